This design comes from an exercise in tuning for small area on the open sky130 flow, not from production work.
Where RTL was checked, it was by simulation tests only, not by an equivalence proof against the original.
Order is by start time. A run may have started before the one above it ended, and the first run may already hold edits.
Some runs may be left out. An edit can pass the tests and still lose a function that they never use.
Only the layout flow was run in runs 1, 3 and 4; the RTL was not checked for function there.

`design/flow/run.sh`:
```
#!/bin/bash
# synth_recipe.tcl (not shown) runs the flow's synth.tcl, then flattens the netlist and writes it again
# the make line also repeats each setting of config.mk as NAME=value (left out here)
make -C /OpenROAD-flow-scripts/flow DESIGN_CONFIG=/design/flow/config.mk WORK_HOME=/design/flow/orfs CLKGATE_MAP_FILE= SYNTH_SCRIPT=/design/flow/synth_recipe.tcl finish
```
`design/flow/config.mk`:
```
export PLATFORM = sky130hd
export DESIGN_NAME = bang_channel
export DESIGN_NICKNAME = bang_channel
export VERILOG_FILES = /design/flow/design.v
export SDC_FILE = /design/flow/constraint.sdc
export NUM_CORES = 4
export LEC_CHECK = 0
export CAP_MARGIN = 20
export CORE_MARGIN = 2
export CORE_UTILIZATION = 30
export SLEW_MARGIN = 20
```
`design/flow/constraint.sdc`:
```
create_clock -name core_clock -period 10.0 [get_ports {clk}]
set_input_delay 2.0000 -clock core_clock [delete_from_list [all_inputs] [get_ports {clk}]]
set_output_delay 2.0000 -clock core_clock [all_outputs]
set_load 0.01 [all_outputs]
```
`design/flow/design.v`:
```
module bang_channel #(
    parameter CAP = 32                      
) (
    input  wire        clk,
    input  wire        rst,                 
    input  wire        tick,                
    input  wire        rx_in,               
    input  wire        rx_en_in,            
    output reg         tx_out,              
    output reg         tx_en,               
    output wire        tx_oe,               
    input  wire        cmd_valid,
    input  wire [7:0]  cmd_data,
    output wire        cmd_ready,
    output reg         resp_valid,
    output reg  [7:0]  resp_data,
    output wire [15:0] status
);
    localparam MAXPAY = CAP - 2;
    localparam TW     = $clog2(8 * CAP + 8);       
    localparam CW     = $clog2(8 * (CAP - 1) + 1);  
    localparam [3:0] S_NOTINIT  = 4'd0,  S_READY    = 4'd1,
                     S_RX_START = 4'd2,  S_RX_CHAR  = 4'd3,
                     S_RX_ACK   = 4'd4,  S_RX_CHK   = 4'd5,
                     S_RX_ABORT = 4'd6,  S_RX_ERR   = 4'd7,
                     S_RX_DONE  = 4'd8,  S_TX_START = 4'd9,
                     S_TX_CHAR  = 4'd10, S_TX_END   = 4'd11,
                     S_TX_ACK   = 4'd12, S_TX_ERR   = 4'd13,
                     S_TX_DONE  = 4'd14;
    localparam [4:0] PRE  = 5'b10101;    
    localparam [3:0] POST = 4'b0101;     
    localparam       LISTEN = 1'b1;
    function pre_bit(input [2:0] k);
        pre_bit = PRE[k];
    endfunction
    function post_bit(input [2:0] k);
        post_bit = POST[k];
    endfunction
    localparam [2:0] H_IDLE   = 3'd0, H_LEN  = 3'd1, H_PAY = 3'd2,
                     H_COMMIT = 3'd3, H_STAT = 3'd4, H_GET = 3'd5;
    reg [3:0]    state;
    reg [TW-1:0] tis;
    reg          initialized;
    reg          tx_ready;
    reg          tx_in_progress;
    reg [7:0]    rx_buf [0:CAP-1];
    reg [7:0]    rx_len;
    reg [7:0]    rx_shift;
    reg [7:0]    tx_buf [0:CAP-1];
    reg [7:0]    tx_len;
    reg [CW-1:0] tx_cursor;
    reg          put_wait;
    reg [2:0]    hstate;
    reg [7:0]    put_n;             
    reg [7:0]    put_idx;           
    reg          put_zero;          
    reg [7:0]    pend [0:MAXPAY-1];
    reg [7:0]    resp_hi;           
    reg [7:0]    get_cnt;           
    reg [7:0]    get_idx;
    assign status    = {rx_len, put_wait, tx_in_progress, tx_ready, initialized, state};
    assign tx_oe     = initialized;
    assign cmd_ready = (hstate == H_IDLE) || (hstate == H_LEN) || (hstate == H_PAY);
    wire cmd_fire = cmd_valid && cmd_ready;
    wire [2:0] p = tis[2:0];                          
    wire [7:0] tx_cur_byte = tx_buf[tx_cursor >> 3];
    wire       tx_bit      = tx_cur_byte[tx_cursor[2:0]];
    wire       tx_bit0     = tx_buf[0][0];
    reg [7:0] rx_fold;
    integer fi;
    always @* begin
        rx_fold = 8'h00;
        for (fi = 0; fi < CAP; fi = fi + 1)
            if (fi + 2 <= rx_len)
                rx_fold = rx_fold ^ rx_buf[fi];
    end
    wire [7:0] rx_last = rx_buf[rx_len - 8'd1];
    reg [7:0] pend_fold;
    integer pi;
    always @* begin
        pend_fold = 8'h00;
        for (pi = 0; pi < MAXPAY; pi = pi + 1)
            if (pi < put_n)
                pend_fold = pend_fold ^ pend[pi];
    end
    wire       put_last_len = (hstate == H_LEN) && (cmd_data == 8'd0);
    wire       put_last_pay = (hstate == H_PAY) && (put_idx == put_n - 8'd1);
    wire       put_end      = cmd_fire && (put_last_len || put_last_pay);
    wire       put_zero_all = put_zero || ((hstate == H_PAY) && (cmd_data == 8'd0));
    wire [7:0] put_len_now  = (hstate == H_LEN) ? cmd_data : put_n;
    wire       put_ok       = initialized && (put_len_now <= MAXPAY) && !put_zero_all;
    wire do_commit  = (hstate == H_COMMIT) && !tx_in_progress;
    wire do_begin   = cmd_fire && (hstate == H_IDLE) && (cmd_data == 8'h01) && !initialized;
    wire do_get     = cmd_fire && (hstate == H_IDLE) && (cmd_data == 8'h04) && (state == S_RX_DONE);
    wire do_issue   = put_end && put_ok;
    wire tick_step  = tick && (state != S_NOTINIT);
    integer i;
    always @(posedge clk) begin
        if (rst) begin
            state          <= S_NOTINIT;
            tis            <= {TW{1'b0}};
            initialized    <= 1'b0;
            tx_ready       <= 1'b0;
            tx_in_progress <= 1'b0;
            rx_len         <= 8'd0;
            rx_shift       <= 8'd0;
            tx_len         <= 8'd0;
            tx_cursor      <= {CW{1'b0}};
            tx_out         <= 1'b0;
            tx_en          <= 1'b0;
            put_wait       <= 1'b0;
        end else begin
            if (tick_step) begin
                case (state)
                S_READY: begin
                    if (rx_en_in && rx_in == pre_bit(0)) begin
                        rx_len   <= 8'd0;
                        rx_buf[0] <= 8'h00;
                        rx_shift <= 8'd0;
                        tx_out <= pre_bit(0); tx_en <= 1'b0;
                        state <= S_RX_START; tis <= 0;
                    end else if (!rx_en_in && tx_ready) begin
                        tx_out <= pre_bit(0); tx_en <= 1'b1;
                        tx_in_progress <= 1'b1;
                        tx_cursor <= 0;
                        state <= S_TX_START; tis <= 0;
                    end else begin
                        tx_out <= 1'b0; tx_en <= 1'b0;
                        tis <= tis + 1'b1;
                    end
                end
                S_RX_START: begin
                    if (!rx_en_in || rx_in != pre_bit(tis[2:0] + 3'd1)) begin
                        tx_out <= 1'b0; tx_en <= 1'b0;
                        state <= S_RX_ABORT; tis <= 0;
                    end else begin
                        tx_out <= pre_bit(tis[2:0] + 3'd1); tx_en <= 1'b0;
                        if (tis == 3) begin
                            state <= S_RX_CHAR; tis <= 0;
                        end else begin
                            tis <= tis + 1'b1;
                        end
                    end
                end
                S_RX_CHAR: begin
                    if (rx_en_in) begin
                        if (p != 3'd7) begin
                            rx_shift <= rx_shift | ({7'd0, rx_in} << p);
                            tx_out <= LISTEN; tx_en <= 1'b0;
                            tis <= tis + 1'b1;
                        end else if (rx_len == CAP - 1) begin
                            tx_out <= 1'b0; tx_en <= 1'b0;
                            state <= S_RX_ABORT; tis <= 0;
                        end else begin
                            rx_buf[rx_len]        <= rx_shift | ({7'd0, rx_in} << p);
                            rx_buf[rx_len + 8'd1] <= 8'h00;
                            rx_len   <= rx_len + 8'd1;
                            rx_shift <= 8'd0;
                            tx_out <= LISTEN; tx_en <= 1'b0;
                            tis <= tis + 1'b1;
                        end
                    end else begin
                        if (p == 3'd0 && rx_in == post_bit(0)) begin
                            tx_out <= post_bit(0); tx_en <= 1'b0;
                            state <= S_RX_ACK; tis <= 0;
                        end else begin
                            tx_out <= 1'b0; tx_en <= 1'b0;
                            state <= S_RX_ERR; tis <= 0;
                        end
                    end
                end
                S_RX_ACK: begin
                    if (rx_en_in) begin
                        tx_out <= 1'b0; tx_en <= 1'b0;
                        state <= S_RX_ABORT; tis <= 0;
                    end else if (rx_in != post_bit(tis[2:0] + 3'd1)) begin
                        tx_out <= 1'b0; tx_en <= 1'b0;
                        state <= S_RX_ERR; tis <= 0;
                    end else begin
                        tx_out <= post_bit(tis[2:0] + 3'd1); tx_en <= 1'b0;
                        if (tis == 2) begin
                            state <= S_RX_CHK; tis <= 0;
                        end else begin
                            tis <= tis + 1'b1;
                        end
                    end
                end
                S_RX_CHK: begin
                    tx_out <= 1'b0; tx_en <= 1'b0;
                    if (rx_len <= 8'd1) begin
                        state <= S_RX_ERR; tis <= 0;
                    end else if (rx_fold == rx_last) begin
                        rx_len <= rx_len - 8'd1;
                        rx_buf[rx_len - 8'd1] <= 8'h00;
                        state <= S_RX_DONE; tis <= 0;
                    end else begin
                        state <= S_RX_ERR; tis <= 0;
                    end
                end
                S_RX_ABORT, S_RX_ERR: begin
                    rx_len   <= 8'd0;
                    rx_buf[0] <= 8'h00;
                    rx_shift <= 8'd0;
                    tx_in_progress <= 1'b0;
                    tx_out <= 1'b0; tx_en <= 1'b0;
                    state <= S_READY; tis <= 0;
                end
                S_RX_DONE: begin
                    tx_out <= 1'b0; tx_en <= 1'b0;
                    if (rx_len == 8'd0 && !rx_en_in) begin
                        state <= S_READY; tis <= 0;
                    end else begin
                        tis <= tis + 1'b1;
                    end
                end
                S_TX_START: begin
                    if (rx_en_in || rx_in != pre_bit(tis[2:0])) begin
                        tx_cursor <= 0; tx_in_progress <= 1'b0;
                        tx_out <= 1'b0; tx_en <= 1'b0;
                        state <= S_READY; tis <= 0;
                    end else if (tis < 4) begin
                        tx_out <= pre_bit(tis[2:0] + 3'd1); tx_en <= 1'b1;
                        tis <= tis + 1'b1;
                    end else begin
                        tx_out <= tx_bit0; tx_en <= 1'b1;
                        tx_cursor <= 1;
                        state <= S_TX_CHAR; tis <= 0;
                    end
                end
                S_TX_CHAR: begin
                    if (rx_en_in) begin
                        tx_cursor <= 0; tx_in_progress <= 1'b0;
                        tx_out <= 1'b0; tx_en <= 1'b0;
                        state <= S_READY; tis <= 0;
                    end else if (rx_in != LISTEN) begin
                        tx_out <= 1'b0; tx_en <= 1'b0;
                        state <= S_TX_ERR; tis <= 0;
                    end else begin
                        tx_out <= tx_bit; tx_en <= 1'b1;
                        tx_cursor <= tx_cursor + 1'b1;
                        if ({3'd0, tx_cursor} + 1 == {tx_len, 3'b000}) begin
                            state <= S_TX_END; tis <= 0;
                        end else begin
                            tis <= tis + 1'b1;
                        end
                    end
                end
                S_TX_END: begin
                    tx_out <= post_bit(0); tx_en <= 1'b0;
                    state <= S_TX_ACK; tis <= 0;
                end
                S_TX_ACK: begin
                    if (rx_en_in || rx_in != post_bit(tis[2:0])) begin
                        tx_out <= 1'b0; tx_en <= 1'b0;
                        state <= S_TX_ERR; tis <= 0;
                    end else if (tis < 3) begin
                        tx_out <= post_bit(tis[2:0] + 3'd1); tx_en <= 1'b0;
                        tis <= tis + 1'b1;
                    end else begin
                        tx_out <= 1'b0; tx_en <= 1'b0;
                        state <= S_TX_DONE; tis <= 0;
                    end
                end
                S_TX_ERR: begin
                    tx_cursor <= 0; tx_in_progress <= 1'b0;
                    tx_out <= 1'b0; tx_en <= 1'b0;
                    state <= S_READY; tis <= 0;
                end
                S_TX_DONE: begin
                    tx_len <= 8'd0;
                    tx_cursor <= 0;
                    tx_ready <= 1'b0;
                    tx_in_progress <= 1'b0;
                    tx_out <= 1'b0; tx_en <= 1'b0;
                    state <= S_READY; tis <= 0;
                end
                default: ;
                endcase
            end
            if (do_begin) begin
                initialized    <= 1'b1;
                state          <= S_READY;
                tis            <= 0;
                rx_len         <= 8'd0;
                rx_buf[0]      <= 8'h00;
                rx_shift       <= 8'd0;
                tx_len         <= 8'd0;
                tx_cursor      <= 0;
                tx_ready       <= 1'b0;
                tx_in_progress <= 1'b0;
                tx_out         <= 1'b0;
                tx_en          <= 1'b0;
            end
            if (do_get)
                rx_len <= 8'd0;
            if (do_issue) begin
                tx_ready <= 1'b0;
                put_wait <= 1'b1;
            end
            if (do_commit) begin
                for (i = 0; i < CAP; i = i + 1) begin
                    if (i < MAXPAY && i < put_n)
                        tx_buf[i] <= pend[i];
                    else if (i == put_n)
                        tx_buf[i] <= pend_fold;
                end
                tx_len    <= put_n + 8'd1;
                tx_cursor <= 0;
                tx_ready  <= 1'b1;
                put_wait  <= 1'b0;
            end
        end
    end
    always @(posedge clk) begin
        if (rst) begin
            hstate     <= H_IDLE;
            resp_valid <= 1'b0;
            resp_data  <= 8'd0;
            put_n      <= 8'd0;
            put_idx    <= 8'd0;
            put_zero   <= 1'b0;
            resp_hi    <= 8'd0;
            get_cnt    <= 8'd0;
            get_idx    <= 8'd0;
        end else begin
            resp_valid <= 1'b0;
            case (hstate)
            H_IDLE: if (cmd_fire) begin
                case (cmd_data)
                8'h01: begin                                    
                    resp_valid <= 1'b1;
                    resp_data  <= initialized ? 8'h01 : 8'h00;
                end
                8'h02: hstate <= H_LEN;                         
                8'h03: begin                                    
                    resp_valid <= 1'b1;
                    resp_data  <= (state == S_RX_DONE && rx_len != 8'd0) ? 8'h01 : 8'h00;
                end
                8'h04: begin                                    
                    resp_valid <= 1'b1;
                    if (state == S_RX_DONE && rx_len != 8'd0) begin
                        resp_data <= rx_len;
                        get_cnt   <= rx_len;
                        get_idx   <= 8'd0;
                        hstate    <= H_GET;
                    end else begin
                        resp_data <= 8'h00;
                    end
                end
                8'h05: begin                                    
                    resp_valid <= 1'b1;
                    resp_data  <= status[7:0];
                    resp_hi    <= status[15:8];
                    hstate     <= H_STAT;
                end
                default: begin                                  
                    resp_valid <= 1'b1;
                    resp_data  <= 8'hFF;
                end
                endcase
            end
            H_LEN: if (cmd_fire) begin
                put_n    <= cmd_data;
                put_idx  <= 8'd0;
                put_zero <= 1'b0;
                if (cmd_data != 8'd0)
                    hstate <= H_PAY;
            end
            H_PAY: if (cmd_fire) begin
                if (put_idx < MAXPAY)
                    pend[put_idx] <= cmd_data;
                if (cmd_data == 8'd0)
                    put_zero <= 1'b1;
                put_idx <= put_idx + 8'd1;
            end
            H_COMMIT: if (do_commit) begin
                resp_valid <= 1'b1;
                resp_data  <= 8'h00;
                hstate     <= H_IDLE;
            end
            H_STAT: begin
                resp_valid <= 1'b1;
                resp_data  <= resp_hi;
                hstate     <= H_IDLE;
            end
            H_GET: begin
                resp_valid <= 1'b1;
                resp_data  <= rx_buf[get_idx];
                get_idx    <= get_idx + 8'd1;
                if (get_idx + 8'd1 == get_cnt)
                    hstate <= H_IDLE;
            end
            default: hstate <= H_IDLE;
            endcase
            if (put_end) begin
                if (put_ok) begin
                    hstate <= H_COMMIT;
                end else begin
                    hstate     <= H_IDLE;
                    resp_valid <= 1'b1;
                    resp_data  <= !initialized ? 8'h02 :
                                  (put_len_now > MAXPAY) ? 8'h03 : 8'h04;
                end
            end
        end
    end
endmodule
```
==> summary.txt, run 1 <==
Global route
  – Vias in the first global route: 37880
  – First-pass GRT wire length: 304800 µm
  – Remaining global-route overflow: 0
  – Largest net degree at the start of global routing: 97
  – Antenna violations before repair: 12
  – All-Layer GR Usage: 26.08%

Setup path
  – Worst path max stage delay: 0.89 ns
  – CP top delay family: simple AND/OR/NAND/NOR gates
  – Worst Setup Path Type: flip-flop to flip-flop
  – CP Capture Point: rx_buf[18][0]
  – Reg2reg path depth: 18
  – Top fanout value on the critical path: 96
  – WP data arrival: around 8.3 ns
  – Slowest-stage cell, CP: nand2_4
  – CP Launch Type: flip-flop
  – Critical R2R Launch: rx_len[0]
  – CP required: 10.63 ns
  – Crit path buffers/inverters: 4
  – R2R Setup Slk: around 2.3 ns
  – Critical path origin: rx_len[0]
  – CP Cell Sequence: inv_1 > ha_2 > buf_4 > buf_4 > mux4_2 > and3_1 > a211oi_1 > nor4b_1 > xor3_1 > xnor3_1 > xnor3_1 > nor4_4 > nand4_4 > or3_1 > nand2_4 > buf_4 > o21ai_0 > a21oi_1
  – Worst R2R End: rx_buf[18][0]
  – Crit path depth: 18
  – Critical Path End Type: flip-flop
  – Critical Path Most Common Cell: buf_4

STA
  – # setup viols final: 0
  – Setup Skew: 0.06819 ns
  – Slew margin rel.: 18.98%
  – Hold slack: between 0.4 and 0.5 ns
  – Final hold vios: 0
  – RSZ-0062 raised after global routing: no
  – F_max: approximately 130 MHz
  – Period minus WS final: 7.680 ns
  – Slew @ Worst Pin: 1.211 ns
  – Final period util: 76.80%
  – Final Slew Violations: 0
  – Setup TNS: 0 ns

Drt
  – DRT Pass-1 Iters: 6
  – Starting DRT DRC Count: 6791
  – Routed vias: 42470
  – Drt total wl: 221200 µm
  – DRC: 0
  – Post-detailed-route count of antenna-violating nets: 0
  – Vias per cell: 6.084
  – WL/cell: 31.68 µm

Clocking
  – TritonCTS Sinks: 861
  – Worst-skew pair later-pin latency: roughly 0.76 ns
  – Clock-pin slew on the worst setup and hold paths: 0.06 ns
  – Clock Tree Root: clkbuf_16
  – TritonCTS clock tree: built
  – CTS H-tree depth: 3
  – Post-CTS Resized: 0
  – CTS buffer count: 89
  – Post-CTS Hold Buffers: 0
  – Post-CTS Setup Inserts: 0
  – CTS Buffer Depth: 3

Logic synthesis
  – Mean Syn Cell Area: 10.05 µm²
  – Synth Register Bits: 861
  – Top_reg_cell synth: edfxtp_1
  – Yosys synthesis warning count: 2
  – Post-synthesis cell type count: 104
  – Post-synth top area share: 30.73%
  – Post-Syn Instances: 4825
  – Count leader, synth: nand2_1
  – Top cells by count, synth: 546 x nand2_1, 499 x nor2_1, 496 x edfxtp_1
  – Cell taking the most area after synthesis: edfxtp_1
  – Sequential fraction of the synthesis area: around 46%
  – Mapped Area: approximately 48000 µm²
  – Area contributors post-synth: edfxtp_1 31%, dfxtp_1 15%, mux4_2 5.9%, o21ai_0 5.0%, xnor2_1 5.0%
  – Synth async-reset ratio: 0%
  – Post-synth EDFFs: 496

Place
  – Placed insts: 6810
  – I/O Buffers: 42
  – GP Congestion: 1.069
  – DP Wirelength: 162500 µm

Worst hold path
  – Tightest Hold Check Type: flip-flop to flip-flop

Cells and area
  – Final Util: 33.72%
  – Fillers: approximately 16000
  – Share of cells above drive strength 1: 10.42%
  – Nets: 4780
  – Area Overhead vs Synth: 11.71%
  – Multi-input gate area: 24770 µm²
  – Post-route insts no fill: 6981
  – Sequential Area: 22210 µm²

Floorplan
  – Initial core utilization: just over 30%
  – Die Y: 406.0 µm
  – Num rows: roughly 150
  – I/O pin total: 43
  – Full die area: 164800 µm²
  – Die width: 406.0 µm
  – Total core area: 160600 µm²

Run status
  – Status: complete, no violations

Flow run
  – Max-Cap Viols: 0
==> flip-flops by register name, summed over array words and instances, names as in the netlist, 9 cells and up, named ones only <==
register  cells
tis           9
pend        240
rx_buf      256
tx_buf      256
==> layer usage <==
| metal | share of wire, % | vias to the layer above | wire length [µm] | global-route usage (%) |
|---|---|---|---|---|
| met3 | 13 | 496 | 28370 | 7.038 |
| met2 | 42 | 3138 | 92750 | 37.79 |
| met4 | 5.4 | 6 | 11900 | 12.13 |
| met5 | 0.068 | - | 150 | 0 |
| li1 | - | 17630 | - | - |
| met1 | 40 | 21200 | 87990 | 35.97 |
==> layout by cell type (no fill, tap or decap), types with 29 or more instances in the layout <==
| cell | Yosys | routed |
|---|---|---|
| edfxtp_1 | 496 | 496 |
| xor2_1 | 108 | 106 |
| nand2_1 | 546 | 545 |
| and3_1 | 37 | 37 |
| xnor2_1 | 278 | 272 |
| a22oi_1 | 43 | 43 |
| o22ai_1 | 34 | 34 |
| nor2_1 | 499 | 486 |
| a21oi_1 | 326 | 325 |
| nand3_1 | 214 | 214 |
| mux2i_1 | 186 | 186 |
| a221oi_1 | 51 | 51 |
| nand4_1 | 31 | 31 |
| nor3_1 | 41 | 36 |
| inv_1 | 38 | 37 |
| clkbuf_16 | 0 | 89 |
| a31oi_1 | 38 | 38 |
| dfxtp_1 | 365 | 359 |
| o21ai_0 | 487 | 487 |
| xnor3_1 | 29 | 29 |
| clkdlybuf4s50_1 | 0 | 34 |
| mux4_2 | 127 | 127 |
| buf_4 | 13 | 113 |
==> through the flow <==
stage          setup WS [ns]  cell area, µm²
6_report               2.320           54150
3_5_place_dp           2.533           51090
2_1_floorplan          3.316           48470
4_1_cts                2.483           54090
3_3_place_gp           2.658           51080
5_1_grt                2.013           54140
==> kinds of logic (layout without fill, tap and decap cells) <==
family,after synthesis,in the layout,synth area share (%)
adders and majority gates,23,23,0.5937
DFF,861,861,45.80
buffers and inverters,373,364,3.495
other,0,5,0
muxes,334,334,10.78
and+or+nand+nor,1561,1561,14.69
xor gates and xnor gates,416,416,8.371
AOI/OAI and AO/OA,1257,1257,16.27
==> worst reg2reg max path, delay by kind of cell, from the launching register on <==
family	cells	cell delay (ns)
and+or+nand+nor	6	2.57
buffers and inverters	4	1.51
xor gates and xnor gates	3	1.03
adders and majority gates	1	0.87
DFF	1	0.67
AOI/OAI and AO/OA	3	0.53
muxes	1	0.38
==> cell type report <==
class	count	share of cell area, %
Clock inverter	54	1.144
Multi-Input combinational cell	3591	45.75
Antenna cell	5	0.02311
Sequential cell	861	41.02
Clock buffer	110	4.388
Tap cell	2160	4.991
Timing Repair Buffer	158	2.394
Inverter	42	0.2911
==> worst min-delay path by stage <==
stage / from / to / slack (ns) / cells after the start
finish: tx_len[6] / tx_len[6] / 0.46 / 2
global route: tx_len[6] / tx_len[6] / 0.48 / 2
CTS: tx_len[6] / tx_len[6] / 0.46 / 2
detailed placement: tx_len[6] / tx_len[6] / 0.44 / 2
global placement: tx_len[7] / tx_len[7] / 0.44 / 2
floorplan: tx_len[6] / tx_len[6] / 0.43 / 2
Power of run 1 is not shown: the default activity estimate is doubtful for this run.
==> inputs of run 2 (changes only) <==
==> design/flow/design.v (replaced) <==
module bang_channel #(
    parameter CAP = 32                      
) (
    input  wire        clk,
    input  wire        rst,                 
    input  wire        tick,                
    input  wire        rx_in,               
    input  wire        rx_en_in,            
    output reg         tx_out,              
    output reg         tx_en,               
    output wire        tx_oe,               
    input  wire        cmd_valid,
    input  wire [7:0]  cmd_data,
    output wire        cmd_ready,
    output reg         resp_valid,
    output reg  [7:0]  resp_data,
    output wire [15:0] status
);
    localparam MAXPAY = CAP - 2;            
    localparam [3:0] S_NOTINIT  = 4'd0,  S_READY    = 4'd1,
                     S_RX_START = 4'd2,  S_RX_CHAR  = 4'd3,
                     S_RX_ACK   = 4'd4,  S_RX_CHK   = 4'd5,
                     S_RX_ABORT = 4'd6,  S_RX_ERR   = 4'd7,
                     S_RX_DONE  = 4'd8,  S_TX_START = 4'd9,
                     S_TX_CHAR  = 4'd10, S_TX_END   = 4'd11,
                     S_TX_ACK   = 4'd12, S_TX_ERR   = 4'd13,
                     S_TX_DONE  = 4'd14;
    localparam [2:0] H_IDLE   = 3'd0, H_LEN  = 3'd1, H_PAY = 3'd2,
                     H_COMMIT = 3'd3, H_STAT = 3'd4, H_GET = 3'd5;
    reg [3:0]    state;
    reg [2:0]    tis;               
    reg          tx_ready;
    reg [4:0]    rx_len;
    reg [6:0]    rx_sh;             
    reg [7:0]    acc;               
    reg [7:0]    rx_buf [0:MAXPAY-1];
    reg [7:0]    tx_buf [1:MAXPAY];
    reg [4:0]    tx_first;          
    reg [4:0]    tcb;               
    reg [2:0]    hstate;
    reg          put_zero;          
    reg          put_long;          
    reg [7:0]    cnt;               
    reg [4:0]    ptr;               
    reg [7:0]    pend [1:MAXPAY];
    wire initialized    = (state != S_NOTINIT);
    wire tx_in_progress = state[3] & (state[2] | state[1] | state[0]);
    wire put_wait       = (hstate == H_COMMIT);
    assign status    = {3'b000, rx_len, put_wait, tx_in_progress, tx_ready, initialized, state};
    assign tx_oe     = initialized;
    assign cmd_ready = (hstate == H_IDLE) || (hstate == H_LEN) || (hstate == H_PAY);
    wire cmd_fire = cmd_valid && cmd_ready;
    reg        tx_bit;
    integer k;
    always @* begin
        tx_bit = acc[7] & (tcb == 5'd0);
        for (k = 1; k <= MAXPAY; k = k + 1)
            tx_bit = tx_bit | (tx_buf[k][tis] & (tcb == k));
    end
    reg  [7:0] rx_rd;
    integer m;
    always @* begin
        rx_rd = 8'h00;
        for (m = 0; m < MAXPAY; m = m + 1)
            rx_rd = rx_rd | (rx_buf[m] & {8{ptr == m}});
    end
    wire h_idle = (hstate == H_IDLE);
    wire h_len  = (hstate == H_LEN);
    wire h_pay  = (hstate == H_PAY);
    wire put_end      = cmd_fire && ((h_len && cmd_data == 8'd0) || (h_pay && cnt == 8'd1));
    wire put_zero_all = put_zero || (h_pay && cmd_data == 8'd0);
    wire put_too_long = h_pay && put_long;
    wire put_ok       = initialized && !put_too_long && !put_zero_all;
    wire do_commit  = put_wait && !tx_in_progress;
    wire do_begin   = cmd_fire && h_idle && (cmd_data == 8'h01) && !initialized;
    wire do_get     = cmd_fire && h_idle && (cmd_data == 8'h04) && (state == S_RX_DONE);
    wire do_issue   = put_end && put_ok;
    wire tick_step  = tick && initialized;
    wire rx_done_msg = (state == S_RX_DONE) && (rx_len != 5'd0);
    wire [7:0] rx_byte = {rx_in, rx_sh};
    wire rx_wr = tick_step && (state == S_RX_CHAR) && rx_en_in && (tis == 3'd7);
    wire pay_wr = cmd_fire && h_pay;
    integer i;
    always @(posedge clk) begin
        if (rx_wr)
            for (i = 0; i < MAXPAY; i = i + 1)
                if (rx_len == i)
                    rx_buf[i] <= rx_byte;
        if (pay_wr) begin
            pend[1] <= cmd_data;
            for (i = 2; i <= MAXPAY; i = i + 1)
                pend[i] <= pend[i - 1];
        end
        if (do_commit)
            for (i = 1; i <= MAXPAY; i = i + 1)
                tx_buf[i] <= pend[i];
        if (tick)
            rx_sh <= {rx_in, rx_sh[6:1]};
    end
    always @(posedge clk) begin
        if (rst) begin
            state    <= S_NOTINIT;
            tis      <= 3'd0;
            tx_ready <= 1'b0;
            rx_len   <= 5'd0;
            tx_out   <= 1'b0;
            tx_en    <= 1'b0;
        end else begin
            if (tick_step) begin
                case (state)
                S_READY: begin
                    tis <= 3'd0;
                    if (rx_en_in && rx_in) begin
                        tx_out <= 1'b1; tx_en <= 1'b0;
                        state <= S_RX_START;
                    end else if (!rx_en_in && tx_ready) begin
                        tx_out <= 1'b1; tx_en <= 1'b1;
                        state <= S_TX_START; tis <= 3'd4;
                    end else begin
                        tx_out <= 1'b0; tx_en <= 1'b0;
                    end
                end
                S_RX_START: begin
                    if (!rx_en_in || rx_in != tis[0]) begin
                        tx_out <= 1'b0; tx_en <= 1'b0;
                        state <= S_RX_ABORT; tis <= 3'd0;
                    end else begin
                        tx_out <= tis[0]; tx_en <= 1'b0;
                        tis <= tis + 3'd1;
                        if (tis[1:0] == 2'd3) begin
                            state <= S_RX_CHAR; tis <= 3'd0;
                        end
                    end
                end
                S_RX_CHAR: begin
                    if (rx_en_in) begin
                        if (tis == 3'd7 && rx_len == 5'd31) begin
                            tx_out <= 1'b0; tx_en <= 1'b0;
                            state <= S_RX_ABORT; tis <= 3'd0;
                        end else begin
                            if (tis == 3'd7)
                                rx_len <= rx_len + 5'd1;
                            tx_out <= 1'b1; tx_en <= 1'b0;
                            tis <= tis + 3'd1;
                        end
                    end else begin
                        tis <= 3'd0;
                        if (tis == 3'd0 && rx_in) begin
                            tx_out <= 1'b1; tx_en <= 1'b0;
                            state <= S_RX_ACK;
                        end else begin
                            tx_out <= 1'b0; tx_en <= 1'b0;
                            state <= S_RX_ERR;
                        end
                    end
                end
                S_RX_ACK: begin
                    if (rx_en_in) begin
                        tx_out <= 1'b0; tx_en <= 1'b0;
                        state <= S_RX_ABORT; tis <= 3'd0;
                    end else if (rx_in != tis[0]) begin
                        tx_out <= 1'b0; tx_en <= 1'b0;
                        state <= S_RX_ERR; tis <= 3'd0;
                    end else begin
                        tx_out <= tis[0]; tx_en <= 1'b0;
                        tis <= tis + 3'd1;
                        if (tis[1:0] == 2'd2) begin
                            state <= S_RX_CHK; tis <= 3'd0;
                        end
                    end
                end
                S_RX_CHK: begin
                    tx_out <= 1'b0; tx_en <= 1'b0;
                    tis <= 3'd0;
                    if (rx_len[4:1] == 4'd0 || acc != 8'd0) begin
                        state <= S_RX_ERR;
                    end else begin
                        rx_len <= rx_len - 5'd1;
                        state <= S_RX_DONE;
                    end
                end
                S_RX_ABORT, S_RX_ERR: begin
                    rx_len <= 5'd0;
                    tx_out <= 1'b0; tx_en <= 1'b0;
                    state <= S_READY; tis <= 3'd0;
                end
                S_RX_DONE: begin
                    tx_out <= 1'b0; tx_en <= 1'b0;
                    tis <= 3'd0;
                    if (rx_len == 5'd0 && !rx_en_in)
                        state <= S_READY;
                end
                S_TX_START: begin
                    if (rx_en_in || rx_in == tis[0]) begin
                        tx_out <= 1'b0; tx_en <= 1'b0;
                        state <= S_READY; tis <= 3'd0;
                    end else if (tis != 3'd0) begin
                        tx_out <= tis[0]; tx_en <= 1'b1;
                        tis <= tis + 3'd1;
                    end else begin
                        tx_out <= tx_bit; tx_en <= 1'b1;
                        state <= S_TX_CHAR; tis <= 3'd1;
                    end
                end
                S_TX_CHAR: begin
                    if (rx_en_in) begin
                        tx_out <= 1'b0; tx_en <= 1'b0;
                        state <= S_READY; tis <= 3'd0;
                    end else if (!rx_in) begin
                        tx_out <= 1'b0; tx_en <= 1'b0;
                        state <= S_TX_ERR; tis <= 3'd0;
                    end else begin
                        tx_out <= tx_bit; tx_en <= 1'b1;
                        tis <= tis + 3'd1;
                        if (tcb == 5'd0 && tis == 3'd7) begin
                            state <= S_TX_END; tis <= 3'd0;
                        end
                    end
                end
                S_TX_END: begin
                    tx_out <= 1'b1; tx_en <= 1'b0;
                    state <= S_TX_ACK; tis <= 3'd0;
                end
                S_TX_ACK: begin
                    if (rx_en_in || rx_in == tis[0]) begin
                        tx_out <= 1'b0; tx_en <= 1'b0;
                        state <= S_TX_ERR; tis <= 3'd0;
                    end else if (tis[1:0] != 2'd3) begin
                        tx_out <= tis[0]; tx_en <= 1'b0;
                        tis <= tis + 3'd1;
                    end else begin
                        tx_out <= 1'b0; tx_en <= 1'b0;
                        state <= S_TX_DONE; tis <= 3'd0;
                    end
                end
                S_TX_ERR: begin
                    tx_out <= 1'b0; tx_en <= 1'b0;
                    state <= S_READY; tis <= 3'd0;
                end
                S_TX_DONE: begin
                    tx_ready <= 1'b0;
                    tx_out <= 1'b0; tx_en <= 1'b0;
                    state <= S_READY; tis <= 3'd0;
                end
                default: ;
                endcase
            end
            if (do_begin) begin
                state    <= S_READY;
                tis      <= 3'd0;
                rx_len   <= 5'd0;
                tx_ready <= 1'b0;
                tx_out   <= 1'b0;
                tx_en    <= 1'b0;
            end
            if (do_get)
                rx_len <= 5'd0;
            if (do_issue)
                tx_ready <= 1'b0;
            if (do_commit)
                tx_ready <= 1'b1;
        end
    end
    wire acc_in = (state == S_RX_CHAR) ? rx_in : tx_bit;
    always @(posedge clk) begin
        if (tick && state == S_READY) begin
            tcb <= tx_first;
            acc <= 8'd0;
        end else begin
            if (tick && state == S_TX_CHAR && tis == 3'd7)
                tcb <= tcb - 5'd1;
            if (tick && ((state == S_RX_CHAR && rx_en_in) || (state == S_TX_START && tis == 3'd0) || state == S_TX_CHAR))
                acc <= {acc[6:0], acc[7] ^ acc_in};
        end
        if (do_commit)
            tx_first <= ptr;
    end
    always @(posedge clk) begin
        if (rst) begin
            hstate     <= H_IDLE;
            resp_valid <= 1'b0;
            put_zero   <= 1'b0;
        end else begin
            resp_valid <= 1'b0;
            case (hstate)
            H_IDLE: if (cmd_fire) begin
                case (cmd_data)
                8'h01: begin                                    
                    resp_valid <= 1'b1;
                    resp_data  <= initialized ? 8'h01 : 8'h00;
                end
                8'h02: hstate <= H_LEN;                         
                8'h03: begin                                    
                    resp_valid <= 1'b1;
                    resp_data  <= rx_done_msg ? 8'h01 : 8'h00;
                end
                8'h04: begin                                    
                    resp_valid <= 1'b1;
                    resp_data  <= (state == S_RX_DONE) ? {3'b000, rx_len} : 8'h00;
                    cnt        <= {3'b000, rx_len};
                    ptr        <= 5'd0;
                    if (rx_done_msg)
                        hstate <= H_GET;
                end
                8'h05: begin                                    
                    resp_valid <= 1'b1;
                    resp_data  <= status[7:0];
                    cnt        <= status[15:8];
                    hstate     <= H_STAT;
                end
                default: begin                                  
                    resp_valid <= 1'b1;
                    resp_data  <= 8'hFF;
                end
                endcase
            end
            H_LEN: if (cmd_fire) begin
                cnt      <= cmd_data;
                ptr      <= cmd_data[4:0];
                put_long <= (cmd_data > MAXPAY);
                put_zero <= 1'b0;
                if (cmd_data != 8'd0)
                    hstate <= H_PAY;
            end
            H_PAY: if (cmd_fire) begin
                if (cmd_data == 8'd0)
                    put_zero <= 1'b1;
                cnt <= cnt - 8'd1;
            end
            H_COMMIT: if (do_commit) begin
                resp_valid <= 1'b1;
                resp_data  <= 8'h00;
                hstate     <= H_IDLE;
            end
            H_STAT: begin
                resp_valid <= 1'b1;
                resp_data  <= cnt;
                hstate     <= H_IDLE;
            end
            H_GET: begin
                resp_valid <= 1'b1;
                resp_data  <= rx_rd;
                ptr        <= ptr + 5'd1;
                cnt        <= cnt - 8'd1;
                if (cnt == 8'd1)
                    hstate <= H_IDLE;
            end
            default: hstate <= H_IDLE;
            endcase
            if (put_end) begin
                if (put_ok) begin
                    hstate <= H_COMMIT;
                end else begin
                    hstate     <= H_IDLE;
                    resp_valid <= 1'b1;
                    resp_data  <= !initialized ? 8'h02 :
                                  put_too_long ? 8'h03 : 8'h04;
                end
            end
        end
    end
endmodule
==> run 2 against run 1 <==
  * First-iteration DRC count fell by 66%
  * Cell count fell by 54%
  * Synthesized cell count fell by 63%
  * Die area fell by 37%
  * Final area fell by 36%
  * Still clean on timing, DRC and antenna
  * Non-clock buffer count fell by 85
  * Critical path depth fell by 14
  * Routed wire length fell by 66%
  * Fmax rose by 59%
==> summary.txt, run 2 <==
Drt
  – Post-detailed-route count of antenna-violating nets: 0
  – Met3 wire length: 6682 µm
  – Top Metal Used: met5
  – Routed vias: 16760
  – Starting DRT DRC Count: 2307
  – WL/cell: between 20 and 25 µm
  – Met2 WL post-DR: 35500 µm
  – Vias per cell: 5.239
  – Met1 Wirelength: just over 30000 µm
  – Drt total wl: 76260 µm
  – DRT Pass-1 Iters: 7
  – DRC: 0

Floorplan
  – Die width: around 320 µm
  – I/O pin total: 43
  – Total core area: around 100000 µm²
  – Initial core utilization: 30.29%
  – Num rows: 116
  – Full die area: 103700 µm²
  – Die Y: between 300 and 400 µm

Logic synthesis
  – Area contributors post-synth: edfxtp_1 75%, mux4_2 3.3%, dfxtp_1 1.8%, nor2_1 1.5%, a22oi_1 1.3%
  – Top_reg_cell synth: edfxtp_1
  – Post-synthesis cell type count: 77
  – Post-synth top area share: 75.15%
  – Mapped Area: ~30000 µm²
  – Post-synth EDFFs: 759
  – Count leader, synth: edfxtp_1
  – Mean Syn Cell Area: 17.12 µm²
  – Synth async-reset ratio: 0%
  – Synth Register Bits: 787
  – Sequential fraction of the synthesis area: 76.99%
  – Top cells by count, synth: 759 x edfxtp_1, 120 x nor2_1, 89 x nand2_1
  – Cell taking the most area after synthesis: edfxtp_1
  – Post-Syn Instances: 1772
  – Yosys synthesis warning count: 4

Setup path
  – Slowest-stage cell, CP: clkdlybuf4s50_1
  – Reg2reg path depth: 9
  – Top fanout value on the critical path: 7
  – CP top delay family: buffers and inverters
  – Critical R2R Launch: ptr[0]
  – Worst path max stage delay: 0.60 ns
  – CP Launch Type: flip-flop
  – WP data arrival: 2.82 ns
  – CP Cell Sequence: or2_2 > nor3_1 > inv_1 > clkdlybuf4s50_1
  – Critical Path End Type: output pin
  – Worst Setup Path Type: flip-flop to output pin
  – CP required: 8.00 ns
  – Crit path buffers/inverters: 2
  – Worst R2R End: resp_data[0]
  – R2R Setup Slk: between 5 and 6 ns

Cells and area
  – Fillers: 9428
  – Most common cell after layout, fill and taps aside: edfxtp_1
  – Share of cells above drive strength 1: a little under an eighth
  – Largest registers: pend: 240 flops, rx_buf: 240 flops, tx_buf: 240 flops
  – Area Overhead vs Synth: 14.64%
  – Commonest non-fill, non-tap cells in the layout: 759 x edfxtp_1, 120 x nor2_1, 89 x nand2_1
  – Nets: ~1900

Clocking
  – Post-CTS Hold Buffers: 0
  – CTS buffer count: 77
  – Clock Tree Root: clkbuf_16
  – TritonCTS clock tree: built
  – Clock-pin slew on the worst setup and hold paths: roughly 0.060 ns
  – CTS H-tree depth: 3
  – TritonCTS Sinks: 787
  – Post-CTS Setup Inserts: 0
  – Worst-skew pair later-pin latency: ~0.65 ns
  – Post-CTS Resized: 0
  – CTS Buffer Depth: 3

STA
  – Final Slew Violations: 0
  – F_max: 207.4 MHz
  – # setup viols final: 0
  – Setup TNS: 0 ns
  – Final period util: 48.22%
  – Slew margin rel.: 24.22%
  – RSZ-0062 raised after global routing: no
  – Setup Skew: 0.04016 ns
  – Period minus WS final: 4.822 ns
  – Final hold vios: 0
  – Slew @ Worst Pin: 1.137 ns

Global route
  – Antenna violations before repair: 4
  – Vias in the first global route: between 15000 and 20000
  – First-pass GRT wire length: 110800 µm
  – Largest net degree at the start of global routing: approximately 170
  – All-Layer GR Usage: 14.42%
  – Remaining global-route overflow: 0

Place
  – DP Wirelength: around 50000 µm
  – GP Congestion: just under 1
  – I/O Buffers: 39

Worst hold path
  – Tightest Hold Check Type: flip-flop to flip-flop
  – Hold_sp: pend[30][2]
  – Hold Path End: tx_buf[30][2]
  – Worst Hold Path Cells: 0

Run status
  – Status: complete, no violations

Flow run
  – Max-Cap Viols: 0
## run 2: cell count changes in the layout (fill, tap and decap cells not counted), sizes merged, moves of 104 or more
cell	change
a21oi	-271
dfxtp	-337
edfxtp	+263
mux2i	-159
nand2	-460
nand3	-183
nor2	-380
o21ai	-477
xnor2	-270
xor2	-104
## run 2: per-stage QoR
step	cell area [µm²]	setup WS (ns)	instances	hold slack, ns	util (%)
after floorplan	30350	1.474	1774	0.4003	-
after global placement	32230	4.870	3055	0.4028	32.18
after detailed placement	32260	4.795	3057	0.4045	32.21
after CTS	34760	5.170	3199	0.4188	34.71
after global routing	34770	5.084	3199	0.4343	34.72
final	34770	5.178	3200	0.4187	34.72
## run 2: kinds of logic after synthesis
| kind of cell | count (synthesis) | share of synthesized area (%) |
|---|---|---|
| flops | 787 | 76.99 |
| compound gates | 311 | 7.380 |
| simple gates | 432 | 7.236 |
| other cells | 1 | 0.01236 |
| mux | 88 | 5.223 |
| xor+xnor | 12 | 0.3465 |
| fa+ha+maj | 27 | 1.114 |
| buf+inv | 114 | 1.695 |
## run 2: worst reg2reg max path: stages (launching register included)
cell,delay (ns)
edfxtp_1,0.53
ha_1,0.48
and4_1,0.51
a22o_1,0.30
a221oi_1,0.46
o2111ai_1,0.19
nor4_1,0.79
o21ai_0,0.28
a211oi_1,0.31
o22ai_1,0.11
## run 2: how the worst max path moves through the flow
stage | to | startpoint | slack [ns] | cells after the start
2_1_floorplan | put_zero | cmd_valid | 1.47 | 4
3_3_place_gp | rx_buf[13][4] | rx_en_in | 4.87 | 5
3_5_place_dp | rx_buf[13][4] | rx_en_in | 4.79 | 5
4_1_cts | tx_oe | state[1] | 5.17 | 4
5_1_grt | tx_oe | state[1] | 5.08 | 4
6_report | tx_oe | state[1] | 5.18 | 4
## run 2: cell type report
| type | count | area, µm² | area share (%) |
|---|---|---|---|
| antenna | 1 | 2.502 | 0.007197 |
| clock buffer | 88 | 1968 | 5.660 |
| clock inverter | 54 | 539.3 | 1.551 |
| inverter | 26 | 97.59 | 0.2807 |
| multi-input combinational | 873 | 6492 | 18.67 |
| sequential | 787 | 23360 | 67.19 |
| tap | 1298 | 1624 | 4.671 |
| timing repair buffer | 73 | 685.7 | 1.972 |
## run 2: metal layers
| metal | vias to the layer above | GRT usage, % |
|---|---|---|
| li1 | 7243 | - |
| met1 | 8561 | 19.06 |
| met2 | 775 | 22.58 |
| met3 | 181 | 3.773 |
| met4 | 4 | 5.846 |
| met5 | - | 0 |
Power of run 2 is not shown: the default activity estimate is doubtful for this run.
==> inputs of run 3 (changes only) <==
--- a/design/flow/design.v
+++ b/design/flow/design.v
@@ -31,7 +31,6 @@
     reg [2:0]    tis;               
     reg          tx_ready;
     reg [4:0]    rx_len;
-    reg [6:0]    rx_sh;             
     reg [7:0]    acc;               
     reg [7:0]    rx_buf [0:MAXPAY-1];
     reg [7:0]    tx_buf [1:MAXPAY];
@@ -50,20 +49,25 @@
     assign tx_oe     = initialized;
     assign cmd_ready = (hstate == H_IDLE) || (hstate == H_LEN) || (hstate == H_PAY);
     wire cmd_fire = cmd_valid && cmd_ready;
-    reg        tx_bit;
-    integer k;
-    always @* begin
-        tx_bit = acc[7] & (tcb == 5'd0);
-        for (k = 1; k <= MAXPAY; k = k + 1)
-            tx_bit = tx_bit | (tx_buf[k][tis] & (tcb == k));
-    end
-    reg  [7:0] rx_rd;
-    integer m;
-    always @* begin
-        rx_rd = 8'h00;
-        for (m = 0; m < MAXPAY; m = m + 1)
-            rx_rd = rx_rd | (rx_buf[m] & {8{ptr == m}});
-    end
+    wire [MAXPAY-1:0] tx_sel, rx_sel;
+    wire [7:0]        tx_byte, rx_rd;
+    genvar gk, gb;
+    generate
+        for (gk = 0; gk < MAXPAY; gk = gk + 1) begin : g_sel
+            assign tx_sel[gk] = (tcb == gk + 1);
+            assign rx_sel[gk] = (ptr == gk);
+        end
+        for (gb = 0; gb < 8; gb = gb + 1) begin : g_rd
+            wire [MAXPAY-1:0] tx_col, rx_col;
+            for (gk = 0; gk < MAXPAY; gk = gk + 1) begin : g_col
+                assign tx_col[gk] = tx_buf[gk + 1][gb];
+                assign rx_col[gk] = rx_buf[gk][gb];
+            end
+            bang_aor #(.N(MAXPAY)) u_tx (.d(tx_col), .s(tx_sel), .y(tx_byte[gb]));
+            bang_aor #(.N(MAXPAY)) u_rx (.d(rx_col), .s(rx_sel), .y(rx_rd[gb]));
+        end
+    endgenerate
+    wire tx_bit = (tcb == 5'd0) ? acc[7] : tx_byte[tis];
     wire h_idle = (hstate == H_IDLE);
     wire h_len  = (hstate == H_LEN);
     wire h_pay  = (hstate == H_PAY);
@@ -77,15 +81,14 @@
     wire do_issue   = put_end && put_ok;
     wire tick_step  = tick && initialized;
     wire rx_done_msg = (state == S_RX_DONE) && (rx_len != 5'd0);
-    wire [7:0] rx_byte = {rx_in, rx_sh};
-    wire rx_wr = tick_step && (state == S_RX_CHAR) && rx_en_in && (tis == 3'd7);
+    wire rx_wr = tick && (state == S_RX_CHAR) && rx_en_in;
     wire pay_wr = cmd_fire && h_pay;
     integer i;
     always @(posedge clk) begin
         if (rx_wr)
             for (i = 0; i < MAXPAY; i = i + 1)
                 if (rx_len == i)
-                    rx_buf[i] <= rx_byte;
+                    rx_buf[i] <= {rx_in, rx_buf[i][7:1]};
         if (pay_wr) begin
             pend[1] <= cmd_data;
             for (i = 2; i <= MAXPAY; i = i + 1)
@@ -94,8 +97,6 @@
         if (do_commit)
             for (i = 1; i <= MAXPAY; i = i + 1)
                 tx_buf[i] <= pend[i];
-        if (tick)
-            rx_sh <= {rx_in, rx_sh[6:1]};
     end
     always @(posedge clk) begin
         if (rst) begin
@@ -106,7 +107,7 @@
             tx_out   <= 1'b0;
             tx_en    <= 1'b0;
         end else begin
-            if (tick_step) begin
+            if (tick) begin
                 case (state)
                 S_READY: begin
                     tis <= 3'd0;
@@ -284,79 +285,84 @@
             resp_valid <= 1'b0;
             case (hstate)
             H_IDLE: if (cmd_fire) begin
-                case (cmd_data)
-                8'h01: begin                                    
-                    resp_valid <= 1'b1;
-                    resp_data  <= initialized ? 8'h01 : 8'h00;
-                end
-                8'h02: hstate <= H_LEN;                         
-                8'h03: begin                                    
-                    resp_valid <= 1'b1;
-                    resp_data  <= rx_done_msg ? 8'h01 : 8'h00;
-                end
-                8'h04: begin                                    
-                    resp_valid <= 1'b1;
-                    resp_data  <= (state == S_RX_DONE) ? {3'b000, rx_len} : 8'h00;
-                    cnt        <= {3'b000, rx_len};
-                    ptr        <= 5'd0;
-                    if (rx_done_msg)
-                        hstate <= H_GET;
-                end
-                8'h05: begin                                    
-                    resp_valid <= 1'b1;
-                    resp_data  <= status[7:0];
-                    cnt        <= status[15:8];
-                    hstate     <= H_STAT;
-                end
-                default: begin                                  
-                    resp_valid <= 1'b1;
-                    resp_data  <= 8'hFF;
-                end
-                endcase
+                resp_valid <= (cmd_data != 8'h02);
+                if (cmd_data == 8'h02)
+                    hstate <= H_LEN;
+                if (cmd_data == 8'h04 && rx_done_msg)
+                    hstate <= H_GET;
+                if (cmd_data == 8'h05)
+                    hstate <= H_STAT;
             end
             H_LEN: if (cmd_fire) begin
-                cnt      <= cmd_data;
-                ptr      <= cmd_data[4:0];
-                put_long <= (cmd_data > MAXPAY);
                 put_zero <= 1'b0;
                 if (cmd_data != 8'd0)
                     hstate <= H_PAY;
             end
-            H_PAY: if (cmd_fire) begin
-                if (cmd_data == 8'd0)
-                    put_zero <= 1'b1;
-                cnt <= cnt - 8'd1;
-            end
+            H_PAY: if (cmd_fire && cmd_data == 8'd0)
+                put_zero <= 1'b1;
             H_COMMIT: if (do_commit) begin
                 resp_valid <= 1'b1;
-                resp_data  <= 8'h00;
                 hstate     <= H_IDLE;
             end
             H_STAT: begin
                 resp_valid <= 1'b1;
-                resp_data  <= cnt;
                 hstate     <= H_IDLE;
             end
             H_GET: begin
                 resp_valid <= 1'b1;
-                resp_data  <= rx_rd;
-                ptr        <= ptr + 5'd1;
-                cnt        <= cnt - 8'd1;
                 if (cnt == 8'd1)
                     hstate <= H_IDLE;
             end
             default: hstate <= H_IDLE;
             endcase
             if (put_end) begin
-                if (put_ok) begin
-                    hstate <= H_COMMIT;
-                end else begin
-                    hstate     <= H_IDLE;
-                    resp_valid <= 1'b1;
-                    resp_data  <= !initialized ? 8'h02 :
-                                  put_too_long ? 8'h03 : 8'h04;
-                end
+                hstate     <= put_ok ? H_COMMIT : H_IDLE;
+                resp_valid <= !put_ok;
             end
         end
     end
+    always @(posedge clk) begin
+        case (hstate)
+        H_IDLE: begin
+            case (cmd_data)
+            8'h01:   resp_data <= {7'd0, initialized};                        
+            8'h03:   resp_data <= {7'd0, rx_done_msg};                        
+            8'h04:   resp_data <= (state == S_RX_DONE) ? {3'd0, rx_len} : 8'h00;  
+            8'h05:   resp_data <= status[7:0];                                
+            default: resp_data <= 8'hFF;                                      
+            endcase
+            cnt <= {3'd0, rx_len};
+            ptr <= 5'd0;
+        end
+        H_LEN: begin
+            resp_data <= initialized ? 8'h04 : 8'h02;
+            cnt       <= cmd_data;
+            ptr       <= cmd_data[4:0];
+            put_long  <= (cmd_data > MAXPAY);
+        end
+        H_PAY: begin
+            resp_data <= !initialized ? 8'h02 : put_long ? 8'h03 : 8'h04;
+            if (cmd_fire)
+                cnt <= cnt - 8'd1;
+        end
+        H_STAT:
+            resp_data <= cnt;
+        H_GET: begin
+            resp_data <= rx_rd;
+            ptr       <= ptr + 5'd1;
+            cnt       <= cnt - 8'd1;
+        end
+        default:
+            resp_data <= 8'h00;
+        endcase
+    end
+endmodule
+module bang_aor #(
+    parameter N = 30
+) (
+    input  wire [N-1:0] d,
+    input  wire [N-1:0] s,
+    output wire         y
+);
+    assign y = |(d & s);
 endmodule
--- a/design/flow/config.mk
+++ b/design/flow/config.mk
@@ -8,4 +8,7 @@
 export CAP_MARGIN = 20
 export CORE_MARGIN = 2
 export CORE_UTILIZATION = 30
+export CTS_BUF_LIST = sky130_fd_sc_hd__clkbuf_8
 export SLEW_MARGIN = 20
+export SYNTH_HIERARCHICAL = 1
+export SYNTH_MINIMUM_KEEP_SIZE = 0
==> run 3 against run 2 <==
  * Core utilization shrank 0.059 points
  * Via count shrank 1.8%
  * Final area shrank 3.7%
  * Global-route usage shrank 0.49 points
  * Clock skew grew 0.059 ns
  * Sequential cell count shrank 7
  * Fmax shrank 6.1%
  * Die area shrank 3.7%
  * Synthesized cell count shrank 2.9%
  * First-iteration DRC count shrank 24%
  * Register-to-register slack gained 0.17 ns
  * Cell count grew 1.5%
==> summary.txt, run 3 <==
Place
  – I/O Buffers: 39
  – GP Congestion: 0.9122
  – DP Wirelength: 46840 µm

Logic synthesis
  – Top cells by count, synth: 744 x edfxtp_1, 232 x a22oi_1, 140 x nor2_1
  – Synth async-reset ratio: 0%
  – Synth Register Bits: 780
  – Cell taking the most area after synthesis: edfxtp_1
  – Count leader, synth: edfxtp_1
  – Top_reg_cell synth: edfxtp_1
  – Yosys synthesis warning count: 10
  – Post-synthesis cell type count: 87
  – Mapped Area: 29190 µm²
  – Post-synth EDFFs: 744
  – Mean Syn Cell Area: 16.96 µm²
  – Post-synth top area share: 76.55%
  – Sequential fraction of the synthesis area: 79.02%
  – Post-Syn Instances: 1721
  – Area contributors post-synth: edfxtp_1 77%, a22oi_1 6.0%, dfxtp_1 2.5%, nor2_1 1.8%, nand4_1 1.2%

Floorplan
  – Total core area: 96570 µm²
  – Die width: between 300 and 400 µm
  – Num rows: ~110
  – I/O pin total: 43
  – Initial core utilization: 30.22%
  – Die Y: around 320 µm
  – Full die area: ~100000 µm²

Worst hold path
  – Tightest Hold Check Type: flip-flop to flip-flop
  – Hold_sp: pend[30][4]

Setup path
  – Critical Path End Type: output pin
  – Top fanout value on the critical path: 25
  – Critical R2R Launch: hstate[1]
  – Worst path max stage delay: 0.91 ns
  – Worst Setup Path Type: flip-flop to output pin
  – WP data arrival: 3.14 ns
  – Slowest-stage cell, CP: dfxtp_1
  – CP required: 8.00 ns
  – CP Cell Sequence: nand2b_1 > nor2_1 > clkdlybuf4s50_1
  – Critical path origin: hstate[1]
  – CP Launch Type: flip-flop

Clocking
  – CTS buffer count: 120
  – TritonCTS clock tree: built
  – Worst-skew pair later-pin latency: between 0.7 and 0.8 ns
  – CTS H-tree depth: 3
  – Clock Tree Root: clkbuf_8
  – Clock-pin slew on the worst setup and hold paths: 0.07 ns
  – Post-CTS Resized: 0
  – TritonCTS Sinks: approximately 800
  – CTS Buffer Depth: 3
  – Post-CTS Setup Inserts: 0
  – Post-CTS Hold Buffers: 0

Global route
  – First-pass GRT wire length: 104200 µm
  – Remaining global-route overflow: 0
  – All-Layer GR Usage: 13.93%
  – Vias in the first global route: about 17000
  – Antenna violations before repair: 5
  – Largest net degree at the start of global routing: 105

Cells and area
  – Share of cells above drive strength 1: 11.77%
  – Commonest non-fill, non-tap cells in the layout: 744 x edfxtp_1, 232 x a22oi_1, 136 x nor2_1
  – Nets: 1911
  – Most common cell after layout, fill and taps aside: edfxtp_1
  – Largest registers: pend: 240 flops, rx_buf: 240 flops, tx_buf: 240 flops
  – Area Overhead vs Synth: 14.68%

STA
  – Slew margin rel.: 15.77%
  – Final period util: 51.36%
  – # setup viols final: 0
  – Setup Skew: 0.09966 ns
  – Final hold vios: 0
  – Slew @ Worst Pin: about 1.3 ns
  – F_max: 194.7 MHz
  – Final Slew Violations: 0
  – Period minus WS final: around 5.1 ns
  – Setup TNS: 0 ns
  – RSZ-0062 raised after global routing: no

Run status
  – Status: complete, no violations

Drt
  – Starting DRT DRC Count: 1750
  – Drt total wl: 71120 µm
  – WL/cell: ~22 µm
  – Routed vias: between 15000 and 20000
  – Post-detailed-route count of antenna-violating nets: 0
  – Vias per cell: 5.065
  – DRT Pass-1 Iters: 7
  – DRC: 0

Flow run
  – Max-Cap Viols: 0
## run 3: changes by cell type in the layout (fill, tap and decap cells not counted), moves of 25 or more
cell       delta
a22oi_1     +179
clkbuf_8    +120
clkbuf_16    -77
inv_1        +44
mux4_2       -43
nand4_1      +26
a22o_1       -25
## run 3: per-layer routing
metal	vias to the layer above	GRT usage, %	share of wire (%)
met5	-	0	0.063
met1	8279	18.59	42
met4	8	4.685	2.8
met2	741	21.70	46
met3	147	4.158	9.3
li1	7281	-	-
## run 3: logic make-up after synthesis
kind of cell | synth area share (%)
flops | 79.02
simple gates | 7.399
xor+xnor | 0.3301
buf+inv | 1.209
fa+ha+maj | 1.157
other cells | 0.01285
compound gates | 9.941
mux | 0.9345
## run 3: final cells by class
type	count	area [µm²]
fillers	9093	63090
flip-flops and latches	780	23060
multi-input cells	867	5794
clock buffers	120	1652
well taps	1276	1597
repair buffers	75	675.6
clock inverters	103	571.8
inverters	26	113.9
diodes	2	5.005
## run 3: critical path, delay by kind of cell, from the launching register on
kind / cells / cell delay, ns
AND/OR/NAND/NOR: 2 / 0.81
flip-flops: 1 / 0.91
buffers and inverters: 1 / 0.68
## run 3: path summary, 6_finish.rpt
| check | endpoint | slack [ns] | depth (start not counted) |
|---|---|---|---|
| worst max-delay path | status[7] | 4.86 | 3 |
| worst min-delay path | tx_buf[30][4] | 0.36 | 0 |
| worst max register to register | tx_buf[3][3] | 5.94 | 5 |
| worst min register to register | tx_buf[30][4] | 0.36 | 0 |
## run 3: stage by stage
step | util (%) | instances | hold WS [ns] | area, µm² | worst slack (ns)
after floorplan | - | 1723 | 0.4003 | 29190 | 2.626
after global placement | 32.31 | 3021 | 0.4066 | 31200 | 5.050
after detailed placement | 32.35 | 3024 | 0.4057 | 31240 | 4.966
after CTS | 34.65 | 3247 | 0.3584 | 33460 | 4.866
after global routing | 34.66 | 3247 | 0.3744 | 33470 | 4.761
final | 34.66 | 3249 | 0.3645 | 33470 | 4.864
Power of run 3 is not shown: the default activity estimate is doubtful for this run.
==> inputs of run 4 (changes only) <==
--- a/design/flow/config.mk
+++ b/design/flow/config.mk
@@ -7,8 +7,8 @@
 export LEC_CHECK = 0
 export CAP_MARGIN = 20
 export CORE_MARGIN = 2
-export CORE_UTILIZATION = 30
-export CTS_BUF_LIST = sky130_fd_sc_hd__clkbuf_8
+export CORE_UTILIZATION = 55
+export CTS_BUF_LIST = sky130_fd_sc_hd__clkbuf_4
 export SLEW_MARGIN = 20
 export SYNTH_HIERARCHICAL = 1
 export SYNTH_MINIMUM_KEEP_SIZE = 0
==> run 4 against run 3 <==
  * Clock skew is 0.014 ns lower
  * Cell count shrank 15%
  * Synthesized cell count is the same
  * Setup slack improved by 0.13 ns
  * Register-to-register slack lost 0.11 ns
  * Core utilization increased by 28 points
  * Routed wire length is 4.8% lower
  * Worst hold slack improved by 0.047 ns
  * Highest routed layer is now met4
  * Fmax grew 2.6%
  * Global-route usage increased by 11 points
==> summary.txt, run 4 <==
Cells and area
  – Most common cell after layout, fill and taps aside: edfxtp_1
  – Nets: 1988
  – Fillers: 3962
  – Share of cells above drive strength 1: 18.08%
  – Area Overhead vs Synth: 12.75%
  – Post-route insts no fill: 2776
  – Largest registers: pend: 240 flops, rx_buf: 240 flops, tx_buf: 240 flops
  – Commonest non-fill, non-tap cells in the layout: 744 x edfxtp_1, 274 x clkbuf_4, 232 x a22oi_1
  – Final Util: 62.62%

Clocking
  – Worst-skew pair later-pin latency: 1.03 ns
  – Post-CTS Setup Inserts: 0
  – TritonCTS clock tree: built
  – Clock Tree Root: clkbuf_4
  – CTS buffer count: 192
  – CTS Buffer Depth: 3
  – Post-CTS Hold Buffers: 0
  – TritonCTS Sinks: 780
  – CTS H-tree depth: 4
  – Clock-pin slew on the worst setup and hold paths: 0.07 ns
  – Post-CTS Resized: 0

Logic synthesis
  – Count leader, synth: edfxtp_1
  – Yosys synthesis warning count: 10
  – Synth async-reset ratio: 0%
  – Mean Syn Cell Area: 16.96 µm²
  – Top_reg_cell synth: edfxtp_1
  – Area contributors post-synth: edfxtp_1 77%, a22oi_1 6.0%, dfxtp_1 2.5%, nor2_1 1.8%, nand4_1 1.2%
  – Sequential fraction of the synthesis area: approximately four fifths
  – Post-synth top area share: 76.55%
  – Post-synth EDFFs: 744
  – Top cells by count, synth: 744 x edfxtp_1, 232 x a22oi_1, 140 x nor2_1
  – Post-Syn Instances: 1721
  – Mapped Area: approximately 29000 µm²
  – Cell taking the most area after synthesis: edfxtp_1
  – Post-synthesis cell type count: 87
  – Synth Register Bits: 780

Global route
  – Antenna violations before repair: 4
  – Remaining global-route overflow: 0
  – Vias in the first global route: about 17000
  – Largest net degree at the start of global routing: 133
  – All-Layer GR Usage: around 25%
  – First-pass GRT wire length: roughly 100000 µm

Floorplan
  – Initial core utilization: 55.54%
  – Die Y: 234.4 µm
  – I/O pin total: 43
  – Total core area: 52550 µm²
  – Die width: 234.4 µm
  – Full die area: 54920 µm²
  – Num rows: 84

STA
  – Setup Skew: 0.08586 ns
  – Setup TNS: 0 ns
  – Period minus WS final: 5.004 ns
  – Final period util: between 50% and 60%
  – # setup viols final: 0
  – Slew margin rel.: between 20 and 30%
  – RSZ-0062 raised after global routing: no
  – Final hold vios: 0
  – Final Slew Violations: 0
  – Slew @ Worst Pin: 1.122 ns
  – Hold slack: 0.4119 ns
  – F_max: 199.8 MHz

Drt
  – DRT Pass-1 Iters: 8
  – WL/cell: between 20 and 25 µm
  – Post-detailed-route count of antenna-violating nets: 0
  – DRC: 0
  – Drt total wl: 67680 µm
  – Vias per cell: 6.036
  – Starting DRT DRC Count: roughly 1700
  – Routed vias: around 17000

Setup path
  – Critical Path End Type: output pin
  – Reg2reg path depth: 11
  – Worst Setup Path Type: flip-flop to output pin
  – CP required: 8.00 ns
  – Top fanout value on the critical path: 28
  – CP Launch Type: flip-flop
  – WP data arrival: 3.00 ns

Worst hold path
  – Worst Hold Path Cells: 0
  – Tightest Hold Check Type: flip-flop to flip-flop

Flow run
  – Max-Cap Viols: 0

Place
  – I/O Buffers: 39
  – DP Wirelength: 43700 µm
  – Placed insts: 2441
  – GP Congestion: 0.8908

Run status
  – Status: complete, no violations
==> run 4: cell type report <==
class                   count  area [µm²]  share of cell area (%)
repair buffers             80       698.2                   2.122
clock inverters            58       316.6                  0.9619
diodes                      3       7.507                 0.02281
flip-flops and latches    780       23060                   70.08
well taps                 688       860.8                   2.616
clock buffers             274        2057                   6.250
inverters                  26       113.9                  0.3460
multi-input cells         867        5793                   17.60
==> run 4: logic make-up (layout without fill, tap and decap cells) <==
group                      count (synthesis)  after routing  synth area share [%]
DFF                                      780            780                 79.02
and+or+nand+nor                          411            411                 7.399
AOI/OAI and AO/OA                        391            391                 9.941
buffers and inverters                     76            438                 1.209
adders and majority gates                 27             27                 1.157
muxes                                     24             24                0.9345
xor gates and xnor gates                  11             11                0.3301
other                                      1              6               0.01285
==> run 4: critical path, stage by stage, from the launching register on <==
cell and delay, ns:
dfxtp_1 0.30, buf_4 0.21, or2_4 0.31, nor3_2 0.34, clkinv_2 0.27, clkdlybuf4s50_1 0.54
==> run 4: path summary, 6_finish.rpt <==
kind,startpoint,to,slack [ns]
min,pend[30][3],tx_buf[30][3],0.41
max,state[1],tx_oe,5.00
max reg2reg,tcb[2],acc[0],5.83
min reg2reg,pend[30][3],tx_buf[30][3],0.41
==> run 4: per-stage QoR <==
| stage | cell area, µm² | setup slack (ns) |
|---|---|---|
| 2_1_floorplan | 29190 | 2.626 |
| 3_3_place_gp | 30530 | 5.178 |
| 3_5_place_dp | 30530 | 5.107 |
| 4_1_cts | 32900 | 4.878 |
| 5_1_grt | 32910 | 4.805 |
| 6_report | 32910 | 4.996 |
==> run 4: layer usage <==
metal	wire length (µm)	GRT usage (%)	up-vias	part of all wire (%)
li1	-	-	7557	-
met1	27400	32.35	8417	40
met2	33830	41.43	676	50
met3	4547	6.870	107	6.7
met4	1909	10.06	0	2.8
met5	0	0	-	0
Power of run 4 is not shown: the default activity estimate is doubtful for this run.
==> inputs of run 5 (changes only) <==
--- a/design/flow/design.v
+++ b/design/flow/design.v
@@ -364,5 +364,19 @@
     input  wire [N-1:0] s,
     output wire         y
 );
-    assign y = |(d & s);
+    wire [N/3-1:0] n;
+    genvar i;
+    generate
+        for (i = 0; i < N / 3; i = i + 1) begin : g_grp
+            bang_aoi3 u (.d(d[3*i +: 3]), .s(s[3*i +: 3]), .yn(n[i]));
+        end
+    endgenerate
+    assign y = ~&n;
+endmodule
+module bang_aoi3 (
+    input  wire [2:0] d,
+    input  wire [2:0] s,
+    output wire       yn
+);
+    assign yn = ~|(d & s);
 endmodule
--- a/design/flow/config.mk
+++ b/design/flow/config.mk
@@ -7,8 +7,10 @@
 export LEC_CHECK = 0
 export CAP_MARGIN = 20
 export CORE_MARGIN = 2
-export CORE_UTILIZATION = 55
-export CTS_BUF_LIST = sky130_fd_sc_hd__clkbuf_4
+export CORE_UTILIZATION = 30
+export CTS_BUF_LIST = sky130_fd_sc_hd__clkbuf_8
+export CTS_CLUSTER_DIAMETER = 50
+export CTS_CLUSTER_SIZE = 16
 export SLEW_MARGIN = 20
 export SYNTH_HIERARCHICAL = 1
 export SYNTH_MINIMUM_KEEP_SIZE = 0
==> run 5 against run 4 <==
  * Sequential cell count unchanged
  * Critical path depth unchanged
  * Clock skew is 0.030 ns lower
  * Worst hold slack got worse by 0.0068 ns
  * Non-clock buffer count decreased by 24
  * Cell count rose by 8.1%
  * Area after synthesis decreased by 1.4%
  * Fmax is 4.7% higher
  * Critical path type unchanged
  * Highest routed layer is now met5
==> summary.txt, run 5 <==
Logic synthesis
  – Yosys synthesis warning count: 10
  – Count leader, synth: edfxtp_1
  – Top_reg_cell synth: edfxtp_1
  – Synth async-reset ratio: 0%
  – Main combinational cell family by area after synthesis: compound AO/OA/AOI/OAI gates
  – Top cells by count, synth: 744 x edfxtp_1, 160 x a222oi_1, 140 x nor2_1
  – Area contributors post-synth: edfxtp_1 78%, a222oi_1 5.6%, dfxtp_1 2.5%, nor2_1 1.8%, ha_1 1.2%
  – Post-Syn Instances: 1625
  – XOR/XNOR share of the synthesized area: 0.3349%
  – Adder-Cell Fraction of Synth Area: approximately 1.2%
  – Simple-gate share of the synthesized area: 7.020%
  – Sequential fraction of the synthesis area: 80.17%
  – Post-synthesis compound-gate area fraction: 9.112%
  – Mux cell area share after synthesis: 0.9482%
  – Post-synth EDFFs: 744
  – Post-synth top area share: 77.67%
  – Synth Register Bits: just under 800
  – Mean Syn Cell Area: 17.70 µm²
  – Cell taking the most area after synthesis: edfxtp_1
  – Post-synthesis cell type count: 87
  – Mapped Area: 28770 µm²

Cells and area
  – Most common cell after layout, fill and taps aside: edfxtp_1
  – Largest registers: pend: 240 flops, rx_buf: 240 flops, tx_buf: 240 flops
  – Area Overhead vs Synth: 10.29%
  – Share of cells above drive strength 1: 6.863%
  – Fillers: 9103
  – Nets: roughly 1700
  – Commonest non-fill, non-tap cells in the layout: 744 x edfxtp_1, 160 x a222oi_1, 138 x nor2_1

Place
  – DP Wirelength: ~43000 µm
  – GP Congestion: slightly below 0.9
  – I/O Buffers: 39

Worst hold path
  – Hold_sp: pend[18][5]
  – Tightest Hold Check Type: flip-flop to flip-flop
  – Hold Path End: pend[19][5]
  – Worst Hold Path Cells: 0

Clocking
  – TritonCTS clock tree: built
  – Clock-pin slew on the worst setup and hold paths: 0.10 ns
  – CTS buffer count: between 50 and 60
  – Post-CTS Setup Inserts: 0
  – CTS H-tree depth: 2
  – Post-CTS Hold Buffers: 0
  – TritonCTS Sinks: 780
  – Post-CTS Resized: 0
  – Worst-skew pair later-pin latency: 0.71 ns
  – Clock Tree Root: clkbuf_8
  – CTS Buffer Depth: 3

Drt
  – Starting DRT DRC Count: 2402
  – Vias per cell: between 5 and 6
  – Post-detailed-route count of antenna-violating nets: 0
  – WL/cell: 21.27 µm
  – Drt total wl: 63840 µm
  – DRC: 0
  – DRT Pass-1 Iters: 14
  – Routed vias: 15550

Setup path
  – CP Launch Type: flip-flop
  – Reg2reg path depth: 12
  – Worst Setup Path Type: flip-flop to output pin
  – CP required: around 8.0 ns
  – R2R Setup Slk: 6.03 ns
  – Worst R2R End: acc[0]
  – Top fanout value on the critical path: 28
  – Critical Path End Type: output pin
  – Critical R2R Launch: tcb[0]
  – WP data arrival: approximately 2.8 ns

STA
  – Final hold vios: 0
  – RSZ-0062 raised after global routing: no
  – Period minus WS final: 4.777 ns
  – Setup TNS: 0 ns
  – # setup viols final: 0
  – F_max: 209.3 MHz
  – Setup Skew: 0.05557 ns
  – Slew @ Worst Pin: roughly 1.1 ns
  – Slew margin rel.: 25.89%
  – Final Slew Violations: 0
  – Final period util: 47.77%

Global route
  – Remaining global-route overflow: 0
  – Vias in the first global route: 15200
  – First-pass GRT wire length: 94390 µm
  – Largest net degree at the start of global routing: 100
  – All-Layer GR Usage: 12.47%
  – Antenna violations before repair: 8

Floorplan
  – Total core area: 95010 µm²
  – Num rows: 113
  – Die width: 313.7 µm
  – I/O pin total: 43
  – Die Y: approximately 310 µm
  – Initial core utilization: 30.28%
  – Full die area: a little under 100000 µm²

Run status
  – Status: complete, no violations

Flow run
  – Max-Cap Viols: 0
[run 5: worst max path at each step]
stage / startpoint / endpoint / slack [ns] / depth (start not counted)
2_1_floorplan: cmd_valid / put_zero / 2.63 / 4
3_3_place_gp: cmd_valid / pend[29][5] / 5.20 / 4
3_5_place_dp: cmd_valid / pend[29][5] / 5.12 / 4
4_1_cts: state[1] / status[4] / 5.18 / 5
5_1_grt: state[1] / tx_oe / 5.10 / 5
6_report: state[1] / status[4] / 5.22 / 5
[run 5: layout make-up]
class / count / area [µm²] / share of cell area [%]
antenna: 2 / 5.005 / 0.01578
multi-input combinational: 771 / 5364 / 16.91
timing repair buffer: 56 / 541.8 / 1.708
tap: 1265 / 1583 / 4.989
clock inverter: 41 / 230.2 / 0.7257
inverter: 26 / 113.9 / 0.3589
clock buffer: 60 / 825.8 / 2.603
sequential: 780 / 23060 / 72.69
[run 5: Yosys stat by module (local to each module, per instance), a selection]
module | cell area (µm²) | copies in the design | cells inside | flip-flops and latches
bang_aoi3 | 10.01 | 160 | 1 | 0
bang_channel | 26800 | 1 | 1401 | 780
[run 5: routing by layer]
| layer | vias up | track usage, % | wire length [µm] |
|---|---|---|---|
| li1 | 6867 | - | - |
| met1 | 7920 | 16.83 | 26690 |
| met2 | 649 | 20.07 | 29890 |
| met3 | 102 | 2.975 | 5717 |
| met4 | 10 | 3.545 | 1487 |
| met5 | - | 0 | 59 |
[run 5: metrics by stage]
| step | std cells | setup slack [ns] | util [%] | instance area [µm²] | hold slack (ns) |
|---|---|---|---|---|---|
| global placement | 2897 | 5.204 | 32.24 | 30630 | 0.4054 |
| finish | 3001 | 5.223 | 33.39 | 31730 | 0.4051 |
| CTS | 2998 | 5.183 | 33.35 | 31680 | 0.3989 |
| global route | 3000 | 5.096 | 33.39 | 31720 | 0.4246 |
| detailed placement | 2897 | 5.123 | 32.24 | 30630 | 0.4059 |
| floorplan | 1627 | 2.626 | - | 28770 | 0.4003 |
[run 5: cell families after synthesis]
group / count (synthesis)
DFF: 780
and+or+nand+nor: 395
AOI/OAI and AO/OA: 311
buffers and inverters: 76
adders and majority gates: 27
muxes: 24
xor gates and xnor gates: 11
other: 1
[run 5: critical path, stage by stage, from the launching register on]
cell and delay [ns]:
dfxtp_1 0.31, buf_4 0.21, or2_4 0.31, nor3_2 0.36, clkinv_2 0.32, clkdlybuf4s50_1 0.56
Power of run 5 is not shown: the default activity estimate is doubtful for this run.
==> inputs of run 6 (changes only) <==
==> design/flow/flow/run.sh (new file) <==
#!/bin/bash
# The standard layout, with clock tree synthesis told to cluster 16 sinks per
# clkbuf_8 (at most 50 um across) and to add no dummy balancing loads.
set -euo pipefail
export CTS_ARGS="-sink_clustering_enable -repair_clock_nets -dont_use_dummy_load -sink_clustering_size 16 -sink_clustering_max_diameter 50 -buf_list sky130_fd_sc_hd__clkbuf_8"
bash standard.sh > standard_flow.log 2>&1
==> design/flow/standard.sh (new file) <==
#!/bin/bash
# synth_recipe.tcl (not shown) runs the flow's synth.tcl, then flattens the netlist and writes it again
# the make line also repeats each setting of config.mk as NAME=value (left out here)
make -C /OpenROAD-flow-scripts/flow DESIGN_CONFIG=/design/flow/config.mk WORK_HOME=/design/flow/orfs CLKGATE_MAP_FILE= SYNTH_SCRIPT=/design/flow/synth_recipe.tcl "${@:-finish}"
--- a/design/flow/config.mk
+++ b/design/flow/config.mk
@@ -8,9 +8,6 @@
 export CAP_MARGIN = 20
 export CORE_MARGIN = 2
 export CORE_UTILIZATION = 30
-export CTS_BUF_LIST = sky130_fd_sc_hd__clkbuf_8
-export CTS_CLUSTER_DIAMETER = 50
-export CTS_CLUSTER_SIZE = 16
 export SLEW_MARGIN = 20
 export SYNTH_HIERARCHICAL = 1
 export SYNTH_MINIMUM_KEEP_SIZE = 0
removed: design/flow/run.sh
==> run 6 against run 5 <==
  * Fmax increased by 1.4%
  * Routed wire length is 0.50% lower
  * Die area stayed put
  * Worst hold slack got worse by 0.065 ns
  * Highest routed layer unchanged
==> summary.txt, run 6 <==
Logic synthesis
  – Mapped Area: 28770 µm²
  – XOR/XNOR share of the synthesized area: 0.3349%
  – Adder-Cell Fraction of Synth Area: 1.174%
  – Post-Syn Instances: 1625
  – Main combinational cell family by area after synthesis: compound AO/OA/AOI/OAI gates
  – Cell taking the most area after synthesis: edfxtp_1
  – Mux cell area share after synthesis: 0.9482%
  – Post-synthesis cell type count: 87
  – Top_reg_cell synth: edfxtp_1
  – Top cells by count, synth: 744 x edfxtp_1, 160 x a222oi_1, 140 x nor2_1
  – Mean Syn Cell Area: between 15 and 20 µm²
  – Post-synth EDFFs: ~740
  – Synth async-reset ratio: 0%
  – Post-synthesis compound-gate area fraction: 9.112%
  – Post-synth top area share: 77.67%
  – Sequential fraction of the synthesis area: approximately 80%
  – Synth Register Bits: 780
  – Simple-gate share of the synthesized area: between 7 and 8%
  – Yosys synthesis warning count: 10
  – Count leader, synth: edfxtp_1
  – Area contributors post-synth: edfxtp_1 78%, a222oi_1 5.6%, dfxtp_1 2.5%, nor2_1 1.8%, ha_1 1.2%

STA
  – Period minus WS final: 4.710 ns
  – Setup TNS: 0 ns
  – Hold slack: between 0.3 and 0.4 ns
  – Final hold vios: 0
  – # setup viols final: 0
  – Slew margin rel.: 23.29%
  – Slew @ Worst Pin: 1.146 ns
  – Setup Skew: 0.1123 ns
  – Final period util: 47.10%
  – Smallest setup slack after layout: between 5 and 6 ns
  – RSZ-0062 raised after global routing: no
  – F_max: 212.3 MHz
  – Final Slew Violations: 0

Setup path
  – Slowest-stage cell, CP: clkdlybuf4s50_1
  – WP data arrival: about 2.7 ns
  – CP Launch Type: flip-flop
  – CP Cell Sequence: buf_4 > or2_4 > nor3_2 > clkinv_2 > clkdlybuf4s50_1
  – Top fanout value on the critical path: 28
  – CP top delay family: buffers and inverters
  – Worst path max stage delay: approximately 0.56 ns
  – Critical Path End Type: output pin
  – Worst Setup Path Type: flip-flop to output pin
  – CP required: 8.00 ns
  – Crit path buffers/inverters: 3

Drt
  – Starting DRT DRC Count: 2616
  – Drt total wl: 63530 µm
  – DRC: 0
  – WL/cell: roughly 21 µm
  – DRT Pass-1 Iters: 17
  – Vias per cell: roughly 5.2
  – Routed vias: ~15000
  – Post-detailed-route count of antenna-violating nets: 0

Cells and area
  – Share of cells above drive strength 1: under 10%
  – Most common cell after layout, fill and taps aside: edfxtp_1
  – Final Util: 33.12%
  – Nets: 1734
  – Area Overhead vs Synth: 9.391%
  – Commonest non-fill, non-tap cells in the layout: 744 x edfxtp_1, 160 x a222oi_1, 138 x nor2_1
  – Largest registers: pend: 240 flops, rx_buf: 240 flops, tx_buf: 240 flops

Clocking
  – TritonCTS Sinks: 780
  – Worst-skew pair later-pin latency: 0.71 ns
  – Post-CTS Setup Inserts: 0
  – Clock Tree Root: clkbuf_8
  – Clock-pin slew on the worst setup and hold paths: 0.09 ns
  – CTS H-tree depth: 2
  – TritonCTS clock tree: built
  – CTS Buffer Depth: 3
  – Post-CTS Hold Buffers: 0
  – Post-CTS Resized: 0
  – CTS buffer count: 58

Place
  – DP Worst Slack: 5.123 ns
  – I/O Buffers: 39
  – GP Congestion: 0.8823
  – DP Wirelength: 42720 µm

Global route
  – Vias in the first global route: 15090
  – Remaining global-route overflow: 0
  – Largest net degree at the start of global routing: 100
  – All-Layer GR Usage: 12.41%
  – Antenna violations before repair: 8
  – First-pass GRT wire length: 93830 µm

Floorplan
  – Die width: 313.7 µm
  – I/O pin total: 43
  – Total core area: 95010 µm²
  – Initial core utilization: 30.28%
  – Num rows: 113
  – Die Y: 313.7 µm
  – Full die area: 98380 µm²

Flow run
  – Max-Cap Viols: 0

Run status
  – Status: complete, no violations

Worst hold path
  – Tightest Hold Check Type: flip-flop to flip-flop
-- run 6: area by class of cell --
cell class | count | area, µm²
Clock buffer | 58 | 798.3
Antenna cell | 2 | 5.005
Tap cell | 1265 | 1583
Timing Repair Buffer | 56 | 541.8
Sequential cell | 780 | 23060
Multi-Input combinational cell | 771 | 5364
Inverter | 26 | 113.9
Fill cell | 9110 | 63540
-- run 6: worst paths after layout --
path | from | end | slack, ns | cells past startpoint
setup / recovery | state[1] | tx_oe | 5.29 | 5
hold / removal | pend[18][5] | pend[19][5] | 0.34 | 0
setup reg to reg | tcb[0] | acc[0] | 5.95 | 12
hold reg to reg | pend[18][5] | pend[19][5] | 0.34 | 0
-- run 6: stage by stage --
stage               cells  cell area, µm²
finish               2958           31470
global route         2957           31470
CTS                  2955           31430
detailed placement   2897           30630
global placement     2897           30630
floorplan            1627           28770
-- run 6: cell families (layout without fill, tap and decap cells) --
family,Yosys count,after routing
flops,780,780
simple gates,395,395
compound gates,311,311
buf+inv,76,140
fa+ha+maj,27,27
mux,24,24
xor+xnor,11,11
other cells,1,5
-- run 6: Yosys stat by module (local to each module, per instance), excerpt --
| module | cells inside | flip-flops and latches | copies in the design |
|---|---|---|---|
| bang_channel | 1401 | 780 | 1 |
| bang_aoi3 | 1 | 0 | 160 |
-- run 6: metal layers --
layer	up-vias	wire length (µm)	GRT usage, %
li1	6822	-	-
met3	101	5458	2.817
met4	10	1454	3.578
met1	7782	26840	16.84
met5	-	58	0
met2	638	29720	19.95
-- run 6: worst reg2reg max path, stage by stage, from the launching register on --
cell      delay (ns)
edfxtp_1        0.45
inv_1           0.11
ha_1            0.23
nand2b_1        0.23
nor2_1          0.23
a222oi_1        0.72
nand4_1         0.14
or3_1           0.34
mux4_2          0.56
mux2_2          0.35
a221o_1         0.30
a31oi_1         0.16
nor2_1          0.05
Power of run 6 is not shown: the default activity estimate is doubtful for this run.
==> inputs of run 7 (changes only) <==
--- a/design/flow/design.v
+++ b/design/flow/design.v
@@ -79,7 +79,6 @@
     wire do_begin   = cmd_fire && h_idle && (cmd_data == 8'h01) && !initialized;
     wire do_get     = cmd_fire && h_idle && (cmd_data == 8'h04) && (state == S_RX_DONE);
     wire do_issue   = put_end && put_ok;
-    wire tick_step  = tick && initialized;
     wire rx_done_msg = (state == S_RX_DONE) && (rx_len != 5'd0);
     wire rx_wr = tick && (state == S_RX_CHAR) && rx_en_in;
     wire pay_wr = cmd_fire && h_pay;
@@ -173,7 +172,7 @@
                 S_RX_CHK: begin
                     tx_out <= 1'b0; tx_en <= 1'b0;
                     tis <= 3'd0;
-                    if (rx_len[4:1] == 4'd0 || acc != 8'd0) begin
+                    if (rx_len[4:1] == 4'd0 || acc != 8'h01) begin
                         state <= S_RX_ERR;
                     end else begin
                         rx_len <= rx_len - 5'd1;
@@ -270,7 +269,7 @@
         end else begin
             if (tick && state == S_TX_CHAR && tis == 3'd7)
                 tcb <= tcb - 5'd1;
-            if (tick && ((state == S_RX_CHAR && rx_en_in) || (state == S_TX_START && tis == 3'd0) || state == S_TX_CHAR))
+            if (tick && (state == S_RX_CHAR || (state == S_TX_START && tis == 3'd0) || state == S_TX_CHAR))
                 acc <= {acc[6:0], acc[7] ^ acc_in};
         end
         if (do_commit)
==> design/flow/flow/run.sh (replaced) <==
#!/bin/bash
# The standard layout with two changes: ports are buffered with buf_1, and
# clock tree synthesis clusters 10 sinks per clkbuf_4 (at most 40 um across)
# and adds no dummy balancing loads.
set -euo pipefail
export BUFFER_PORTS_ARGS="-buffer_cell sky130_fd_sc_hd__buf_1"
export CTS_ARGS="-sink_clustering_enable -repair_clock_nets -dont_use_dummy_load -sink_clustering_size 10 -sink_clustering_max_diameter 40 -buf_list sky130_fd_sc_hd__clkbuf_4"
bash standard.sh > standard_flow.log 2>&1
==> run 7 against run 6 <==
  * Register-to-register slack worse by 0.07 ns
  * Count of clock-buffer cells in the layout increased by 43
  * Cell count rose by 1.6%
  * Sequential cell count unchanged
  * Core utilization decreased by 0.33 points
  * Setup slack improved by 0.26 ns
  * Routed wire length decreased by 2.1%
  * First-iteration DRC count up 2.0%
  * Largest cell class unchanged
  * Highest routed layer unchanged
==> summary.txt, run 7 <==
Place
  – GP Congestion: 0.8955
  – Placed insts: 2898
  – DP Wirelength: 41910 µm
  – I/O Buffers: 39

Setup path
  – Top fanout value on the critical path: 26
  – CP Launch Type: flip-flop
  – Critical Path End Type: output pin
  – Worst Setup Path Type: flip-flop to output pin
  – CP required: 8.00 ns
  – WP data arrival: roughly 2.5 ns

STA
  – F_max: approximately 220 MHz
  – Final Slew Violations: 0
  – Final period util: ~45%
  – Period minus WS final: roughly 4.5 ns
  – Final hold vios: 0
  – RSZ-0062 raised after global routing: no
  – Setup Skew: 0.1144 ns
  – # setup viols final: 0
  – Slew @ Worst Pin: 1.057 ns
  – Setup TNS: 0 ns
  – Slew margin rel.: just under 30%

Cells and area
  – Area Overhead vs Synth: 8.403%
  – Largest registers: pend: 240 flops, rx_buf: 240 flops, tx_buf: 240 flops
  – Fillers: 9045
  – Post-route insts no fill: approximately 3000
  – Share of cells above drive strength 1: about 8.0%
  – Nets: 1778
  – Most common cell after layout, fill and taps aside: edfxtp_1
  – Commonest non-fill, non-tap cells in the layout: 744 x edfxtp_1, 160 x nor2_1, 160 x a222oi_1

Clocking
  – Post-CTS Hold Buffers: 0
  – Post-CTS Setup Inserts: 0
  – Clock-pin slew on the worst setup and hold paths: 0.10 ns
  – TritonCTS Sinks: 780
  – CTS buffer count: slightly above 100
  – Post-CTS Resized: 0
  – Clock Tree Root: clkbuf_4
  – Worst-skew pair later-pin latency: 0.88 ns
  – CTS Buffer Depth: 3
  – CTS H-tree depth: 3
  – TritonCTS clock tree: built

Floorplan
  – Total core area: 94870 µm²
  – Die Y: around 310 µm
  – I/O pin total: 43
  – Die width: 313.3 µm
  – Num rows: 113
  – Full die area: 98140 µm²
  – Initial core utilization: 30.25%

Logic synthesis
  – Post-synth EDFFs: 744
  – Mapped Area: 28690 µm²
  – Synth Register Bits: 780
  – Post-Syn Instances: 1630
  – Mean Syn Cell Area: about 18 µm²
  – Sequential fraction of the synthesis area: 80.37%
  – Post-synthesis cell type count: 79
  – Area contributors post-synth: edfxtp_1 78%, a222oi_1 5.6%, dfxtp_1 2.5%, nor2_1 2.1%, ha_1 1.2%
  – Top cells by count, synth: 744 x edfxtp_1, 160 x a222oi_1, 160 x nor2_1
  – Top_reg_cell synth: edfxtp_1
  – Synth async-reset ratio: 0%
  – Post-synth top area share: approximately 78%
  – Count leader, synth: edfxtp_1
  – Cell taking the most area after synthesis: edfxtp_1
  – Yosys synthesis warning count: 10

Global route
  – Remaining global-route overflow: 0
  – Antenna violations before repair: 7
  – All-Layer GR Usage: 12.35%
  – First-pass GRT wire length: 94500 µm
  – Vias in the first global route: roughly 16000
  – Largest net degree at the start of global routing: ~180

Drt
  – Vias per cell: 5.214
  – Starting DRT DRC Count: 2669
  – Top Metal Used: met5
  – Met2 WL post-DR: between 20000 and 30000 µm
  – DRC: 0
  – Post-detailed-route count of antenna-violating nets: 0
  – DRT Pass-1 Iters: 15
  – Drt total wl: 62180 µm
  – Met1 Wirelength: 27030 µm
  – WL/cell: roughly 21 µm
  – Routed vias: 15670
  – Met3 wire length: 5024 µm

Run status
  – Status: complete, no violations

Worst hold path
  – Tightest Hold Check Type: flip-flop to flip-flop

Flow run
  – Max-Cap Viols: 0
-- run 7: routing by layer --
metal	global-route usage [%]	vias to the layer above
li1	-	6967
met1	17.04	7818
met2	18.92	742
met3	2.971	136
met4	4.665	6
met5	0	-
-- run 7: Yosys stat by module (local to each module, per instance), excerpt --
module	cells inside	area (µm²)
bang_channel	1406	26730
bang_aoi3	1	10.01
-- run 7: cell type report --
| cell class | count | area (µm²) | share of cell area, % |
|---|---|---|---|
| Timing Repair Buffer | 54 | 271.5 | 0.8729 |
| Tap cell | 1265 | 1583 | 5.089 |
| Clock buffer | 101 | 758.2 | 2.438 |
| Inverter | 25 | 101.3 | 0.3258 |
| Sequential cell | 780 | 23060 | 74.14 |
| Multi-Input combinational cell | 775 | 5316 | 17.09 |
| Antenna cell | 5 | 12.51 | 0.04023 |
-- run 7: worst max-delay path: stages, from the launching register on --
cell and delay (ns):
dfxtp_1 0.30, buf_4 0.22, nor4_2 0.74, inv_2 0.19
buf_1 0.18
-- run 7: cell families after synthesis --
family | after synthesis | synth area share [%]
adder cells (fa/ha/maj) | 27 | 1.177
other | 1 | 0.01307
flip-flops | 780 | 80.37
multiplexers | 22 | 0.8721
AND/OR/NAND/NOR | 398 | 6.876
AO/OA/AOI/OAI | 311 | 9.118
XOR/XNOR | 14 | 0.4273
buffers and inverters | 77 | 1.142
-- run 7: final timing paths --
kind         slack (ns)          to  startpoint  cells after the start
min                0.38  pend[2][5]  pend[1][5]                      0
min reg2reg        0.38  pend[2][5]  pend[1][5]                      0
max reg2reg        5.88      tx_out      tcb[0]                     12
max                5.55   status[4]    state[1]                      4
-- run 7: stage by stage --
stage | utilization, % | hold slack (ns) | worst slack, ns | area, µm²
after floorplan | - | 0.4003 | 1.147 | 28700
after global placement | 31.97 | 0.4067 | 5.615 | 30330
after detailed placement | 31.97 | 0.4052 | 5.531 | 30330
after CTS | 32.77 | 0.3799 | 5.484 | 31080
after global routing | 32.78 | 0.3949 | 5.469 | 31100
final | 32.79 | 0.3809 | 5.549 | 31100
Power of run 7 is not shown: the default activity estimate is doubtful for this run.
==> inputs of run 8 (changes only) <==
--- a/design/flow/design.v
+++ b/design/flow/design.v
@@ -42,6 +42,21 @@
     reg [7:0]    cnt;               
     reg [4:0]    ptr;               
     reg [7:0]    pend [1:MAXPAY];
+    localparam [4:0] SLOT0 = 5'b00001;
+    function [4:0] fwd(input [4:0] v);
+        fwd = {v[3:0], v[4] ^ v[2]};
+    endfunction
+    function [4:0] bwd(input [4:0] v);
+        bwd = {v[0] ^ v[3], v[4:1]};
+    endfunction
+    function [4:0] code(input integer j);
+        integer n;
+        begin
+            code = SLOT0;
+            for (n = 0; n < j; n = n + 1)
+                code = fwd(code);
+        end
+    endfunction
     wire initialized    = (state != S_NOTINIT);
     wire tx_in_progress = state[3] & (state[2] | state[1] | state[0]);
     wire put_wait       = (hstate == H_COMMIT);
@@ -54,8 +69,8 @@
     genvar gk, gb;
     generate
         for (gk = 0; gk < MAXPAY; gk = gk + 1) begin : g_sel
-            assign tx_sel[gk] = (tcb == gk + 1);
-            assign rx_sel[gk] = (ptr == gk);
+            assign tx_sel[gk] = (tcb == code(gk + 1));
+            assign rx_sel[gk] = (ptr == code(gk));
         end
         for (gb = 0; gb < 8; gb = gb + 1) begin : g_rd
             wire [MAXPAY-1:0] tx_col, rx_col;
@@ -67,7 +82,7 @@
             bang_aor #(.N(MAXPAY)) u_rx (.d(rx_col), .s(rx_sel), .y(rx_rd[gb]));
         end
     endgenerate
-    wire tx_bit = (tcb == 5'd0) ? acc[7] : tx_byte[tis];
+    wire tx_bit = (tcb == SLOT0) ? acc[7] : tx_byte[tis ^ 3'd4];
     wire h_idle = (hstate == H_IDLE);
     wire h_len  = (hstate == H_LEN);
     wire h_pay  = (hstate == H_PAY);
@@ -100,7 +115,6 @@
     always @(posedge clk) begin
         if (rst) begin
             state    <= S_NOTINIT;
-            tis      <= 3'd0;
             tx_ready <= 1'b0;
             rx_len   <= 5'd0;
             tx_out   <= 1'b0;
@@ -109,13 +123,12 @@
             if (tick) begin
                 case (state)
                 S_READY: begin
-                    tis <= 3'd0;
                     if (rx_en_in && rx_in) begin
                         tx_out <= 1'b1; tx_en <= 1'b0;
                         state <= S_RX_START;
                     end else if (!rx_en_in && tx_ready) begin
                         tx_out <= 1'b1; tx_en <= 1'b1;
-                        state <= S_TX_START; tis <= 3'd4;
+                        state <= S_TX_START;
                     end else begin
                         tx_out <= 1'b0; tx_en <= 1'b0;
                     end
@@ -123,29 +136,26 @@
                 S_RX_START: begin
                     if (!rx_en_in || rx_in != tis[0]) begin
                         tx_out <= 1'b0; tx_en <= 1'b0;
-                        state <= S_RX_ABORT; tis <= 3'd0;
+                        state <= S_RX_ABORT;
                     end else begin
                         tx_out <= tis[0]; tx_en <= 1'b0;
-                        tis <= tis + 3'd1;
                         if (tis[1:0] == 2'd3) begin
-                            state <= S_RX_CHAR; tis <= 3'd0;
+                            state <= S_RX_CHAR;
                         end
                     end
                 end
                 S_RX_CHAR: begin
                     if (rx_en_in) begin
-                        if (tis == 3'd7 && rx_len == 5'd31) begin
+                        if (tis == 3'd3 && rx_len == 5'd31) begin
                             tx_out <= 1'b0; tx_en <= 1'b0;
-                            state <= S_RX_ABORT; tis <= 3'd0;
+                            state <= S_RX_ABORT;
                         end else begin
-                            if (tis == 3'd7)
+                            if (tis == 3'd3)
                                 rx_len <= rx_len + 5'd1;
                             tx_out <= 1'b1; tx_en <= 1'b0;
-                            tis <= tis + 3'd1;
                         end
                     end else begin
-                        tis <= 3'd0;
-                        if (tis == 3'd0 && rx_in) begin
+                        if (tis == 3'd4 && rx_in) begin
                             tx_out <= 1'b1; tx_en <= 1'b0;
                             state <= S_RX_ACK;
                         end else begin
@@ -157,21 +167,19 @@
                 S_RX_ACK: begin
                     if (rx_en_in) begin
                         tx_out <= 1'b0; tx_en <= 1'b0;
-                        state <= S_RX_ABORT; tis <= 3'd0;
+                        state <= S_RX_ABORT;
                     end else if (rx_in != tis[0]) begin
                         tx_out <= 1'b0; tx_en <= 1'b0;
-                        state <= S_RX_ERR; tis <= 3'd0;
+                        state <= S_RX_ERR;
                     end else begin
                         tx_out <= tis[0]; tx_en <= 1'b0;
-                        tis <= tis + 3'd1;
                         if (tis[1:0] == 2'd2) begin
-                            state <= S_RX_CHK; tis <= 3'd0;
+                            state <= S_RX_CHK;
                         end
                     end
                 end
                 S_RX_CHK: begin
                     tx_out <= 1'b0; tx_en <= 1'b0;
-                    tis <= 3'd0;
                     if (rx_len[4:1] == 4'd0 || acc != 8'h01) begin
                         state <= S_RX_ERR;
                     end else begin
@@ -182,72 +190,67 @@
                 S_RX_ABORT, S_RX_ERR: begin
                     rx_len <= 5'd0;
                     tx_out <= 1'b0; tx_en <= 1'b0;
-                    state <= S_READY; tis <= 3'd0;
+                    state <= S_READY;
                 end
                 S_RX_DONE: begin
                     tx_out <= 1'b0; tx_en <= 1'b0;
-                    tis <= 3'd0;
                     if (rx_len == 5'd0 && !rx_en_in)
                         state <= S_READY;
                 end
                 S_TX_START: begin
                     if (rx_en_in || rx_in == tis[0]) begin
                         tx_out <= 1'b0; tx_en <= 1'b0;
-                        state <= S_READY; tis <= 3'd0;
-                    end else if (tis != 3'd0) begin
+                        state <= S_READY;
+                    end else if (tis != 3'd4) begin
                         tx_out <= tis[0]; tx_en <= 1'b1;
-                        tis <= tis + 3'd1;
                     end else begin
                         tx_out <= tx_bit; tx_en <= 1'b1;
-                        state <= S_TX_CHAR; tis <= 3'd1;
+                        state <= S_TX_CHAR;
                     end
                 end
                 S_TX_CHAR: begin
                     if (rx_en_in) begin
                         tx_out <= 1'b0; tx_en <= 1'b0;
-                        state <= S_READY; tis <= 3'd0;
+                        state <= S_READY;
                     end else if (!rx_in) begin
                         tx_out <= 1'b0; tx_en <= 1'b0;
-                        state <= S_TX_ERR; tis <= 3'd0;
+                        state <= S_TX_ERR;
                     end else begin
                         tx_out <= tx_bit; tx_en <= 1'b1;
-                        tis <= tis + 3'd1;
-                        if (tcb == 5'd0 && tis == 3'd7) begin
-                            state <= S_TX_END; tis <= 3'd0;
+                        if (tcb == SLOT0 && tis == 3'd3) begin
+                            state <= S_TX_END;
                         end
                     end
                 end
                 S_TX_END: begin
                     tx_out <= 1'b1; tx_en <= 1'b0;
-                    state <= S_TX_ACK; tis <= 3'd0;
+                    state <= S_TX_ACK;
                 end
                 S_TX_ACK: begin
                     if (rx_en_in || rx_in == tis[0]) begin
                         tx_out <= 1'b0; tx_en <= 1'b0;
-                        state <= S_TX_ERR; tis <= 3'd0;
+                        state <= S_TX_ERR;
                     end else if (tis[1:0] != 2'd3) begin
                         tx_out <= tis[0]; tx_en <= 1'b0;
-                        tis <= tis + 3'd1;
                     end else begin
                         tx_out <= 1'b0; tx_en <= 1'b0;
-                        state <= S_TX_DONE; tis <= 3'd0;
+                        state <= S_TX_DONE;
                     end
                 end
                 S_TX_ERR: begin
                     tx_out <= 1'b0; tx_en <= 1'b0;
-                    state <= S_READY; tis <= 3'd0;
+                    state <= S_READY;
                 end
                 S_TX_DONE: begin
                     tx_ready <= 1'b0;
                     tx_out <= 1'b0; tx_en <= 1'b0;
-                    state <= S_READY; tis <= 3'd0;
+                    state <= S_READY;
                 end
                 default: ;
                 endcase
             end
             if (do_begin) begin
                 state    <= S_READY;
-                tis      <= 3'd0;
                 rx_len   <= 5'd0;
                 tx_ready <= 1'b0;
                 tx_out   <= 1'b0;
@@ -261,15 +264,23 @@
                 tx_ready <= 1'b1;
         end
     end
+    always @(posedge clk) begin
+        if (tick) begin
+            if (state == S_READY)
+                tis <= 3'd0;
+            else if (!((state == S_RX_CHAR && !rx_en_in) || state == S_TX_END))
+                tis <= tis + 3'd1;
+        end
+    end
     wire acc_in = (state == S_RX_CHAR) ? rx_in : tx_bit;
     always @(posedge clk) begin
         if (tick && state == S_READY) begin
             tcb <= tx_first;
             acc <= 8'd0;
         end else begin
-            if (tick && state == S_TX_CHAR && tis == 3'd7)
-                tcb <= tcb - 5'd1;
-            if (tick && (state == S_RX_CHAR || (state == S_TX_START && tis == 3'd0) || state == S_TX_CHAR))
+            if (tick && state == S_TX_CHAR && tis == 3'd3)
+                tcb <= bwd(tcb);
+            if (tick && (state == S_RX_CHAR || (state == S_TX_START && tis == 3'd4) || state == S_TX_CHAR))
                 acc <= {acc[6:0], acc[7] ^ acc_in};
         end
         if (do_commit)
@@ -331,24 +342,26 @@
             default: resp_data <= 8'hFF;                                      
             endcase
             cnt <= {3'd0, rx_len};
-            ptr <= 5'd0;
+            ptr <= SLOT0;
         end
         H_LEN: begin
             resp_data <= initialized ? 8'h04 : 8'h02;
             cnt       <= cmd_data;
-            ptr       <= cmd_data[4:0];
+            ptr       <= SLOT0;
             put_long  <= (cmd_data > MAXPAY);
         end
         H_PAY: begin
             resp_data <= !initialized ? 8'h02 : put_long ? 8'h03 : 8'h04;
-            if (cmd_fire)
+            if (cmd_fire) begin
                 cnt <= cnt - 8'd1;
+                ptr <= fwd(ptr);
+            end
         end
         H_STAT:
             resp_data <= cnt;
         H_GET: begin
             resp_data <= rx_rd;
-            ptr       <= ptr + 5'd1;
+            ptr       <= fwd(ptr);
             cnt       <= cnt - 8'd1;
         end
         default:
==> run 8 against run 7 <==
  * Critical path depth is 1 lower
  * Non-clock buffer count fell by 1
  * Die area decreased by 0.11%
  * Count of clock-buffer cells in the layout rose by 2
  * Core utilization about the same
  * Global-route usage up 0.17 points
  * Sequential share of layout area up 0.15 points
  * Worst hold slack worse by 0.012 ns
  * Critical path type unchanged
  * Largest cell class unchanged
==> summary.txt, run 8 <==
Place
  – DP Wirelength: 42270 µm
  – GP Congestion: 0.9109
  – I/O Buffers: 39

Logic synthesis
  – Post-synth EDFFs: 747
  – Count leader, synth: edfxtp_1
  – Post-synth top area share: between 70 and 80%
  – Mean Syn Cell Area: 17.77 µm²
  – Post-synthesis cell type count: 83
  – Yosys synthesis warning count: 10
  – Synth Register Bits: 780
  – Area contributors post-synth: edfxtp_1 78%, a222oi_1 5.6%, dfxtp_1 2.3%, nor2_1 1.7%, nand2_1 1.0%
  – Synth async-reset ratio: 0%
  – Sequential fraction of the synthesis area: 80.57%
  – Cell taking the most area after synthesis: edfxtp_1
  – Post-Syn Instances: approximately 1600
  – Top_reg_cell synth: edfxtp_1
  – Top cells by count, synth: 747 x edfxtp_1, 160 x a222oi_1, 130 x nor2_1
  – Mapped Area: 28660 µm²

STA
  – Setup TNS: 0 ns
  – Period minus WS final: approximately 4.8 ns
  – RSZ-0062 raised after global routing: no
  – Final period util: 47.59%
  – Final hold vios: 0
  – # setup viols final: 0
  – Slew @ Worst Pin: 1.114 ns
  – F_max: 210.1 MHz
  – Setup Skew: approximately 0.17 ns
  – Slew margin rel.: 25.46%
  – Final Slew Violations: 0

Setup path
  – WP data arrival: 2.76 ns
  – Reg2reg path depth: 10
  – Worst R2R End: acc[0]
  – CP Launch Type: flip-flop
  – Critical Path End Type: output pin
  – R2R Setup Slk: 6.03 ns
  – CP required: 8.00 ns
  – Top fanout value on the critical path: 19
  – Critical R2R Launch: tcb[3]
  – Critical path origin: state[2]
  – Worst Setup Path Type: flip-flop to output pin

Clocking
  – Post-CTS Hold Buffers: 0
  – Post-CTS Setup Inserts: 0
  – Worst-skew pair later-pin latency: approximately 0.94 ns
  – TritonCTS Sinks: just under 800
  – Post-CTS Resized: 0
  – Clock-pin slew on the worst setup and hold paths: 0.10 ns
  – Clock Tree Root: clkbuf_4
  – CTS buffer count: 103
  – CTS Buffer Depth: 3
  – CTS H-tree depth: 3
  – TritonCTS clock tree: built

Cells and area
  – Most common cell after layout, fill and taps aside: edfxtp_1
  – Sequential Area: 23090 µm²
  – Share of cells above drive strength 1: 8.985%
  – Fillers: roughly 9000
  – Area Overhead vs Synth: 8.447%
  – Multi-input gate area: 5253 µm²
  – Largest registers: pend: 240 flops, rx_buf: 240 flops, tx_buf: 240 flops
  – Nets: between 1500 and 2000
  – Commonest non-fill, non-tap cells in the layout: 747 x edfxtp_1, 160 x a222oi_1, 130 x nor2_1

Drt
  – Drt total wl: 63310 µm
  – Met3 wire length: 5028 µm
  – Post-detailed-route count of antenna-violating nets: 0
  – Starting DRT DRC Count: 2915
  – Vias per cell: 5.281
  – DRC: 0
  – Routed vias: 15770
  – WL/cell: roughly 21 µm
  – Met2 WL post-DR: 28870 µm
  – DRT Pass-1 Iters: 14
  – Top Metal Used: met5
  – Met1 Wirelength: 27120 µm

Floorplan
  – Num rows: 113
  – I/O pin total: 43
  – Die width: ~310 µm
  – Full die area: 98030 µm²
  – Initial core utilization: 30.21%
  – Die Y: ~310 µm
  – Total core area: around 95000 µm²

Global route
  – First-pass GRT wire length: 95520 µm
  – Vias in the first global route: ~16000
  – Antenna violations before repair: 4
  – All-Layer GR Usage: 12.52%
  – Largest net degree at the start of global routing: 207
  – Remaining global-route overflow: 0

Worst hold path
  – Tightest Hold Check Type: flip-flop to flip-flop
  – Worst Hold Path Cells: 0
  – Hold Path End: rx_buf[17][6]
  – Hold_sp: rx_buf[17][7]

Flow run
  – Max-Cap Viols: 0

Run status
  – Status: complete, no violations
-- run 8: cell count changes in the layout (fill, tap and decap cells not counted), sizes merged, moves of 4 or more --
| cell | change |
|---|---|
| nor2 | -30 |
| nand2 | +7 |
| nor4b | +4 |
| ha | -12 |
| a211oi | -6 |
| o21ai | -6 |
| inv | -6 |
| or3 | +5 |
| a21oi | +4 |
| or3b | +5 |
| and2 | +5 |
| nand3b | +5 |
-- run 8: how the worst max path moves through the flow --
stage,end,depth (start not counted),slack [ns]
3_3_place_gp,pend[25][2],4,5.52
4_1_cts,status[4],3,5.19
6_report,status[4],3,5.24
5_1_grt,status[4],3,5.14
2_1_floorplan,tx_buf[10][0],4,2.55
3_5_place_dp,pend[27][2],4,5.51
-- run 8: kinds of logic after synthesis --
family	synth area share (%)
DFF	80.57
and+or+nand+nor	7.391
AOI/OAI and AO/OA	9.085
buffers and inverters	1.166
muxes	0.8469
adders and majority gates	0.6548
xor gates and xnor gates	0.2750
other	0.01308
-- run 8: through the flow --
stage	setup WS [ns]	instance area (µm²)	util [%]	instances	hold slack, ns
after floorplan	2.545	28670	-	1615	0.4003
after global routing	5.144	31080	32.76	2985	0.3654
after detailed placement	5.507	30260	31.90	2875	0.4135
final	5.241	31080	32.76	2986	0.3691
after CTS	5.194	31040	32.72	2978	0.3630
after global placement	5.523	30260	31.90	2875	0.4045
-- run 8: final cells by class --
| type | instances | share of cell area [%] |
|---|---|---|
| Multi-Input combinational cell | 759 | 16.90 |
| Timing Repair Buffer | 53 | 0.9178 |
| Inverter | 19 | 0.2536 |
| Antenna cell | 7 | 0.05636 |
| Clock buffer | 103 | 2.488 |
| Sequential cell | 780 | 74.29 |
| Tap cell | 1265 | 5.092 |
-- run 8: routing by layer --
metal,vias to the layer above,track usage (%)
met4,2,4.904
met3,153,2.554
met1,7881,17.31
met2,809,19.40
li1,6925,-
met5,-,0
-- run 8: Yosys stat by module, one instance, submodules excluded, a selection --
module | times used | area (µm²) | flip-flops and latches
bang_channel | 1 | 26700 | 780
bang_aoi3 | 160 | 10.01 | 0
-- run 8: critical path, stage by stage (launching register included) --
cell     delay, ns
dfxtp_1       0.65
buf_4         0.35
or4_1         0.62
buf_1         0.31
Power of run 8 is not shown: the default activity estimate is doubtful for this run.

[static timing again, ports no longer ideal]
The results above use ideal ports. As a check the final layouts listed here were re-extracted and re-timed, cells and wires unchanged.
Step 1 assumes that a clkbuf_16 drives the clock port and a buf_2 every other input.
Step 2 moves the port delays by t, midway between the first and last clock arrival at a register: inputs arrive t later, outputs are due t later. That takes back most of the time a late clock gives input paths.
Three values: no drivers, after step 1, after step 2; two values: the first two.
run	t, ns	setup slack, ns	hold WS [ns]	latest minus earliest clock arrival (ns)	worst register clock-pin slew, ns
run 1	0.803	2.320 / 2.320 / 2.320	0.457 / 0.457 / 0.457	0.069 / 0.069	0.07 / 0.07
run 2	0.694	5.178 / 5.116 / 4.636	0.419 / 0.419 / 0.419	0.040 / 0.041	0.07 / 0.07
run 3	0.777	4.864 / 4.811 / 5.007	0.364 / 0.364 / 0.364	0.099 / 0.100	0.07 / 0.07
run 4	1.040	4.996 / 4.938 / 5.069	0.412 / 0.412 / 0.412	0.086 / 0.086	0.08 / 0.08
run 5	0.740	5.223 / 5.168 / 5.050	0.405 / 0.405 / 0.405	0.062 / 0.062	0.11 / 0.11
run 6	0.709	5.290 / 5.234 / 5.038	0.340 / 0.340 / 0.340	0.115 / 0.116	0.10 / 0.10
run 7	0.869	5.549 / 5.491 / 5.516	0.381 / 0.381 / 0.381	0.143 / 0.143	0.11 / 0.11
run 8	0.912	5.241 / 5.182 / 5.461	0.369 / 0.369 / 0.369	0.171 / 0.172	0.11 / 0.11
After both steps every run listed still meets setup and hold. The setup slack of run 2, which loses most, moves by -0.062 ns with the drivers and by -0.542 ns with both steps.
